Context: an optimization exercise on an open-source flow, tuned for small area, a short achievable clock period and few clock cycles per item. The choices shown serve that exercise and are no tape-out recipe.
RTL that was checked went through simulation tests only; none was proved equivalent to the original.
Runs are listed by start time; runs that overlapped did not see each other's results, and the first one shown may already differ from the original design.
The series may have gaps, and a smaller design here may also do less where the tests do not look.
For runs 1 to 3, only the layout was checked, not whether the RTL still works.
Power and IR drop assume default switching activity.

[flow/run.sh]
#!/bin/bash
# synth_recipe.tcl (not shown) runs the flow's synth.tcl, then flattens the netlist and writes it again
# the make line also repeats each setting of config.mk as NAME=value (left out here)
make -C /OpenROAD-flow-scripts/flow DESIGN_CONFIG=/design/flow/config.mk WORK_HOME=/design/flow/orfs CLKGATE_MAP_FILE= SYNTH_SCRIPT=/design/flow/synth_recipe.tcl finish
[flow/config.mk]
export PLATFORM = sky130hd
export DESIGN_NAME = nru_mulsh
export DESIGN_NICKNAME = nru_mulsh
export VERILOG_FILES = /design/flow/design.v
export SDC_FILE = /design/flow/constraint.sdc
export NUM_CORES = 4
export LEC_CHECK = 0
export CAP_MARGIN = 20
export CORE_MARGIN = 2
export CORE_UTILIZATION = 40
export SLEW_MARGIN = 20
[flow/constraint.sdc]
create_clock -name core_clock -period 6.5 [get_ports {clk}]
set_input_delay 1.3000 -clock core_clock [delete_from_list [all_inputs] [get_ports {clk}]]
set_output_delay 1.3000 -clock core_clock [all_outputs]
set_load 0.01 [all_outputs]
[flow/design.v]
module nru_mulsh (
    input  wire         clk,
    input  wire         rst_n,       
    input  wire         start,
    input  wire         op,          
    input  wire [63:0]  a,           
    input  wire [63:0]  m_hi,        
    input  wire [63:0]  m_lo,        
    input  wire [7:0]   j,           
    output wire         ready,
    output reg          done,
    output reg  [63:0]  res_hi,
    output reg  [63:0]  res_lo
);
    localparam [1:0] S_IDLE = 2'd0, S_MUL = 2'd1, S_SHIFT = 2'd2;
    reg  [1:0]   state;
    reg  [6:0]   cnt;
    reg          r_op;
    reg  [7:0]   r_j;
    reg  [127:0] mcand;      
    reg  [192:0] prod;
    assign ready = (state == S_IDLE);
    wire [128:0] sum       = {1'b0, prod[191:64]} + (prod[0] ? {1'b0, mcand} : 129'd0);
    wire [192:0] prod_next = {1'b0, sum, prod[63:1]};
    wire [191:0] shifted   = prod[191:0] >> r_j;
    always @(posedge clk) begin
        if (!rst_n) begin
            state <= S_IDLE;
            done  <= 1'b0;
        end else begin
            done <= 1'b0;
            case (state)
                S_IDLE: if (start) begin
                    r_op  <= op;
                    r_j   <= j;
                    mcand <= op ? {m_hi, m_lo} : {64'd0, m_lo};
                    prod  <= {129'd0, a};
                    cnt   <= 7'd64;
                    state <= S_MUL;
                end
                S_MUL: begin
                    prod <= prod_next;
                    cnt  <= cnt - 7'd1;
                    if (cnt == 7'd1)
                        state <= S_SHIFT;
                end
                S_SHIFT: begin
                    if (r_op) begin
                        res_hi <= 64'd0;
                        res_lo <= shifted[63:0];
                    end else begin
                        res_hi <= prod[127:64];
                        res_lo <= prod[63:0];
                    end
                    done  <= 1'b1;
                    state <= S_IDLE;
                end
                default: state <= S_IDLE;
            endcase
        end
    end
endmodule
==> run summary, run 1 <==
status=no timing/DRC/antenna violations; area leader, netlist=edfxtp_1; area delta synth->final=14.9%; Starting Density=40.2%; Max Freq=slightly above 200 MHz; total grt overflow=0; most numerous cell on the critical path=o21ai_2; max-slew violation count=0; initial antenna violation count=0; Syn Std Cell Area=40200 sq um; Worst EP required=between 6 and 7 ns; final hold violations=0; largest net degree at the start of global routing=around 200; Post-synth EDFFs=about 460; Num CTS Buffers=55; clock sinks=roughly 470; mux cell area share after synthesis=17.8%; Skew-Pair Late Insertion Delay=~0.67 ns; pre-CTS setup slack=approximately 1.7 ns; Yosys top cell area share=34.7%; sequential share of power=between 30% and 40%; Comb pwr share=between 20% and 30%; Yosys warnings=1; max-cap viol count=0; maximum VDD drop=roughly 0.18 mV; Post-DP HPWL=120000 um; critical path data arrival time=around 5.4 ns; kind of critical path=reg -> reg; die height=around 320 um; largest family of logic cells by synthesized area=simple AND/OR/NAND/NOR gates; Via density=between 6 and 7; CTS Hold Buffers Added=0; Final #Nets=approximately 4900; CP Cell Sequence=buf_12, and2_1, ha_1, fa_1, a211oi_1, o211ai_1, and4b_1, o31a_1, o2111ai_1, a2111oi_2, o2111a_1, o21ai_2, o21ai_2, o2bb2ai_1; DR iter-0 viols=4052; NetSw=about 3.2 mW; ys async rst share=0%; post-route cell area=between 40000 and 50000 sq um; post-synthesis sequential area ratio=between 30% and 40%; commonest cells in the netlist=nand2_1 (821), nor2_1 (562), edfxtp_1 (464); crit path time final=around 5.0 ns; FF+latch count, synth=~470; GPL Wtd Cong=1.03; xor/xnor share of the synthesized area=~2.3%; final worst clock skew=0.0319 ns; Main synth FF type=edfxtp_1; Post-CTS Setup Repair Bufs=0; Avg Inst Size Synth=~9.0 sq um; Post-Syn Instances=around 4500; CTS resizes=0; Compound-Gate Fraction of Synth Area=between 10% and 20%; Hold Crit Depth=2; share of cells above drive strength 1=about a tenth; DRC=0; Critical Path Fanout Max=between 100 and 150; RSZ-0062 raised after global routing=false; number of global-route vias before repair=between 30000 and 40000; Ant. Diodes=0; Routed WL=between 150000 and 200000 um; CTS H-tree lvls=2; Sw Share=33.5%; slowest stage delay, CP=approximately 0.48 ns; Finish-stage setup viols=0; internal power=roughly 6.4 mW; synth top area cells=edfxtp_1 (35%), mux4_2 (13%), nand2_1 (7.7%); Port Buf Inserts=around 330; TritonRoute pass-1 iters=8; core region area=roughly 100000 sq um; via count=between 30000 and 40000; pwr/cell area=approximately 210 nW/um^2; total die area=~100000 sq um; HP Class=reg -> reg; antenna viol nets, final=0; Crit-path slowest cell=o2111ai_1; Syn Nets=just under 5000; leakage=between 15 and 20 nW; Final period util=76.3%; Area after DPL=44300 sq um; chip width=between 300 and 400 um; Cell variety after synth=84; part of the power in the clock network=33.5%; row cnt=roughly 120; Worst-path clk slew=~0.070 ns; Clock Path Buffers=3; crit end category=flop; gr usage total=between 20 and 30%; CTS tree=done; adder-cell share of the synthesized area=under 10%; fraction of the mapped netlist area in simple logic gates=roughly 22%; startpoint types=flop; first-pass GRT wire length=about 230000 um; wire length per cell=between 20 and 30 um; Final WS setup=between 1.5 and 2 ns; Worst Tran Pin Value=~1.2 ns; Design Power=~9.6 mW; most common cell in the netlist=nand2_1; Placed Cells=5803; CTS root buf=clkbuf_16; IO Pins=roughly 330; Reg2Reg Depth=14; Worst slew margin=20.2%; Post-Layout Cell Count=~5900
-- per-layer routing --
layer  vias to the layer above  track usage (%)  share of wire [%]
met5                         -                0                  0
met4                         0             10.3                3.7
met3                       239             3.99                7.1
met2                      1565             47.1                 46
met1                     17800             40.8                 43
li1                      16600                -                  -
-- kinds of logic (layout without fill, tap and decap cells) --
kind of cell               after synthesis  in the layout
and+or+nand+nor                       1945           1945
AOI/OAI and AO/OA                      999            999
xor gates and xnor gates               107            107
muxes                                  420            420
DFF                                    467            467
buffers and inverters                  397            538
adders and majority gates              131            131
-- path summary, 6_finish.rpt --
kind / slack, ns / startpoint / to
worst min-delay path: 0.62 / prod[36]$_DFFE_PP_ / prod[35]$_DFFE_PP_
worst max register to register: 1.54 / prod[0]$_DFFE_PP_ / prod[191]$_SDFFCE_PN0P_
worst min register to register: 0.62 / prod[36]$_DFFE_PP_ / prod[35]$_DFFE_PP_
worst max-delay path: 1.54 / prod[0]$_DFFE_PP_ / prod[191]$_SDFFCE_PN0P_
-- worst max-delay path: cells and delay by family (launching register included) --
kind,cells,cell delay [ns]
AOI/OAI and AO/OA,9,2.65
adders and majority gates,2,0.69
buffers and inverters,1,0.20
DFF,1,0.41
and+or+nand+nor,2,0.57
-- layout make-up --
| cell class | count | area [sq um] |
|---|---|---|
| Sequential cell | 467 | 14000 |
| Fill cell | 9739 | 53700 |
| Inverter | 61 | 241 |
| Timing Repair Buffer | 375 | 3790 |
| Clock buffer | 62 | 1440 |
| Tap cell | 1298 | 1620 |
| Multi-Input combinational cell | 3602 | 24600 |
| Clock inverter | 40 | 397 |
-- sequential cells by signal, summed over array words and instances (netlist names) --
register,cells
cnt,7
done,1
mcand,128
prod,192
r_j,8
r_op,1
res_hi,64
res_lo,64
state,2
-- layout by cell type, fill, tap and decap left out, types with 30 or more instances in the layout --
master and instances:
nand2_1 821, nor2_1 561, edfxtp_1 464, clkdlybuf4s50_1 332, a21oi_1 284, mux4_2 234
and2_1 216, mux2i_1 159, o21ai_1 140, o21ai_0 139, ha_1 130, nand4_1 78
nor2b_1 72, a31oi_1 67, nor3_1 66, a21o_1 64, xnor2_1 59, clkbuf_16 56
a211oi_1 54, inv_1 53, o21a_1 50, xor2_1 48, o221ai_1 36, nand3_1 34
o211ai_1 30, buf_4 30
-- power groups by stage --
stage	combinational (mW)	sequential, mW	clock (mW)
detailed placement	2.58	3.78	0
floorplan	1.76	3.66	0
global route	2.84	3.73	3.38
CTS	2.59	3.71	3.28
global placement	2.58	3.77	0
finish	2.64	3.72	3.20
-- through the flow --
step	hold slack [ns]	TNS [ns]	util (%)
after floorplan	0.549	-64.17	-
after global placement	0.597	0	44.4
after detailed placement	0.600	0	44.4
after CTS	0.622	0	46.2
after global routing	0.654	0	46.2
final	0.619	0	46.2
==> inputs of run 2 (changes only) <==
==> flow/design.v (replaced) <==
module nru_mulsh (
    input  wire         clk,
    input  wire         rst_n,       
    input  wire         start,
    input  wire         op,          
    input  wire [63:0]  a,           
    input  wire [63:0]  m_hi,        
    input  wire [63:0]  m_lo,        
    input  wire [7:0]   j,           
    output wire         ready,
    output reg          done,
    output wire [63:0]  res_hi,
    output wire [63:0]  res_lo
);
    reg          busy;
    reg  [2:0]   idx;        
    reg  [3:0]   sel1;       
    reg  [3:0]   sel2;       
    reg  [3:0]   neg;        
    reg  [63:0]  x;          
    reg  [127:0] mc;         
    reg  [7:0]   r_sh;       
    reg  [191:0] acc;        
    assign ready = !busy;
    function [3:0] nbytes(input [63:0] v);
        integer i;
        begin
            nbytes = 4'd0;
            for (i = 0; i < 8; i = i + 1)
                if (|v[8*i +: 8]) nbytes = i + 1;
        end
    endfunction
    function [11:0] booth(input [63:0] v, input [2:0] c);
        reg [8:0] t;
        integer i;
        begin
            t = {v[8*c +: 8], (c == 3'd0) ? 1'b0 : v[8*c - 1]};
            for (i = 0; i < 4; i = i + 1) begin
                booth[8 + i] = t[2*i + 1] ^ t[2*i];
                booth[4 + i] = (t[2*i + 2] & ~t[2*i + 1] & ~t[2*i]) |
                               (~t[2*i + 2] & t[2*i + 1] & t[2*i]);
                booth[i]     = t[2*i + 2];
            end
        end
    endfunction
    wire [3:0]   na   = nbytes(a);
    wire [3:0]   nb   = nbytes(m_lo);
    wire         swap = !op && (nb < na);
    wire [3:0]   n    = swap ? nb : na;
    wire [63:0]  xin  = swap ? m_lo : a;
    wire [63:0]  min  = swap ? a : m_lo;
    wire [127:0] mcin = op ? {m_hi, m_lo} : {64'd0, min};
    wire [2:0]   ntop = n[2:0] - 3'd1;
    wire         topb = xin[8*ntop + 7];
    wire [128:0] mc2 = {mc, 1'b0};
    wire [128:0] mc1 = {1'b0, mc};
    wire [137:0] pp [0:3];
    genvar gi;
    generate
        for (gi = 0; gi < 4; gi = gi + 1) begin : g_pp
            wire [128:0] mag = ({129{sel1[gi]}} & mc1) | ({129{sel2[gi]}} & mc2);
            wire [129:0] one = {neg[gi], mag ^ {129{neg[gi]}}};
            if (gi == 0)
                assign pp[gi] = {{8{one[129]}}, one};
            else
                assign pp[gi] = {{(8 - 2*gi){one[129]}}, one, {(2*gi){1'b0}}};
        end
    endgenerate
    wire [137:0] ar = {2'b00, acc[127:0], 1'b0, neg[3], 1'b0, neg[2], 1'b0, neg[1], 1'b0, neg[0]};
    function [275:0] csa(input [137:0] p, input [137:0] q, input [137:0] r);
        csa = {((p & q) | (p & r) | (q & r)) << 1, p ^ q ^ r};
    endfunction
    wire [137:0] s1, c1, s2, c2, s3, c3;
    assign {c1, s1} = csa(pp[0], pp[1], pp[2]);
    assign {c2, s2} = csa(s1, c1, pp[3]);
    assign {c3, s3} = csa(s2, c2, ar);
    wire [137:0] lo    = s3 + c3;
    wire [55:0]  hi_p1 = acc[183:128] + 56'd1;
    wire [55:0]  hi_m1 = acc[183:128] - 56'd1;
    wire [55:0]  hi    = lo[137] ? hi_m1 : (lo[136] ? hi_p1 : acc[183:128]);
    wire [11:0]  bin  = booth(xin, ntop);
    wire [11:0]  bnx  = booth(x, idx);
    always @(posedge clk) begin
        if (!rst_n) begin
            busy <= 1'b0;
            done <= 1'b0;
        end else begin
            done <= 1'b0;
            if (!busy) begin
                if (start) begin
                    x    <= xin;
                    mc   <= mcin;
                    r_sh <= op ? j : 8'd0;
                    acc  <= {64'd0, topb ? mcin : 128'd0};
                    {sel1, sel2, neg} <= bin;
                    idx  <= ntop - 3'd1;
                    if (n == 4'd0)
                        done <= 1'b1;
                    else
                        busy <= 1'b1;
                end
            end else begin
                acc <= {hi, lo[135:0]};
                {sel1, sel2, neg} <= bnx;
                idx <= idx - 3'd1;
                if (idx == 3'd7) begin
                    busy <= 1'b0;
                    done <= 1'b1;
                end
            end
        end
    end
    assign res_hi = acc[127:64];
    wire [191:0] shifted = acc >> r_sh;
    assign res_lo = shifted[63:0];
endmodule
==> run 2 against run 1 <==
Net effect: register-to-register slack worse by 1.7 ns; wire length increased by 68%; the layout now fails its checks (setup timing); highest routed layer is now met5; final area increased by 63%; count of clock-buffer cells in the layout rose by 4; critical endpoint is now acc[160]$_SDFFCE_PN0P_; cell count up 59%; non-clock buffer count grew 774.
==> run summary, run 2 <==
first-pass GRT wire length=379000 um (+66%); most frequent cells in the layout=nand2_1 (845), buf_4 (708), inv_1 (489); CTS H-tree lvls=2 (unchanged); Port Buf Inserts=333 (unchanged); chip width=396 um (+24%); Post-DP HPWL=203000 um (+68%); max-cap viol count=0 (unchanged); hold slack=0.759 ns (+0.140 ns); wire length per cell=27.8 um (+5.9%); xor/xnor share of the synthesized area=9.87% (+7.5 points); ys async rst share=0% (unchanged); Cell variety after synth=93 (+11%); Post-Syn Instances=6820 (+53%); DRC=0 (unchanged); Reg2Reg Depth=24 (+10); Avg Inst Size Synth=9.03 sq um (+0.45%); commonest cells in the netlist=nand2_1 (850), a22oi_1 (518), inv_1 (492); Finish-stage setup viols=38 (+38); total grt overflow=0 (unchanged); Final WS setup=-0.128 ns (-1.67 ns); Post-synth EDFFs=407 (-12%); top sig layer=met5; Syn Nets=7571 (+58%); most common cell in the netlist=nand2_1; clock sinks=409 (-12%); Worst Hold Launch=acc[183]$_SDFFCE_PN0P_; synth top area cells=edfxtp_1 (20%), fa_1 (13%), mux4_2 (9.1%); Final period util=102% (+26 points); pre-CTS setup slack=-0.595 ns (-2.32 ns); WHS Endpoint=acc[191]$_SDFFCE_PN0P_; mux cell area share after synthesis=16.4% (-1.5 points); flip-flop count of the largest register after layout=192 (unchanged); Hold Crit Depth=2 (unchanged); TritonRoute pass-1 iters=6 (-2); IO Pins=334 (unchanged); Via density=6.14 (+0.25%); total die area=157000 sq um (+53%); crit end category=flop; setup TNS=-2.34 ns (-2.34 ns); Worst Tran Pin Value=1.10 ns (-0.0884 ns); status=failed layout checks; final worst clock skew=0.0728 ns (+0.0409 ns); antenna viol nets, final=0 (unchanged); max-slew violation count=0 (unchanged); core region area=154000 sq um (+54%); fraction of the mapped netlist area in simple logic gates=11.8% (-9.8 points); startpoint types=flop; Yosys warnings=1 (unchanged); critical path data arrival time=7.05 ns (+1.70 ns); Placed Cells=9201 (+59%); CTS tree=done; combined area of the multi-input logic cells=46000 sq um (+86%); Compound-Gate Fraction of Synth Area=17.8% (+2.5 points); DR WL met3=23800 um (+120%); initial antenna violation count=12 (+12); RSZ-0062 raised after global routing=true; final hold violations=0 (unchanged); Num CTS Buffers=56 (+1.8%); reg2reg start=sel1[0]$_DFFE_PP_; Met2 Routed Length=116000 um (+62%); met1 WL=107000 um (+60%); Max Freq=151 MHz (-25%); Fill cells=14300 (+47%); adder-cell share of the synthesized area=15.9% (+12 points); share of cells above drive strength 1=23.5% (+14 points); Worst slew margin=26.7% (+6.5 points); Final #Nets=8026 (+64%); crit path time final=6.63 ns (+1.67 ns); CTS root buf=clkbuf_16; GPL Wtd Cong=1.01 (-1.9%); Worst EP required=6.92 ns (+0.03 ns); most flop-heavy register=acc; post-synthesis sequential area ratio=19.9% (-15 points); Yosys top cell area share=19.8% (-15 points); Worst-path clk slew=0.06 ns (about the same); largest family of logic cells by synthesized area=compound AO/OA/AOI/OAI gates; Storage cell area=12300 sq um (-12%); gr usage total=32.1% (+2.7 points); FF+latch count, synth=409 (-12%); DR iter-0 viols=7024 (+73%); Worst R2R Setup Slack=-0.13 ns (-1.67 ns); commonest non-fill, non-tap cell in the layout=nand2_1; Syn Std Cell Area=61600 sq um (+53%); Starting Density=40.1% (-0.089 points); area leader, netlist=edfxtp_1; number of global-route vias before repair=56200 (+63%); Skew-Pair Late Insertion Delay=0.72 ns (+0.05 ns); Main synth FF type=edfxtp_1; area delta synth->final=22.2%; Worst R2R End=acc[160]$_SDFFCE_PN0P_; largest net degree at the start of global routing=194 (-2.0%); row cnt=144 (+24%); Critical Path Fanout Max=14 (-87%); HP Class=reg -> reg; Clock Path Buffers=3 (unchanged); kind of critical path=reg -> reg; CTS Hold Buffers Added=0 (unchanged); Routed WL=261000 um (+68%); SO Viols=setup timing; Top Registers=acc (192), mc (128), x (64); die height=396 um (+24%); Post-Layout Cell Count=9371 (+59%); via count=57500 (+59%)
[run 2: changes by cell type after synthesis, moves of 131 or more]
cell	change
o21ai_1	-137
nor2_1	-299
o21ai_0	+185
fa_1	+389
clkbuf_1	+191
xor2_1	+155
mux2_2	+222
inv_1	+439
xnor2_1	+432
o22ai_1	+131
a22oi_1	+517
[run 2: final cells by class]
class,instances,area share [%]
multi-input cells,5161,61.0
flip-flops and latches,409,16.3
repair buffers,1149,14.2
well taps,2044,3.40
inverters,498,2.53
clock buffers,66,1.91
clock inverters,37,0.641
diodes,7,0.0233
[run 2: critical path, cell delays in order (launching register included)]
cell and delay, ns:
edfxtp_1 0.41, buf_12 0.18, a22oi_2 0.20, xnor2_2 0.11
fa_1 0.50, fa_1 0.54, inv_2 0.04, fa_1 0.49
ha_4 0.32, nand3_4 0.07, buf_6 0.12, a211oi_4 0.33
o21ai_4 0.13, a2111oi_4 0.36, buf_4 0.19, a211oi_4 0.05
or4_4 0.56, a211oi_4 0.37, o21a_4 0.21, or2_4 0.19
buf_4 0.17, nand3_2 0.14, or4_4 0.45, nand3_1 0.10
a21oi_1 0.07
[run 2: through the flow]
step | utilization [%] | instance area (sq um)
6_report | 49.1 | 75300
5_1_grt | 49.0 | 75300
4_1_cts | 48.3 | 74100
3_5_place_dp | 45.9 | 70500
3_3_place_gp | 45.9 | 70500
2_1_floorplan | - | 61600
[run 2: repair_timing]
item                       in CTS  in global routing
gates cloned                   12                  2
pin swaps                      56                103
setup endpoints to repair      95                104
setup buffers                  24                 25
resized for setup             214                222
[run 2: logic make-up after synthesis]
logic type | after synthesis
AO/OA/AOI/OAI | 1657
AND/OR/NAND/NOR | 1599
buffers and inverters | 1250
XOR/XNOR | 694
multiplexers | 664
adder cells (fa/ha/maj) | 547
flip-flops | 409
[run 2: metal layers]
layer / vias to the layer above / global-route usage [%]
met5: - / 0
met3: 507 / 5.77
li1: 25200 / -
met2: 3175 / 50.0
met1: 28600 / 43.7
met4: 2 / 14.2
[run 2: worst max path at each step]
stage,start,to
2_1_floorplan,start,acc[0]$_DFFE_PP_
3_3_place_gp,sel1[2]$_DFFE_PP_,acc[149]$_SDFFCE_PN0P_
3_5_place_dp,sel2[2]$_DFFE_PP_,acc[160]$_SDFFCE_PN0P_
4_1_cts,sel1[2]$_DFFE_PP_,acc[144]$_SDFFCE_PN0P_
5_1_grt,sel2[2]$_DFFE_PP_,acc[162]$_SDFFCE_PN0P_
6_report,sel1[0]$_DFFE_PP_,acc[160]$_SDFFCE_PN0P_
Power of run 2 is left out: the tool's default activity adds up to more than one toggle a clock period on the data nets, which glitch-free logic cannot reach.
==> inputs of run 3 (changes only) <==
--- a/flow/config.mk
+++ b/flow/config.mk
@@ -9,3 +9,4 @@
 export CORE_MARGIN = 2
 export CORE_UTILIZATION = 40
+export SETUP_SLACK_MARGIN = 1.5
 export SLEW_MARGIN = 20
==> run 3 against run 2 <==
Net effect: the layout still fails its checks (setup timing); die area is the same; area after synthesis unchanged; worst setup slack worse by 0.087 ns; final area fell by 0.16%; worst hold slack improved by 0.0092 ns; sequential share of layout area is essentially flat; largest cell class unchanged.
==> run summary, run 3 <==
Syn Std Cell Area=61600 sq um (unchanged); die height=396 um (unchanged); initial antenna violation count=6 (-6); Worst-path clk slew=0.07 ns (about the same); crit path time final=6.72 ns (+0.0874 ns); Cell variety after synth=93 (unchanged); RSZ-0062 raised after global routing=true; Via density=6.17 (+0.59%); FF+latch count, synth=409 (unchanged); Storage cell area=12300 sq um (unchanged); max-slew violation count=0 (unchanged); CTS tree=done; Hold Crit Depth=2 (unchanged); Avg Inst Size Synth=9.03 sq um (unchanged); IO Pins=334 (unchanged); via count=57600 (+0.087%); DR iter-0 viols=6483 (-7.7%); SO Viols=setup timing; Worst slew margin=21.0% (-5.7 points); gr usage total=31.7% (-0.43 points); final worst clock skew=0.0698 ns (-0.00302 ns); number of global-route vias before repair=56100 (-0.22%); Post-Syn Instances=6820 (unchanged); Critical Path Fanout Max=18 (+4); Compound-Gate Fraction of Synth Area=17.8% (unchanged); Worst Tran Pin Value=1.19 ns (+0.0893 ns); Worst R2R Setup Slack=-0.22 ns (-0.09 ns); flip-flop count of the largest register after layout=192 (unchanged); status=failed layout checks; Worst R2R End=acc[190]$_SDFFCE_PN0P_; slowest stage delay, CP=0.50 ns (-0.06 ns); Main synth FF type=edfxtp_1; total grt overflow=0 (unchanged); post-synthesis sequential area ratio=19.9% (unchanged); TritonRoute pass-1 iters=8 (+2); Yosys warnings=1 (unchanged); xor/xnor share of the synthesized area=9.87% (unchanged); GPL Wtd Cong=0.992 (-1.5%); WHS Endpoint=acc[191]$_SDFFCE_PN0P_; max-cap viol count=0 (unchanged); most flop-heavy register=acc; startpoint types=flop; crit end category=flop; adder-cell share of the synthesized area=15.9% (unchanged); Starting Density=40.1% (unchanged); Clock Path Buffers=3 (unchanged); Reg2Reg Depth=27 (+13%); row cnt=144 (unchanged); Routed WL=258000 um (-1.1%); Fill cells=14600 (+1.7%); Worst EP required=6.91 ns (about the same); share of cells above drive strength 1=24.0% (+0.45 points); Top Registers=acc (192), mc (128), x (64); core region area=154000 sq um (unchanged); Port Buf Inserts=333 (unchanged); Finish-stage setup viols=50 (+32%); Crit path buffers/inverters=9 (+4); most numerous cell on the critical path=buf_12; area delta synth->final=22.0%; commonest non-fill, non-tap cell in the layout=nand2_1; Final #Nets=7987 (-0.49%); ys async rst share=0% (unchanged); combined area of the multi-input logic cells=46300 sq um (+0.72%); Skew-Pair Late Insertion Delay=0.72 ns (about the same); synth top area cells=edfxtp_1 (20%), fa_1 (13%), mux4_2 (9.1%); critical path data arrival time=7.13 ns (+0.08 ns); antenna viol nets, final=0 (unchanged); DRC=0 (unchanged); Worst Hold Launch=acc[183]$_SDFFCE_PN0P_; most frequent cells in the layout=nand2_1 (846), buf_4 (683), inv_1 (488); first-pass GRT wire length=376000 um (-0.63%); family with the most delay on the worst path=adder cells; CTS Hold Buffers Added=0 (unchanged); fraction of the mapped netlist area in simple logic gates=11.8% (unchanged); clock sinks=409 (unchanged); Final WS setup=-0.216 ns (-0.0874 ns); total die area=157000 sq um (unchanged); largest family of logic cells by synthesized area=compound AO/OA/AOI/OAI gates; reg2reg start=sel1[2]$_DFFE_PP_; Yosys top cell area share=19.8% (unchanged); Post-DP HPWL=200000 um (-1.3%); CTS H-tree lvls=2 (unchanged); Crit-path slowest cell=fa_1; Post-synth EDFFs=407 (unchanged); most common cell in the netlist=nand2_1; Syn Nets=7571 (unchanged); wire length per cell=27.6 um (-0.60%); final hold violations=0 (unchanged); commonest cells in the netlist=nand2_1 (850), a22oi_1 (518), inv_1 (492); setup TNS=-6.08 ns (-3.74 ns); HP Class=reg -> reg; CTS root buf=clkbuf_16; area leader, netlist=edfxtp_1; mux cell area share after synthesis=16.4% (unchanged); Max Freq=149 MHz (-1.3%); largest net degree at the start of global routing=196 (+1.0%); kind of critical path=reg -> reg; Final period util=103% (+1.3 points); Num CTS Buffers=54 (-3.6%); chip width=396 um (unchanged)
[run 3: cell families (layout without fill, tap and decap cells)]
| family | Yosys count | in the layout |
|---|---|---|
| other | 0 | 1 |
| buffers and inverters | 1250 | 1709 |
| multiplexers | 664 | 664 |
| AND/OR/NAND/NOR | 1599 | 1599 |
| XOR/XNOR | 694 | 694 |
| flip-flops | 409 | 409 |
| adder cells (fa/ha/maj) | 547 | 547 |
| AO/OA/AOI/OAI | 1657 | 1657 |
[run 3: worst max-delay path by stage]
stage	from	to	slack [ns]	depth (start not counted)
after floorplan	a[58]	sel2[2]$_DFFE_PP_	0.53	22
after global placement	sel2[1]$_DFFE_PP_	acc[191]$_SDFFCE_PN0P_	-0.30	22
after detailed placement	sel1[2]$_DFFE_PP_	acc[127]$_DFFE_PP_	-0.31	26
after CTS	sel1[2]$_DFFE_PP_	acc[172]$_SDFFCE_PN0P_	-0.14	26
after global routing	sel1[2]$_DFFE_PP_	acc[182]$_SDFFCE_PN0P_	-0.38	28
final	sel1[2]$_DFFE_PP_	acc[190]$_SDFFCE_PN0P_	-0.22	27
[run 3: per-stage QoR]
step	area (sq um)	instances	setup WS, ns	hold slack [ns]	util, %
after detailed placement	71100	9188	-0.313	0.739	46.3
after global placement	71100	9188	-0.297	0.718	46.3
after CTS	73900	9303	-0.143	0.753	48.1
after floorplan	62600	6820	0.529	0.624	-
final	75200	9324	-0.216	0.768	49.0
after global routing	75200	9323	-0.381	0.810	49.0
[run 3: area by class of cell]
class                   count  share of cell area [%]
diodes                      1                 0.00333
clock buffers              59                    1.86
clock inverters            40                   0.599
inverters                 498                    2.53
multi-input cells        5161                    61.6
flip-flops and latches    409                    16.3
well taps                2044                    3.40
repair buffers           1112                    13.7
[run 3: metal layers]
metal	up-vias	share of wire, %	global-route usage [%]
li1	25100	-	-
met4	0	4.8	13.2
met1	28800	41	44.5
met5	-	0	0
met2	3136	44	48.5
met3	501	9.6	5.21
[run 3: timing repair]
| item | in CTS | in global routing |
|---|---|---|
| resized for setup | 143 | 208 |
| gates cloned | 3 | 6 |
| pin swaps | 47 | 74 |
| setup buffers | 13 | 14 |
| endpoints found under the setup margin | 268 | 269 |
[run 3: worst min-delay path: stages, from the launching register on]
cell and delay (ns):
edfxtp_1 0.46, xor2_1 0.10, nor2_1 0.08
Power of run 3 is left out for the same reason.
==> inputs of run 4 (changes only) <==
==> flow/design.v (replaced) <==
module nru_mulsh_add #(parameter W = 8) (
    input  wire [W-1:0] x,
    input  wire [W-1:0] y,
    output wire [W-1:0] s
);
    wire [W-1:0] g0 = x & y;
    wire [W-1:0] p0 = x ^ y;
    reg  [W-1:0] g, p, gn, pn;
    integer i, l;
    always @* begin
        g = g0;
        p = p0;
        for (l = 0; (1 << l) < W; l = l + 1) begin
            gn = g;
            pn = p;
            for (i = 0; i < W; i = i + 1)
                if (((i >> l) & 1) == 1) begin
                    gn[i] = g[i] | (p[i] & g[((i >> l) << l) - 1]);
                    pn[i] = p[i] & p[((i >> l) << l) - 1];
                end
            g = gn;
            p = pn;
        end
    end
    assign s = p0 ^ {g[W-2:0], 1'b0};
endmodule
module nru_mulsh (
    input  wire         clk,
    input  wire         rst_n,       
    input  wire         start,
    input  wire         op,          
    input  wire [63:0]  a,           
    input  wire [63:0]  m_hi,        
    input  wire [63:0]  m_lo,        
    input  wire [7:0]   j,           
    output wire         ready,
    output reg          done,
    output wire [63:0]  res_hi,
    output wire [63:0]  res_lo
);
    localparam K  = 8;           
    localparam NR = K / 2;       
    localparam NS = 64 / K;      
    localparam IW = (NS > 4) ? 3 : (NS > 2) ? 2 : 1;  
    reg          busy;
    reg          fin;        
    reg  [IW-1:0] idx;       
    reg  [NR-1:0] sel1;      
    reg  [NR-1:0] sel2;      
    reg  [NR-1:0] neg;       
    reg  [63:0]  x;          
    reg  [127:0] mc;         
    reg  [7:0]   r_sh;       
    reg  [191:0] acc_s;      
    reg  [191:0] acc_c;      
    assign ready = !busy;
    function [IW:0] nchunks(input [63:0] v);
        integer i;
        begin
            nchunks = 0;
            for (i = 0; i < NS; i = i + 1)
                if (|v[K*i +: K]) nchunks = i + 1;
        end
    endfunction
    function [3*NR-1:0] booth(input [63:0] v, input [IW-1:0] c);
        reg [K:0] t;
        integer i;
        begin
            t = {v[K*c +: K], (c == 0) ? 1'b0 : v[K*c - 1]};
            for (i = 0; i < NR; i = i + 1) begin
                booth[2*NR + i] = t[2*i + 1] ^ t[2*i];
                booth[NR + i]   = (t[2*i + 2] & ~t[2*i + 1] & ~t[2*i]) |
                                  (~t[2*i + 2] & t[2*i + 1] & t[2*i]);
                booth[i]        = t[2*i + 2];
            end
        end
    endfunction
    wire [IW:0]  na   = nchunks(a);
    wire [IW:0]  nb   = nchunks(m_lo);
    wire         swap = !op && (nb < na);
    wire [IW:0]  n    = swap ? nb : na;
    wire [63:0]  xin  = swap ? m_lo : a;
    wire [63:0]  min  = swap ? a : m_lo;
    wire [127:0] mcin = op ? {m_hi, m_lo} : {64'd0, min};
    wire [IW-1:0] ntop = n[IW-1:0] - 1'b1;
    wire         topb = xin[K*ntop + K - 1];
    wire [128:0] mc2 = {mc, 1'b0};
    wire [128:0] mc1 = {1'b0, mc};
    wire [191:0] pp [0:NR-1];
    genvar gi;
    generate
        for (gi = 0; gi < NR; gi = gi + 1) begin : g_pp
            wire [128:0] mag = ({129{sel1[gi]}} & mc1) | ({129{sel2[gi]}} & mc2);
            wire [129:0] one = {neg[gi], mag ^ {129{neg[gi]}}};
            if (gi == 0)
                assign pp[gi] = {{(192 - 133){1'b0}}, ~neg[gi], neg[gi], neg[gi], one};
            else if (gi < NR - 1)
                assign pp[gi] = {{(192 - 132 - 2*gi){1'b0}}, 1'b1, ~neg[gi], one, {(2*gi){1'b0}}};
            else
                assign pp[gi] = {{(192 - 132 - 2*gi){1'b1}}, 1'b1, ~neg[gi], one, {(2*gi){1'b0}}};
        end
    endgenerate
    wire [K-1:0] negs;
    generate
        for (gi = 0; gi < NR; gi = gi + 1) begin : g_neg
            assign negs[2*gi]     = neg[gi];
            assign negs[2*gi + 1] = 1'b0;
        end
    endgenerate
    wire [191:0] as = {acc_s[191-K:0], negs};
    wire [191:0] ac = {acc_c[191-K:0], {K{1'b0}}};
    function [383:0] csa(input [191:0] p, input [191:0] q, input [191:0] r);
        csa = {((p & q) | (p & r) | (q & r)) << 1, p ^ q ^ r};
    endfunction
    wire [191:0] ns, nc;
    generate
        if (NR == 4) begin : g_t6
            wire [191:0] s1, c1, s2, c2, s3, c3;
            assign {c1, s1} = csa(pp[0], pp[1], pp[2]);
            assign {c2, s2} = csa(pp[3], as, ac);
            assign {c3, s3} = csa(s1, c1, s2);
            assign {nc, ns} = csa(s3, c3, c2);
        end else begin : g_t10
            wire [191:0] s1, c1, s2, c2, s3, c3, s4, c4, s5, c5, s6, c6, s7, c7;
            assign {c1, s1} = csa(pp[0], pp[1], pp[2]);
            assign {c2, s2} = csa(pp[3], pp[4], pp[5]);
            assign {c3, s3} = csa(pp[6], pp[7], as);
            assign {c4, s4} = csa(s1, c1, s2);
            assign {c5, s5} = csa(c2, s3, c3);
            assign {c6, s6} = csa(s4, c4, s5);
            assign {c7, s7} = csa(c5, ac, c6);
            assign {nc, ns} = csa(s6, s7, c7);
        end
    endgenerate
    wire [191:0] sum;
    nru_mulsh_add #(.W(192)) u_add (.x(acc_s), .y(acc_c), .s(sum));
    wire [3*NR-1:0] bin = booth(xin, ntop);
    wire [3*NR-1:0] bnx = booth(x, idx);
    always @(posedge clk) begin
        if (!rst_n) begin
            busy <= 1'b0;
            fin  <= 1'b0;
            done <= 1'b0;
        end else begin
            done <= 1'b0;
            if (!busy) begin
                if (start) begin
                    x     <= xin;
                    mc    <= mcin;
                    r_sh  <= op ? j : 8'd0;
                    acc_s <= {64'd0, topb ? mcin : 128'd0};
                    acc_c <= 192'd0;
                    {sel1, sel2, neg} <= bin;
                    idx   <= ntop - 1'b1;
                    if (n == 0)
                        done <= 1'b1;
                    else
                        busy <= 1'b1;
                end
            end else if (fin) begin
                acc_s <= sum;
                fin   <= 1'b0;
                busy  <= 1'b0;
                done  <= 1'b1;
            end else begin
                acc_s <= ns;
                acc_c <= nc;
                {sel1, sel2, neg} <= bnx;
                idx   <= idx - 1'b1;
                if (idx == {IW{1'b1}})
                    fin <= 1'b1;
            end
        end
    end
    assign res_hi = acc_s[127:64];
    wire [191:0] shifted = acc_s >> r_sh;
    assign res_lo = shifted[63:0];
endmodule
--- a/flow/config.mk
+++ b/flow/config.mk
@@ -9,4 +9,3 @@
 export CORE_MARGIN = 2
 export CORE_UTILIZATION = 40
-export SETUP_SLACK_MARGIN = 1.5
 export SLEW_MARGIN = 20
==> run 4 against run 3 <==
Net effect: the run now finishes clean; highest routed layer is now met5; count of clock-buffer cells in the layout is 36 higher; utilization is 3.9 points lower; sequential cell count is 190 higher; critical endpoint is now res_lo[4].
==> run summary, run 4 <==
Critical Path Fanout Max=38 (+20); area delta synth->final=11.9%; max-slew violation count=0 (unchanged); Clock Path Buffers=3 (unchanged); most frequent cells in the layout=inv_1 (1160), nand2_1 (989), xnor2_1 (621); Syn Std Cell Area=73900 sq um (+20%); Worst R2R Setup Slack=0.89 ns (+1.11 ns); TritonRoute pass-1 iters=6 (-2); reg2reg start=acc_s[5]$_DFFE_PP_; Post-CTS Setup Repair Bufs=0 (-13); status=no timing/DRC/antenna violations; DRC=0 (unchanged); Hold Crit Depth=2 (unchanged); first-pass GRT wire length=425000 um (+13%); number of global-route vias before repair=62200 (+11%); hold slack=0.757 ns (-0.0112 ns); most flop-heavy register=acc_s; critical path data arrival time=4.96 ns (-2.17 ns); Yosys warnings=2 (+1); Main synth FF type=edfxtp_1; Max Freq=160 MHz (+7.3%); most common cell in the netlist=inv_1; Worst EP required=5.20 ns (-1.71 ns); total grt overflow=0 (unchanged); IO Pins=334 (unchanged); Design Power=around 26 mW; row cnt=157 (+9.0%); setup TNS=0 ns (+6.08 ns); Post-synth EDFFs=596 (+46%); post-synthesis sequential area ratio=24.3% (+4.4 points); CTS root buf=clkbuf_16; Yosys top cell area share=24.2% (+4.4 points); Starting Density=40.3% (+0.17 points); Avg Inst Size Synth=9.13 sq um (+1.1%); die height=434 um (+9.5%); clock sinks=599 (+46%); crit end category=primary output; Post-DP HPWL=222000 um (+11%); Worst-path clk slew=0.06 ns (about the same); Worst R2R End=acc_s[181]$_SDFFCE_PN0P_; synth top area cells=edfxtp_1 (24%), fa_1 (14%), mux4_2 (8.0%); Reg2Reg Depth=14 (-48%); Num CTS Buffers=80 (+48%); flip-flop count of the largest register after layout=192 (unchanged); final hold violations=0 (unchanged); Final period util=96.3% (-7.0 points); ys async rst share=0% (unchanged); pwr/cell area=311 nW/um^2; Via density=5.90 (-4.5%); DR iter-0 viols=7049 (+8.7%); Cell variety after synth=85 (-8.6%); wire length per cell=27.2 um (-1.6%); Skew-Pair Late Insertion Delay=0.74 ns (+0.02 ns); CTS resizes=0 (-100%); CTS H-tree lvls=3 (+1); pre-CTS setup slack=-0.324 ns (-0.0114 ns); Finish-stage setup viols=0 (-100%); commonest non-fill, non-tap cell in the layout=inv_1; gr usage total=30.4% (-1.3 points); WHS Endpoint=fin$_SDFFE_PN0P_; Port Buf Inserts=333 (unchanged); largest net degree at the start of global routing=149 (-24%); max-cap viol count=0 (unchanged); kind of critical path=reg -> out; Fill cells=17800 (+22%); Worst slew margin=10.8% (-10 points); area leader, netlist=edfxtp_1; Syn Nets=9141 (+21%); Routed WL=290000 um (+12%); crit path time final=6.26 ns (-0.456 ns); Worst Hold Launch=fin$_SDFFE_PN0P_; fin util=45.1% (-3.9 points); GR Util met2=47.2% (-1.2 points); GPL Wtd Cong=0.973 (-2.0%); Post-Syn Instances=8095 (+19%); initial antenna violation count=13 (+7); commonest cells in the netlist=inv_1 (1162), nand2_1 (991), xnor2_1 (621); antenna viol nets, final=0 (unchanged); Top Registers=acc_s (192), acc_c (189), mc (128); leakage=35.0 nW; Final #Nets=9171 (+15%); FF+latch count, synth=599 (+46%); RSZ-0062 raised after global routing=false; Worst Tran Pin Value=1.34 ns (+0.153 ns); via count=62800 (+9.1%); share of cells above drive strength 1=9.55% (-14 points); core region area=183000 sq um (+20%); maximum VDD drop=between 0.15 and 0.2 mV; CTS Hold Buffers Added=0 (unchanged); M1 GR Usage=41.2% (-3.2 points); Final WS setup=0.240 ns (+0.456 ns); HP Class=reg -> reg; total die area=188000 sq um (+20%); GRT met3 Usage=6.57% (+1.4 points); final worst clock skew=0.0497 ns (-0.0201 ns); chip width=434 um (+9.5%); startpoint types=flop; CTS tree=done; most used routing layer in global routing=met2
run 4: cell types whose count changed after synthesis, moves of 129 or more:
cell	previous run	this run
nand2_1	850	991
and2_1	93	273
fa_1	390	519
inv_1	492	1162
xnor2_1	491	621
mux2_2	249	47
ha_1	157	323
nor2_1	263	524
edfxtp_1	407	596
xor2_1	203	41
run 4: critical path, stage by stage, from the launching register on:
cell and delay, ns:
edfxtp_1 0.32, buf_4 0.36, buf_4 0.50, nand2_1 0.11
o211ai_1 0.10, o21ai_0 0.20, o21ai_0 0.56, a21oi_1 0.20
mux2i_1 0.69, mux4_2 0.37, inv_1 0.04, o22ai_1 0.21
clkdlybuf4s50_1 0.59
run 4: routing by layer:
metal,wire (um),share of wire (%)
met1,119000,41
met2,129000,44
met3,28500,9.8
met4,13400,4.6
met5,39,0.013
run 4: logic make-up after synthesis:
group                      after synthesis  share of synthesized area, %
adders and majority gates              842                          19.5
xor gates and xnor gates               662                          7.84
muxes                                  574                          12.3
DFF                                    599                          24.3
and+or+nand+nor                       2073                          12.4
buffers and inverters                 1856                          10.1
AOI/OAI and AO/OA                     1489                          13.6
run 4: how the worst max path moves through the flow:
| stage | startpoint | to | slack, ns | depth (start not counted) |
|---|---|---|---|---|
| 3_5_place_dp | m_lo[46] | sel2[1]$_DFFE_PP_ | -0.32 | 20 |
| 3_3_place_gp | m_lo[21] | sel2[1]$_DFFE_PP_ | -0.34 | 20 |
| 6_report | r_sh[1]$_SDFFCE_PN0P_ | res_lo[4] | 0.24 | 12 |
| 2_1_floorplan | m_lo[46] | sel2[0]$_DFFE_PP_ | 0.01 | 22 |
| 4_1_cts | r_sh[1]$_SDFFCE_PN0P_ | res_lo[9] | 0.32 | 11 |
| 5_1_grt | r_sh[1]$_SDFFCE_PN0P_ | res_lo[9] | 0.15 | 11 |
run 4: layout make-up:
| cell class | count | area, sq um | share of cell area [%] |
|---|---|---|---|
| Clock buffer | 95 | 2080 | 2.51 |
| Multi-Input combinational cell | 5640 | 48700 | 58.8 |
| Tap cell | 2464 | 3080 | 3.72 |
| Antenna cell | 2 | 5.00 | 0.00605 |
| Inverter | 1170 | 4410 | 5.33 |
| Clock inverter | 47 | 510 | 0.617 |
| Sequential cell | 599 | 18000 | 21.7 |
| Timing Repair Buffer | 634 | 6050 | 7.31 |
run 4: power breakdown:
part	internal [mW]	switching (mW)
Combinational	6.36	8.75
Clock	2.61	1.99
Sequential	5.00	1.02
Total	14.0	11.8
run 4: stage by stage:
stage | cell area (sq um) | instances
2_1_floorplan | 74100 | 8095
3_3_place_gp | 80200 | 10500
3_5_place_dp | 80200 | 10500
4_1_cts | 82800 | 10600
5_1_grt | 82800 | 10700
6_report | 82800 | 10700
Testbench counts for the RTL of run 4, summed over its fixed seeds: cycles 26,945, items 4,800.
==> inputs of run 5 (changes only) <==
--- a/flow/design.v
+++ b/flow/design.v
@@ -39,5 +39,5 @@
     output wire [63:0]  res_lo
 );
-    localparam K  = 8;           
+    localparam K  = 16;          
     localparam NR = K / 2;       
     localparam NS = 64 / K;      
--- a/flow/config.mk
+++ b/flow/config.mk
@@ -9,3 +9,4 @@
 export CORE_MARGIN = 2
 export CORE_UTILIZATION = 40
+export SETUP_SLACK_MARGIN = 2.0
 export SLEW_MARGIN = 20
==> run 5 against run 4 <==
Net effect: final area increased by 44%; still clean; die area grew 26%; area after synthesis grew 26%.
==> run summary, run 5 <==
status=no timing/DRC/antenna violations; area leader, netlist=fa_1; leakage=47.9 nW (+37%); number of global-route vias before repair=81200 (+30%); chip width=487 um (+12%); fin util=51.5% (+6.4 points); Cell variety after synth=86 (+1.2%); Worst Tran Pin Value=1.28 ns (-0.0541 ns); Final #Nets=11700 (+27%); Num CTS Buffers=81 (+1.3%); Worst Hold Launch=fin$_SDFFE_PN0P_; most frequent cells in the layout=xnor2_1 (1044), fa_1 (940), inv_1 (881); total grt overflow=0 (unchanged); wire length per cell=34.9 um (+28%); max-cap viol count=0 (unchanged); post-synthesis sequential area ratio=19.6% (-4.7 points); ys async rst share=0% (unchanged); kind of critical path=reg -> out; RSZ-0062 raised after global routing=true; Avg Inst Size Synth=9.83 sq um (+7.6%); Top Registers=acc_s (192), acc_c (188), mc (128); share of cells above drive strength 1=29.4% (+20 points); M1 GR Usage=44.1% (+2.8 points); Post-synth EDFFs=606 (+1.7%); Routed WL=460000 um (+59%); row cnt=177 (+13%); Worst setup startpoint=r_sh[1]$_SDFFCE_PN0P_; Worst slew margin=14.4% (+3.6 points); Post-DP HPWL=297000 um (+34%); CP Cell Sequence=buf_12, buf_4, mux2i_1, a21oi_1, mux4_2, nor2_4, a21oi_4, mux4_2, inv_2, o22ai_2, buf_2; GRT met3 Usage=11.4% (+4.9 points); core region area=232000 sq um (+26%); reg2reg start=acc_s[40]$_DFFE_PP_; startpoint types=flop; Final period util=79.3% (-17 points); Placed Cells=12100 (+15%); DRC=0 (unchanged); Post-Layout Cell Count=13200 (+24%); most flop-heavy register=acc_s; Syn Nets=11100 (+21%); area delta synth->final=28.2%; Worst-path clk slew=0.07 ns (about the same); setup TNS=0 ns (unchanged); flip-flop count of the largest register after layout=192 (unchanged); CTS H-tree lvls=3 (unchanged); initial antenna violation count=41 (+28); final worst clock skew=0.0534 ns (+0.00372 ns); gr usage total=35.0% (+4.6 points); Port Buf Inserts=333 (unchanged); GR Util met2=52.2% (+5.0 points); Syn Std Cell Area=93200 sq um (+26%); HP Class=reg -> reg; slowest stage delay, CP=0.53 ns (-0.16 ns); clock sinks=609 (+1.7%); Yosys warnings=2 (unchanged); antenna viol nets, final=0 (unchanged); Main synth FF type=edfxtp_1; maximum VDD drop=0.492 mV (+150%); Yosys top cell area share=23.1% (-1.1 points); Via density=6.50 (+10%); commonest cells in the netlist=xnor2_1 (1139), a22oi_1 (1088), fa_1 (1076); synth top area cells=fa_1 (23%), edfxtp_1 (20%), xnor2_1 (11%); Clock Path Buffers=3 (unchanged); first-pass GRT wire length=598000 um (+41%); crit end category=primary output; IO Pins=334 (unchanged); Worst EP required=5.20 ns (about the same); max-slew violation count=0 (unchanged); via count=85600 (+36%); largest net degree at the start of global routing=169 (+13%); Finish-stage setup viols=0 (unchanged); crit path time final=5.16 ns (-1.10 ns); TritonRoute pass-1 iters=9 (+3); Skew-Pair Late Insertion Delay=0.81 ns (+0.07 ns); total die area=237000 sq um (+26%); final hold violations=0 (unchanged); Post-Syn Instances=9483 (+17%); Starting Density=40.2% (-0.13 points); CTS tree=done; GPL Wtd Cong=0.994 (+2.2%); most common cell in the netlist=xnor2_1; Critical Path Fanout Max=7 (-82%); critical path data arrival time=3.86 ns (-1.10 ns); Max Freq=194 MHz (+21%); die height=487 um (+12%); CTS root buf=clkbuf_16; Crit-path slowest cell=edfxtp_1; most numerous cell on the critical path=mux4_2; pwr/cell area=544 nW/um^2 (+75%); commonest non-fill, non-tap cell in the layout=xnor2_1; most used routing layer in global routing=met2; FF+latch count, synth=609 (+1.7%); DR iter-0 viols=12200 (+72%)
==> run 5: final timing paths <==
check / endpoint / slack, ns / cells after the start
min reg2reg: acc_s[154]$_SDFFCE_PN0P_ / 0.81 / 2
min: acc_s[154]$_SDFFCE_PN0P_ / 0.81 / 2
max reg2reg: acc_s[186]$_SDFFCE_PN0P_ / 1.62 / 19
max: res_lo[2] / 1.34 / 11
==> run 5: final cells by class <==
| class | count | area [sq um] |
|---|---|---|
| sequential | 609 | 18300 |
| fill | 20400 | 113000 |
| clock inverter | 58 | 611 |
| antenna | 28 | 70.1 |
| timing repair buffer | 1432 | 17300 |
| clock buffer | 89 | 2080 |
| inverter | 949 | 3710 |
| multi-input combinational | 6963 | 73600 |
| timing repair inverter | 9 | 82.6 |
| tap | 3043 | 3810 |
==> run 5: report_power, final <==
part	internal, mW	total (mW)	leakage (nW)	switching [mW]
logic	22.4	52.2	40.7	29.8
registers	6.01	8.05	5.86	2.03
clock network	2.58	4.78	1.30	2.19
==> run 5: kinds of logic (layout without fill, tap and decap cells) <==
family	count (synthesis)	count (layout)	share of synthesized area (%)
compound gates	1968	1968	14.6
xor+xnor	1203	1203	11.3
fa+ha+maj	1411	1411	27.6
buf+inv	1911	2537	7.97
flops	609	609	19.6
mux	629	629	10.4
other cells	0	28	0
simple gates	1752	1752	8.55
==> run 5: layer usage <==
| metal | wire (um) | up-vias |
|---|---|---|
| li1 | - | 33800 |
| met1 | 159000 | 42900 |
| met2 | 192000 | 7044 |
| met3 | 67400 | 1856 |
| met4 | 40500 | 38 |
| met5 | 652 | - |
==> run 5: timing repair <==
item | CTS | global route
cloned | 62 | 67
setup buffers | 358 | 413
hold buffers | 0 | 0
gates resized for setup | 1028 | 1148
pin swaps | 138 | 629
endpoints found under the setup margin | 408 | 259
==> run 5: critical path, delay by kind of cell (launching register included) <==
kind / cells / cell delay (ns)
DFF: 1 / 0.53
AOI/OAI and AO/OA: 3 / 0.34
muxes: 3 / 1.43
buffers and inverters: 4 / 0.66
and+or+nand+nor: 1 / 0.12
==> run 5: per-stage QoR <==
| stage | setup WS [ns] | hold slack, ns | power (mW) | area (sq um) |
|---|---|---|---|---|
| final | 1.34 | 0.807 | 65.1 | 120000 |
| after global routing | 1.33 | 0.836 | 68.6 | 120000 |
| after CTS | 1.41 | 0.813 | 59.9 | 109000 |
| after detailed placement | 0.264 | 0.807 | 52.3 | 99100 |
| after global placement | 0.321 | 0.787 | 51.9 | 99100 |
| after floorplan | 0.418 | 0.624 | 34.6 | 93700 |
Testbench counts for the RTL of run 5, summed over its fixed seeds: cycles 19,500, items 4,800.
==> inputs of run 6 (changes only) <==
--- a/flow/design.v
+++ b/flow/design.v
@@ -135,6 +135,21 @@
     wire [191:0] sum;
     nru_mulsh_add #(.W(192)) u_add (.x(acc_s), .y(acc_c), .s(sum));
+    reg  [127:0] sumw;
+    always @* begin
+        case (r_sh[7:6])
+            2'd0:    sumw = sum[127:0];
+            2'd1:    sumw = sum[191:64];
+            2'd2:    sumw = {64'd0, sum[191:128]};
+            default: sumw = 128'd0;
+        endcase
+    end
     wire [3*NR-1:0] bin = booth(xin, ntop);
     wire [3*NR-1:0] bnx = booth(x, idx);
+    wire         take = !busy && start;      
+    always @(posedge clk) begin
+        acc_c <= take ? 192'd0 : nc;
+        {sel1, sel2, neg} <= take ? bin : bnx;
+        idx   <= take ? ntop - 1'b1 : idx - 1'b1;
+    end
     always @(posedge clk) begin
         if (!rst_n) begin
@@ -144,35 +159,29 @@
         end else begin
             done <= 1'b0;
-            if (!busy) begin
-                if (start) begin
-                    x     <= xin;
-                    mc    <= mcin;
-                    r_sh  <= op ? j : 8'd0;
-                    acc_s <= {64'd0, topb ? mcin : 128'd0};
-                    acc_c <= 192'd0;
-                    {sel1, sel2, neg} <= bin;
-                    idx   <= ntop - 1'b1;
-                    if (n == 0)
-                        done <= 1'b1;
-                    else
-                        busy <= 1'b1;
+            if (take) begin
+                x     <= xin;
+                mc    <= mcin;
+                r_sh  <= op ? j : 8'd0;
+                acc_s <= {64'd0, topb ? mcin : 128'd0};
+                if (n == 0)
+                    done <= 1'b1;
+                else
+                    busy <= 1'b1;
+            end else if (busy) begin
+                if (fin) begin
+                    acc_s <= {sum[191:128], sumw};
+                    fin   <= 1'b0;
+                    busy  <= 1'b0;
+                    done  <= 1'b1;
+                end else begin
+                    acc_s <= ns;
+                    if (idx == {IW{1'b1}})
+                        fin <= 1'b1;
                 end
-            end else if (fin) begin
-                acc_s <= sum;
-                fin   <= 1'b0;
-                busy  <= 1'b0;
-                done  <= 1'b1;
-            end else begin
-                acc_s <= ns;
-                acc_c <= nc;
-                {sel1, sel2, neg} <= bnx;
-                idx   <= idx - 1'b1;
-                if (idx == {IW{1'b1}})
-                    fin <= 1'b1;
             end
         end
     end
     assign res_hi = acc_s[127:64];
-    wire [191:0] shifted = acc_s >> r_sh;
+    wire [126:0] shifted = acc_s[126:0] >> r_sh[5:0];
     assign res_lo = shifted[63:0];
 endmodule
==> run 6 against run 5 <==
Net effect: cell count shrank 6.0%; first-iteration DRC count shrank 1.7%; final area is 6.5% lower; clock skew grew 0.031 ns; count of clock-buffer cells in the layout up 23; critical path depth is 3 higher; largest cell class unchanged; highest routed layer unchanged.
==> run summary, run 6 <==
status=no timing/DRC/antenna violations; flip-flop count of the largest register after layout=192 (unchanged); Yosys top cell area share=24.9% (+1.8 points); most frequent cells in the layout=xnor2_1 (1050), fa_1 (985), a22oi_1 (960); initial antenna violation count=45 (+9.8%); total grt overflow=0 (unchanged); Finish-stage setup viols=0 (unchanged); Main synth FF type=edfxtp_1; first-pass GRT wire length=629000 um (+5.1%); die height=470 um (-3.6%); most flop-heavy register=acc_s; Num CTS Buffers=81 (unchanged); DRC=0 (unchanged); FF+latch count, synth=609 (unchanged); GPL Wtd Cong=1.08 (+9.0%); post-route cell area=112000 sq um (-6.5%); mux cell area share after synthesis=7.85% (-2.5 points); TritonRoute pass-1 iters=9 (unchanged); Syn Nets=10500 (-5.6%); most common cell in the netlist=xnor2_1; adder-cell share of the synthesized area=29.7% (+2.1 points); largest net degree at the start of global routing=110 (-35%); number of global-route vias before repair=78100 (-3.8%); row cnt=170 (-4.0%); startpoint types=flop; fin util=52.0% (+0.49 points); Top Registers=acc_s (192), acc_c (188), mc (128); core region area=215000 sq um (-7.3%); Port Buf Inserts=333 (unchanged); CTS tree=done; Syn Std Cell Area=86700 sq um (-7.0%); HP Class=reg -> reg; crit path time final=4.84 ns (-0.312 ns); largest family of logic cells by synthesized area=adder cells; max-cap viol count=0 (unchanged); setup TNS=0 ns (unchanged); Post-synth EDFFs=392 (-35%); Post-Syn Instances=8858 (-6.6%); Worst slew margin=9.98% (-4.4 points); Routed WL=477000 um (+3.8%); Yosys warnings=2 (unchanged); Starting Density=40.3% (+0.13 points); combined area of the multi-input logic cells=68700 sq um (-6.7%); Via density=6.54 (+0.66%); fraction of the mapped netlist area in simple logic gates=7.42% (-1.1 points); commonest cells in the netlist=xnor2_1 (1139), fa_1 (1076), a22oi_1 (1070); gr usage total=40.4% (+5.4 points); share of cells above drive strength 1=26.6% (-2.8 points); Worst-path clk slew=0.07 ns (about the same); critical path data arrival time=5.32 ns (+1.46 ns); Critical Path Fanout Max=6 (-1); wire length per cell=38.5 um (+10%); via count=81000 (-5.4%); area leader, netlist=fa_1; DR iter-0 viols=11900 (-1.7%); kind of critical path=reg -> reg; crit end category=flop; Final #Nets=11100 (-5.0%); final hold violations=0 (unchanged); Skew-Pair Late Insertion Delay=0.79 ns (-0.02 ns); chip width=470 um (-3.6%); IO Pins=334 (unchanged); clock sinks=609 (unchanged); area delta synth->final=29.0%; antenna viol nets, final=0 (unchanged); Compound-Gate Fraction of Synth Area=15.9% (+1.3 points); Max Freq=206 MHz (+6.4%); Worst Tran Pin Value=1.35 ns (+0.0637 ns); Worst EP required=6.98 ns (+1.78 ns); total die area=220000 sq um (-7.0%); Storage cell area=16200 sq um (-11%); Final period util=74.5% (-4.8 points); max-slew violation count=0 (unchanged); ys async rst share=0% (unchanged); synth top area cells=fa_1 (25%), edfxtp_1 (14%), xnor2_1 (12%); CTS root buf=clkbuf_16; RSZ-0062 raised after global routing=true; post-synthesis sequential area ratio=18.6% (-0.99 points); Avg Inst Size Synth=9.79 sq um (-0.48%); Area after DPL=93400 sq um (-5.7%); Fill cells=19000 (-6.6%); Post-DP HPWL=331000 um (+12%); xor/xnor share of the synthesized area=12.3% (+1.0 points); commonest non-fill, non-tap cell in the layout=xnor2_1; Cell variety after synth=97 (+13%); final worst clock skew=0.0843 ns (+0.0309 ns); CTS H-tree lvls=3 (unchanged); Clock Path Buffers=3 (unchanged)
==> run 6: changes by cell type after synthesis, sizes merged, moves of 64 or more <==
cell,delta
a21oi,+67
and2,-175
dfxtp,+214
edfxtp,-214
mux4,-129
nand2,-194
nor2,-224
nor2b,+189
o21ai,-95
o22ai,-64
==> run 6: layout make-up <==
type	count	share of cell area, %
sequential	609	14.5
inverter	927	3.22
clock buffer	112	2.10
tap	2838	3.17
multi-input combinational	6418	61.4
timing repair inverter	6	0.0716
antenna	27	0.0604
timing repair buffer	1415	15.0
clock inverter	40	0.441
==> run 6: metrics by stage <==
| stage | hold WS (ns) | cells | setup slack [ns] |
|---|---|---|---|
| after floorplan | 0.612 | 8858 | 1.57 |
| after global placement | 0.736 | 11500 | 0.150 |
| after detailed placement | 0.769 | 11500 | 0.247 |
| after CTS | 0.778 | 12100 | 1.77 |
| after global routing | 0.812 | 12400 | 1.73 |
| final | 0.780 | 12400 | 1.66 |
==> run 6: path summary, 6_finish.rpt <==
kind	from	to	slack, ns	cells past startpoint
worst max-delay path	acc_s[34]$_DFFE_PP_	acc_s[45]$_DFFE_PP_	1.66	14
worst min-delay path	x[3]$_DFFE_PP_	neg[1]$_DFF_P_	0.78	3
worst max register to register	acc_s[34]$_DFFE_PP_	acc_s[45]$_DFFE_PP_	1.66	14
worst min register to register	x[3]$_DFFE_PP_	neg[1]$_DFF_P_	0.78	3
==> run 6: cells by family after synthesis <==
group / after synthesis
and+or+nand+nor: 1347
muxes: 503
xor gates and xnor gates: 1217
buffers and inverters: 1832
AOI/OAI and AO/OA: 1940
adders and majority gates: 1410
DFF: 609
==> run 6: worst max-delay path, cell delays in order, from the launching register on <==
cell	delay [ns]
edfxtp_1	0.69
ha_1	0.48
and4_1	0.24
or4b_4	0.48
or4_4	0.65
buf_6	0.17
a211oi_4	0.22
nor3_2	0.06
buf_6	0.14
o31ai_4	0.22
buf_6	0.16
a21oi_4	0.08
xnor2_4	0.20
a222oi_1	0.63
o21ai_1	0.11
==> run 6: layer usage <==
layer  routed length [um]  global-route usage (%)
met4                52400                    33.0
met5                  160                       0
met1               166000                    49.2
met2               195000                    58.8
met3                64000                    12.5
==> run 6: repair_timing <==
action,in CTS,in global routing
gates cloned,53,40
hold buffers,0,0
endpoints found under the setup margin,316,248
setup buffers,446,207
pin swaps,221,485
resized for setup,1123,797
Testbench counts for the RTL of run 6, summed over its fixed seeds: cycles 19,500, items 4,800.
Power of run 6 is not shown: default switching activity piles up to over one toggle a cycle in this logic, so the estimate is an artifact.
==> inputs of run 7 (changes only) <==
--- a/flow/config.mk
+++ b/flow/config.mk
@@ -8,5 +8,5 @@
 export CAP_MARGIN = 20
 export CORE_MARGIN = 2
-export CORE_UTILIZATION = 40
-export SETUP_SLACK_MARGIN = 2.0
+export CORE_UTILIZATION = 55
+export SETUP_SLACK_MARGIN = 1.5
 export SLEW_MARGIN = 20
==> run 7 against run 6 <==
Net effect: still clean on timing, DRC and antenna; sequential cell count stayed put; non-clock buffer count fell by 479; wire length shrank 9.5%; die area is 27% lower; critical path type is now reg -> out.
==> run summary, run 7 <==
Yosys top cell area share=24.9% (unchanged); TritonRoute pass-1 iters=10 (+1); core region area=156000 sq um (-27%); Syn Nets=10500 (unchanged); status=no timing/DRC/antenna violations; DR iter-0 viols=12900 (+8.1%); most common cell in the netlist=xnor2_1; total grt overflow=0 (unchanged); Port Buf Inserts=333 (unchanged); crit path time final=5.19 ns (+0.343 ns); critical path data arrival time=3.89 ns (-1.43 ns); Worst Tran Pin Value=1.33 ns (-0.0209 ns); most flop-heavy register=acc_s; Main synth FF type=edfxtp_1; Num CTS Buffers=79 (-2.5%); chip width=401 um (-15%); Storage cell area=16200 sq um (about the same); combined area of the multi-input logic cells=64700 sq um (-5.8%); commonest non-fill, non-tap cell in the layout=xnor2_1; final hold violations=0 (unchanged); DRC=0 (unchanged); area leader, netlist=fa_1; first-pass GRT wire length=589000 um (-6.3%); Finish-stage setup viols=0 (unchanged); flip-flop count of the largest register after layout=192 (unchanged); Worst-path clk slew=0.06 ns (about the same); GPL Wtd Cong=1.08 (-0.58%); synth top area cells=fa_1 (25%), edfxtp_1 (14%), xnor2_1 (12%); via count=78100 (-3.6%); clock sinks=609 (unchanged); Post-synth EDFFs=392 (unchanged); CTS H-tree lvls=3 (unchanged); post-synthesis sequential area ratio=18.6% (unchanged); startpoint types=flop; Compound-Gate Fraction of Synth Area=15.9% (unchanged); Worst EP required=5.20 ns (-1.78 ns); largest net degree at the start of global routing=165 (+50%); fin util=63.6% (+12 points); Cell variety after synth=97 (unchanged); CTS tree=done; ys async rst share=0% (unchanged); CTS root buf=clkbuf_16; Via density=7.01 (+7.2%); Skew-Pair Late Insertion Delay=0.73 ns (-0.06 ns); Critical Path Fanout Max=8 (+2); die height=401 um (-15%); total die area=161000 sq um (-27%); number of global-route vias before repair=75700 (-3.1%); commonest cells in the netlist=xnor2_1 (1139), fa_1 (1076), a22oi_1 (1070); xor/xnor share of the synthesized area=12.3% (unchanged); antenna viol nets, final=0 (unchanged); CTS Hold Buffers Added=0 (unchanged); Final period util=79.8% (+5.3 points); Max Freq=193 MHz (-6.6%); IO Pins=334 (unchanged); Syn Std Cell Area=86700 sq um (unchanged); most frequent cells in the layout=xnor2_1 (1120), fa_1 (1076), a22oi_1 (1070); Worst slew margin=11.4% (+1.4 points); Final #Nets=10600 (-4.4%); Starting Density=55.4% (+15 points); Yosys warnings=2 (unchanged); Clock Path Buffers=3 (unchanged); fraction of the mapped netlist area in simple logic gates=7.42% (unchanged); kind of critical path=reg -> out; pre-CTS setup slack=0.124 ns (-0.123 ns); Routed WL=432000 um (-9.5%); initial antenna violation count=55 (+22%); FF+latch count, synth=609 (unchanged); share of cells above drive strength 1=14.2% (-12 points); max-slew violation count=0 (unchanged); final worst clock skew=0.0419 ns (-0.0424 ns); mux cell area share after synthesis=7.85% (unchanged); row cnt=145 (-15%); setup TNS=0 ns (unchanged); RSZ-0062 raised after global routing=true; Post-Syn Instances=8858 (unchanged); Post-DP HPWL=332000 um (+0.15%); wire length per cell=38.8 um (+0.68%); crit end category=primary output; Fill cells=12900 (-32%); adder-cell share of the synthesized area=29.7% (unchanged); area delta synth->final=14.8%; Final WS setup=1.31 ns (-0.343 ns); Avg Inst Size Synth=9.79 sq um (unchanged); largest family of logic cells by synthesized area=adder cells; max-cap viol count=0 (unchanged); Top Registers=acc_s (192), acc_c (188), mc (128); HP Class=reg -> reg; gr usage total=52.3% (+12 points)
## run 7: cell types whose count changed in the layout (fill, tap and decap cells not counted), sizes merged, moves of 22 or more
cell and delta:
buf -513, dlygate4sd2 -30, dlymetal6s2s +29, clkdlybuf4s15 -22, clkbuf -53, clkdlybuf4s50 +112, diode +22
## run 7: worst max-delay path, stage by stage (launching register included)
cell	delay, ns
edfxtp_1	0.48
buf_12	0.21
buf_12	0.14
mux2_2	0.38
mux2i_2	0.21
o21ai_2	0.09
o211ai_1	0.95
o211ai_1	0.21
o21a_1	0.20
dlygate4sd2_1	0.29
## run 7: repair_timing
item                       in CTS  in global routing
gates cloned                   11                  4
resized for setup             177                190
pin swaps                      23                 40
setup endpoints to repair     227                184
setup buffers                 127                105
## run 7: through the flow
stage | hold WS, ns | instances | area [sq um]
finish | 0.717 | 11100 | 99500
global route | 0.826 | 11100 | 99400
CTS | 0.708 | 11000 | 97300
detailed placement | 0.686 | 10700 | 92400
global placement | 0.694 | 10700 | 92400
floorplan | 0.579 | 8858 | 86700
## run 7: layout make-up
class / count / share of cell area, %
diodes: 49 / 0.123
clock buffers: 111 / 2.35
clock inverters: 35 / 0.417
inverters: 927 / 3.55
multi-input cells: 6418 / 65.0
flip-flops and latches: 609 / 16.3
well taps: 2058 / 2.59
repair buffers: 936 / 9.70
## run 7: kinds of logic (layout without fill, tap and decap cells)
kind of cell / after synthesis / after routing
buf+inv: 1832 / 2009
xor+xnor: 1217 / 1217
compound gates: 1940 / 1940
other cells: 0 / 49
flops: 609 / 609
simple gates: 1347 / 1348
fa+ha+maj: 1410 / 1410
mux: 503 / 503
## run 7: final timing paths
kind / start / endpoint / slack [ns] / depth (start not counted)
min: busy$_SDFFE_PN0P_ / fin$_SDFFE_PN0P_ / 0.72 / 2
min reg2reg: busy$_SDFFE_PN0P_ / fin$_SDFFE_PN0P_ / 0.72 / 2
max reg2reg: acc_s[60]$_DFFE_PP_ / acc_s[44]$_DFFE_PP_ / 1.43 / 15
max: r_sh[1]$_SDFFCE_PN0P_ / res_lo[61] / 1.31 / 9
## run 7: per-layer routing
layer  wire, um  global-route usage (%)
met3      65100                    20.0
met5        498                   0.624
met2     176000                    73.7
met4      46400                    44.1
met1     144000                    62.7
Power of run 7 is left out for the same reason.
==> inputs of run 8 (changes only) <==
--- a/flow/design.v
+++ b/flow/design.v
@@ -54,4 +54,6 @@
     reg  [191:0] acc_s;      
     reg  [191:0] acc_c;      
+    reg          first;      
+    reg          r_topb;     
     assign ready = !busy;
     function [IW:0] nchunks(input [63:0] v);
@@ -76,4 +78,12 @@
         end
     endfunction
+    function [6:0] bitlen(input [63:0] v);
+        integer i;
+        begin
+            bitlen = 7'd0;
+            for (i = 0; i < 64; i = i + 1)
+                if (v[i]) bitlen = i + 1;
+        end
+    endfunction
     wire [IW:0]  na   = nchunks(a);
     wire [IW:0]  nb   = nchunks(m_lo);
@@ -84,4 +94,5 @@
     wire [127:0] mcin = op ? {m_hi, m_lo} : {64'd0, min};
     wire [IW-1:0] ntop = n[IW-1:0] - 1'b1;
+    wire         zero = (n == 0) || (op && j[7] && (j[6:0] >= bitlen(a)));
     wire         topb = xin[K*ntop + K - 1];
     wire [128:0] mc2 = {mc, 1'b0};
@@ -109,5 +120,5 @@
     endgenerate
     wire [191:0] as = {acc_s[191-K:0], negs};
-    wire [191:0] ac = {acc_c[191-K:0], {K{1'b0}}};
+    wire [191:0] ac = {acc_c[191-K:0] | {{(64-K){1'b0}}, mc & {128{first & r_topb}}}, {K{1'b0}}};
     function [383:0] csa(input [191:0] p, input [191:0] q, input [191:0] r);
         csa = {((p & q) | (p & r) | (q & r)) << 1, p ^ q ^ r};
@@ -149,4 +160,6 @@
     always @(posedge clk) begin
         acc_c <= take ? 192'd0 : nc;
+        first <= take;
+        r_topb <= topb;
         {sel1, sel2, neg} <= take ? bin : bnx;
         idx   <= take ? ntop - 1'b1 : idx - 1'b1;
@@ -163,6 +176,6 @@
                 mc    <= mcin;
                 r_sh  <= op ? j : 8'd0;
-                acc_s <= {64'd0, topb ? mcin : 128'd0};
-                if (n == 0)
+                acc_s <= 192'd0;
+                if (zero)
                     done <= 1'b1;
                 else
==> run 8 against run 7 <==
Net effect: highest routed layer unchanged; worst hold slack got worse by 0.099 ns; fmax increased by 2.1%; still clean on timing, DRC and antenna; non-clock buffer count grew 26; critical path depth increased by 2; area after synthesis up 2.9%; utilization decreased by 0.11 points; critical endpoint is now res_lo[18]; register-to-register slack better by 0.02 ns; critical path type unchanged; first-iteration DRC count is 3.3% lower; count of clock-buffer cells in the layout decreased by 6; worst setup slack better by 0.11 ns; via count rose by 2.7%.
==> run summary, run 8 <==
mux cell area share after synthesis=7.39% (-0.46 points); Cell variety after synth=94 (-3.1%); startpoint types=flop; Worst slew margin=11.2% (-0.18 points); Finish-stage setup viols=0 (unchanged); total grt overflow=0 (unchanged); area delta synth->final=14.4%; final hold violations=0 (unchanged); Final period util=78.2% (-1.6 points); Max Freq=197 MHz (+2.1%); Critical Path Fanout Max=11 (+3); crit end category=primary output; Avg Inst Size Synth=9.40 sq um (-4.0%); Clock Path Buffers=3 (unchanged); GPL Wtd Cong=1.10 (+2.1%); area leader, netlist=fa_1; xor/xnor share of the synthesized area=11.9% (-0.39 points); share of cells above drive strength 1=13.2% (-0.92 points); FF+latch count, synth=611 (+0.33%); Worst-path clk slew=0.06 ns (about the same); Routed WL=407000 um (-5.7%); crit path time final=5.08 ns (-0.107 ns); first-pass GRT wire length=567000 um (-3.7%); flip-flop count of the largest register after layout=192 (unchanged); Compound-Gate Fraction of Synth Area=16.4% (+0.44 points); synth top area cells=fa_1 (24%), edfxtp_1 (13%), xnor2_1 (11%); Via density=6.75 (-3.7%); Worst EP required=5.20 ns (about the same); wire length per cell=34.3 um (-12%); Skew-Pair Late Insertion Delay=0.77 ns (+0.04 ns); kind of critical path=reg -> out; total die area=165000 sq um (+2.9%); die height=407 um (+1.4%); Final WS setup=1.42 ns (+0.107 ns); HP Class=reg -> reg; IO Pins=334 (unchanged); CTS root buf=clkbuf_16; max-slew violation count=0 (unchanged); Num CTS Buffers=80 (+1.3%); adder-cell share of the synthesized area=29.0% (-0.72 points); Post-synth EDFFs=392 (unchanged); DRC=0 (unchanged); Crit-path slowest cell=mux4_2; largest family of logic cells by synthesized area=adder cells; critical path data arrival time=3.78 ns (-0.11 ns); chip width=407 um (+1.4%); post-route cell area=102000 sq um (+2.6%); CP Cell Sequence=buf_6, buf_12, buf_16, mux4_2, mux2i_2, nand2_1, o21ai_0, mux2i_1, nand2_1, o21ai_0, clkdlybuf4s50_1; Final #Nets=11300 (+6.3%); slowest stage delay, CP=0.55 ns (-0.40 ns); commonest non-fill, non-tap cell in the layout=inv_1; Area after DPL=95000 sq um (+2.9%); Starting Density=55.5% (+0.082 points); Yosys warnings=2 (unchanged); DR iter-0 viols=12500 (-3.3%); final worst clock skew=0.0596 ns (+0.0176 ns); Post-DP HPWL=309000 um (-6.8%); Yosys top cell area share=24.2% (-0.62 points); clock sinks=611 (+0.33%); fraction of the mapped netlist area in simple logic gates=8.11% (+0.69 points); row cnt=147 (+1.4%); ys async rst share=0% (unchanged); most common cell in the netlist=inv_1; initial antenna violation count=36 (-35%); post-synthesis sequential area ratio=18.1% (-0.49 points); gr usage total=48.0% (-4.3 points); most frequent cells in the layout=inv_1 (1162), xnor2_1 (1133), fa_1 (1077); max-cap viol count=0 (unchanged); most flop-heavy register=acc_s; core region area=161000 sq um (+2.8%); antenna viol nets, final=0 (unchanged); TritonRoute pass-1 iters=10 (unchanged); status=no timing/DRC/antenna violations; pre-CTS setup slack=0.215 ns (+0.0917 ns); Main synth FF type=edfxtp_1; Worst Tran Pin Value=1.32 ns (-0.00389 ns); commonest cells in the netlist=inv_1 (1168), xnor2_1 (1139), fa_1 (1080); Post-Syn Instances=9496 (+7.2%); Syn Nets=11100 (+6.2%); RSZ-0062 raised after global routing=true; CTS H-tree lvls=3 (unchanged); Syn Std Cell Area=89200 sq um (+2.9%); Port Buf Inserts=333 (unchanged); Top Registers=acc_s (192), acc_c (188), mc (128); CTS tree=done; largest net degree at the start of global routing=148 (-10%); setup TNS=0 ns (unchanged); number of global-route vias before repair=78200 (+3.3%); via count=80200 (+2.7%)
==> run 8: cell type report <==
class,count,area [sq um]
diodes,23,57.6
clock buffers,105,2210
clock inverters,44,420
fillers,13400,58600
inverters,1178,4520
multi-input cells,6802,66000
flip-flops and latches,611,16200
well taps,2160,2700
repair buffers,962,9940
repair inverters,1,8.76
==> run 8: final timing paths <==
path / start / end / slack [ns] / cells after the start
worst max register to register: acc_s[40]$_SDFFCE_PP0P_ / acc_s[99]$_SDFFCE_PP0P_ / 1.45 / 13
worst min-delay path: busy$_SDFFE_PN0P_ / fin$_SDFFE_PN0P_ / 0.62 / 2
worst min register to register: busy$_SDFFE_PN0P_ / fin$_SDFFE_PN0P_ / 0.62 / 2
worst max-delay path: r_sh[0]$_SDFFCE_PN0P_ / res_lo[18] / 1.42 / 11
==> run 8: routing by layer <==
layer / vias to the layer above / global-route usage (%) / share of wire [%]
met5: - / 0.327 / 0.11
met4: 22 / 30.8 / 8.5
met3: 1609 / 21.2 / 16
met2: 6534 / 69.2 / 41
met1: 39600 / 58.3 / 34
li1: 32400 / - / -
==> run 8: kinds of logic after synthesis <==
kind of cell / Yosys count
AOI/OAI and AO/OA: 2141
xor gates and xnor gates: 1213
adders and majority gates: 1417
buffers and inverters: 2083
DFF: 611
muxes: 483
and+or+nand+nor: 1548
==> run 8: critical path: cells and delay by family, from the launching register on <==
| kind | cells | cell delay [ns] |
|---|---|---|
| muxes | 3 | 0.89 |
| and+or+nand+nor | 2 | 0.23 |
| DFF | 1 | 0.52 |
| AOI/OAI and AO/OA | 2 | 0.27 |
| buffers and inverters | 4 | 1.10 |
==> run 8: stage by stage <==
stage	cells	hold slack (ns)	utilization (%)
2_1_floorplan	9496	0.552	-
3_3_place_gp	11500	0.597	59.1
3_5_place_dp	11500	0.603	59.1
4_1_cts	11700	0.623	61.7
5_1_grt	11900	0.684	63.5
6_report	11900	0.619	63.5
==> run 8: timing repair <==
action / in CTS / in global routing
pin swaps: 20 / 24
gates cloned: 8 / 9
hold buffers: 0 / 0
resized for setup: 197 / 211
setup endpoints to repair: 236 / 161
setup buffers: 69 / 165
Testbench counts for the RTL of run 8, summed over its fixed seeds: cycles 17,871, items 4,800.
Power of run 8 is left out for the same reason.
==> inputs of run 9 (changes only) <==
==> flow/flow/run.sh (new file) <==
#!/bin/bash
# Layout: the standard flow (standard.sh) unchanged, except that buffer_ports puts a
# buf_4 on each input and output port instead of its default pick (clkdlybuf4s50_1, a
# slow delay cell). make's full output goes to standard.log; ORFS keeps each step's own
# log under orfs/logs/.
set -euo pipefail
export BUFFER_PORTS_ARGS="-buffer_cell sky130_fd_sc_hd__buf_4"
bash standard.sh > standard.log 2>&1
==> flow/standard.sh (new file) <==
#!/bin/bash
# synth_recipe.tcl (not shown) runs the flow's synth.tcl, then flattens the netlist and writes it again
# the make line also repeats each setting of config.mk as NAME=value (left out here)
make -C /OpenROAD-flow-scripts/flow DESIGN_CONFIG=/design/flow/config.mk WORK_HOME=/design/flow/orfs CLKGATE_MAP_FILE= SYNTH_SCRIPT=/design/flow/synth_recipe.tcl "${@:-finish}"
removed: flow/run.sh
==> run 9 against run 8 <==
Net effect: still clean; fmax grew 0.42%; worst hold slack got worse by 0.021 ns; die area is the same; non-clock buffer count decreased by 14; count of clock-buffer cells in the layout grew 1; clock skew down 0.0067 ns; sequential share of layout area rose by 0.17 points; synthesized cell count unchanged; highest routed layer unchanged.
==> run summary, run 9 <==
status=no timing/DRC/antenna violations; number of global-route vias before repair=78200 (+0.035%); DRC=0 (unchanged); FF+latch count, synth=611 (unchanged); core region area=161000 sq um (unchanged); Yosys warnings=2 (unchanged); setup TNS=0 ns (unchanged); Routed WL=411000 um (+0.81%); Skew-Pair Late Insertion Delay=0.78 ns (about the same); Cell variety after synth=94 (unchanged); Worst EP required=6.99 ns (+1.79 ns); TritonRoute pass-1 iters=10 (unchanged); via count=80300 (+0.076%); Post-Layout Cell Count=11900 (-0.13%); IO Pins=334 (unchanged); CTS tree=done; max-cap viol count=0 (unchanged); Yosys top cell area share=24.2% (unchanged); Max Freq=198 MHz (+0.42%); Via density=6.76 (+0.21%); Final #Nets=11200 (-0.13%); Worst slew margin=19.4% (+8.2 points); Placed Cells=11400 (-0.30%); crit path time final=5.06 ns (-0.0212 ns); area leader, netlist=fa_1; Top Registers=acc_s (192), acc_c (188), mc (128); flip-flop count of the largest register after layout=192 (unchanged); Clock Path Buffers=3 (unchanged); Post-synth EDFFs=392 (unchanged); chip width=407 um (unchanged); wire length per cell=34.6 um (+0.95%); Critical Path Fanout Max=43 (+32); max-slew violation count=0 (unchanged); CTS root buf=clkbuf_16; Num CTS Buffers=80 (unchanged); Worst Hold Launch=busy$_SDFFE_PN0P_; antenna viol nets, final=0 (unchanged); row cnt=147 (unchanged); GPL Wtd Cong=1.13 (+2.6%); CTS H-tree lvls=3 (unchanged); largest net degree at the start of global routing=161 (+8.8%); share of cells above drive strength 1=15.9% (+2.7 points); startpoint types=flop; final worst clock skew=0.0529 ns (-0.00669 ns); initial antenna violation count=36 (unchanged); Syn Std Cell Area=89200 sq um (unchanged); CTS Hold Buffers Added=0 (unchanged); DR iter-0 viols=12300 (-1.9%); fin util=62.9% (-0.65 points); Starting Density=55.5% (unchanged); Port Buf Inserts=333 (unchanged); post-synthesis sequential area ratio=18.1% (unchanged); Avg Inst Size Synth=9.40 sq um (unchanged); Post-DP HPWL=312000 um (+0.97%); most frequent cells in the layout=inv_1 (1163), xnor2_1 (1129), fa_1 (1075); Fill cells=13500 (+1.3%); kind of critical path=reg -> reg; combined area of the multi-input logic cells=65600 sq um (-0.59%); Storage cell area=16200 sq um (about the same); first-pass GRT wire length=570000 um (+0.55%); critical path data arrival time=5.55 ns (+1.77 ns); total die area=165000 sq um (unchanged); final hold violations=0 (unchanged); commonest non-fill, non-tap cell in the layout=inv_1; Syn Nets=11100 (unchanged); RSZ-0062 raised after global routing=true; Finish-stage setup viols=0 (unchanged); die height=407 um (unchanged); reg2reg start=neg[5]$_DFF_P_; Final period util=77.8% (-0.33 points); total grt overflow=0 (unchanged); clock sinks=611 (unchanged); Main synth FF type=edfxtp_1; ys async rst share=0% (unchanged); Post-Syn Instances=9496 (unchanged); hold slack=0.597 ns (-0.0214 ns); Worst Tran Pin Value=1.20 ns (-0.118 ns); Worst-path clk slew=0.06 ns (about the same); commonest cells in the netlist=inv_1 (1168), xnor2_1 (1139), fa_1 (1080); most common cell in the netlist=inv_1; crit end category=flop; Worst setup startpoint=neg[5]$_DFF_P_; HP Class=reg -> reg; synth top area cells=fa_1 (24%), edfxtp_1 (13%), xnor2_1 (11%); most flop-heavy register=acc_s; area delta synth->final=13.3%; gr usage total=48.4% (+0.45 points)
-- run 9: path summary, 6_finish.rpt --
| kind | end | slack [ns] | cells after the start |
|---|---|---|---|
| worst max-delay path | acc_s[86]$_SDFFCE_PP0P_ | 1.44 | 11 |
| worst min-delay path | fin$_SDFFE_PN0P_ | 0.60 | 2 |
| worst max register to register | acc_s[86]$_SDFFCE_PP0P_ | 1.44 | 11 |
| worst min register to register | fin$_SDFFE_PN0P_ | 0.60 | 2 |
-- run 9: critical path, cell delays in order, from the launching register on --
cell and delay [ns]:
dfxtp_4 0.54, inv_16 0.14, buf_16 0.22, xnor2_1 0.37, fa_1 0.46, fa_1 0.54
fa_1 0.42, fa_1 0.55, inv_1 0.05, fa_1 0.85, a22oi_1 0.17, o21ai_2 0.27
-- run 9: cell type report --
class | count | area share (%)
antenna | 22 | 0.0545
timing repair buffer | 948 | 9.05
clock buffer | 106 | 2.25
inverter | 1178 | 4.44
sequential | 611 | 16.1
multi-input combinational | 6802 | 64.9
clock inverter | 43 | 0.527
tap | 2160 | 2.67
-- run 9: timing repair --
item | CTS | global route
setup buffers | 39 | 214
gates resized for setup | 73 | 137
setup endpoints to repair | 192 | 177
pin swaps | 1 | 12
gates cloned | 4 | 5
-- run 9: metal layers --
| layer | vias up | wire [um] | global-route usage [%] |
|---|---|---|---|
| li1 | 32300 | - | - |
| met1 | 39700 | 142000 | 59.6 |
| met2 | 6535 | 167000 | 68.4 |
| met3 | 1616 | 64900 | 21.7 |
| met4 | 36 | 36000 | 31.7 |
| met5 | - | 954 | 0.743 |
-- run 9: cells by family (layout without fill, tap and decap cells) --
kind of cell / after synthesis / after routing / synth area share, %
buffers and inverters: 2083 / 2275 / 9.14
AO/OA/AOI/OAI: 2141 / 2141 / 16.4
adder cells (fa/ha/maj): 1417 / 1417 / 29.0
AND/OR/NAND/NOR: 1548 / 1548 / 8.11
multiplexers: 483 / 483 / 7.39
XOR/XNOR: 1213 / 1213 / 11.9
flip-flops: 611 / 611 / 18.1
other: 0 / 22 / 0
-- run 9: per-stage QoR --
stage                     area (sq um)  worst slack [ns]
final                           101000              1.44
after global routing            101000              1.40
after CTS                        97700              1.42
after detailed placement         94000             0.658
after global placement           94000             0.552
after floorplan                  89300              1.43
Power of run 9 is left out for the same reason.

-- static timing again, ports no longer ideal --
No port has a modelled driver above. Below, the same layouts with a new extraction and two added sets of constraints.
Step 1: set_driving_cell puts a clkbuf_16 on clk and a buf_2 on each other input, an assumption about the parent block.
Step 2 adds t to the input delays and takes it off the output delays; t is the mean of the earliest and latest rising clock arrival at the registers after step 1. Input paths then give back, and output paths get back, about the clock's delay inside the block.
a / b / c = ideal / step 1 / step 2; a / b = the first two.
| run | shift t [ns] | slack for setup (ns) | worst setup path at the end |
|---|---|---|---|
| run 1 | 0.721 | 1.538 / 1.538 / 1.538 | register to register |
| run 2 | 0.767 | -0.128 / -0.128 / -0.269 | input to register |
| run 3 | 0.776 | -0.216 / -0.216 / -0.216 | register to register |
| run 4 | 0.799 | 0.240 / 0.150 / -0.362 | input to register |
| run 5 | 0.881 | 1.345 / 1.244 / 1.176 | input to register |
| run 6 | 0.843 | 1.657 / 1.587 / 1.009 | input to register |
| run 7 | 0.801 | 1.313 / 1.221 / 0.735 | input to register |
| run 8 | 0.824 | 1.420 / 1.333 / 0.742 | input to register |
| run 9 | 0.841 | 1.441 / 1.441 / 0.933 | input to register |
Met with ideal ports but missed after step 2: setup timing in run 4. For run 8, which loses most, drivers alone change the setup slack by -0.087 ns; drivers and shift together by -0.678 ns.
